This is an optimization exercise on Yosys and OpenROAD, whose aim is small area, a short achievable clock period and few clock cycles per item, not a production implementation.
In this exercise RTL edits were held to simulation tests only and were not proved equivalent to the original.
Order is by start time. A run may have started before the one above it ended, and the first run may already hold edits.
The series may have gaps, and a smaller design here may also do less where the tests do not look.
No activity file was given, so power comes from the tool's default toggle rates.

**flow/design.v**
```verilog
module tone_planner (
    input  wire        clk,
    input  wire        rst,
    input  wire        in_valid,
    output wire        in_ready,
    input  wire        in_is_note,
    input  wire [7:0]  in_note,
    input  wire [15:0] in_freq,
    input  wire [15:0] in_dur,
    input  wire [7:0]  in_vol,
    output wire        out_valid,
    input  wire        out_ready,
    output reg  [15:0] out_freq,
    output reg         out_pre,
    output reg  [15:0] out_top,
    output reg  [15:0] out_duty,
    output reg  [15:0] out_timeout,
    output reg         out_fault
);
    localparam [2:0] S_IDLE  = 3'd0,
                     S_NOTE  = 3'd1,
                     S_PREP  = 3'd2,
                     S_DIV1  = 3'd3,
                     S_MUL   = 3'd4,
                     S_DIV2  = 3'd5,
                     S_DONE  = 3'd6;
    reg [2:0] state;
    reg        r_is_note;
    reg [7:0]  r_note;
    reg [15:0] r_freq;
    reg [15:0] r_dur;
    reg [7:0]  r_vol;
    reg [15:0] fw_eff;
    reg [3:0]  vol_eff;
    reg [14:0] f_div;      
    reg [13:0] f_hz;       
    reg [31:0] div_q;      
    reg [16:0] div_r;      
    reg [15:0] div_d;      
    reg [5:0]  div_cnt;
    assign in_ready  = (state == S_IDLE);
    assign out_valid = (state == S_DONE);
    function [9:0] note_table;
        input [3:0] k;
        begin
            case (k)
                4'd0:  note_table = 10'd412;
                4'd1:  note_table = 10'd437;
                4'd2:  note_table = 10'd462;
                4'd3:  note_table = 10'd490;
                4'd4:  note_table = 10'd519;
                4'd5:  note_table = 10'd550;
                4'd6:  note_table = 10'd583;
                4'd7:  note_table = 10'd617;
                4'd8:  note_table = 10'd654;
                4'd9:  note_table = 10'd693;
                4'd10: note_table = 10'd734;
                default: note_table = 10'd778;
            endcase
        end
    endfunction
    wire [7:0]  n_cl   = (r_note < 8'd16) ? 8'd16 : (r_note > 8'd111) ? 8'd111 : r_note;
    wire [6:0]  n_off  = n_cl - 8'd16;
    wire [2:0]  n_oct  = n_off / 7'd12;
    wire [3:0]  n_pc   = n_off % 7'd12;
    wire [9:0]  n_base = note_table(n_pc);
    wire [15:0] n_x    = {6'd0, n_base} << n_oct;
    wire [15:0] n_hz   = (n_x + 16'd5) / 16'd10;
    wire [15:0] n_top  = ({n_base, 6'd0} + 16'd2) / 16'd5;
    wire [15:0] n_freq = (n_oct == 3'd7) ? n_top :
                         (n_oct >= 3'd2) ? n_hz  : {1'b1, n_x[14:0]};
    wire        silent = r_is_note && ((r_note == 8'd255) || (r_vol == 8'd0));
    wire        tenths = fw_eff[15];
    wire [14:0] f_raw  = fw_eff[14:0];
    wire [14:0] f_lo   = tenths ? 15'd400 : 15'd40;
    wire [14:0] f_cl   = (f_raw < f_lo) ? f_lo :
                         (!tenths && f_raw > 15'd10000) ? 15'd10000 : f_raw;
    wire        div8   = tenths ? (f_cl <= 15'd2000) : (f_cl <= 15'd200);
    wire [26:0] rate   = div8 ? (tenths ? 27'd10000000 : 27'd1000000)
                              : (tenths ? 27'd80000000 : 27'd8000000);
    wire [26:0] num    = rate + {13'd0, f_cl[14:1]};
    wire [15:0] hz_t   = ({1'b0, f_cl} + 16'd5) / 16'd10;
    wire [13:0] hz     = tenths ? hz_t[13:0] : f_cl[13:0];
    wire [29:0] dur_hz = r_dur * f_hz;
    wire [16:0] div_sh  = {div_r[15:0], div_q[31]};
    wire [16:0] div_sub = div_sh - {1'b0, div_d};
    wire        div_ge  = !div_sub[16];
    always @(posedge clk) begin
        if (rst) begin
            state     <= S_IDLE;
            out_freq  <= 16'd0;
            out_pre   <= 1'b0;
            out_top   <= 16'd0;
            out_duty  <= 16'd0;
            out_timeout <= 16'd0;
            out_fault <= 1'b0;
        end else begin
            case (state)
                S_IDLE: begin
                    if (in_valid) begin
                        r_is_note <= in_is_note;
                        r_note    <= in_note;
                        r_freq    <= in_freq;
                        r_dur     <= in_dur;
                        r_vol     <= in_vol;
                        state     <= S_NOTE;
                    end
                end
                S_NOTE: begin
                    if (silent) begin
                        fw_eff  <= 16'd1000;
                        vol_eff <= 4'd0;
                    end else begin
                        fw_eff  <= r_is_note ? n_freq : r_freq;
                        vol_eff <= (r_vol > 8'd15) ? 4'd15 : r_vol[3:0];
                    end
                    state <= S_PREP;
                end
                S_PREP: begin
                    out_freq  <= {tenths, f_cl};
                    out_pre   <= div8;
                    out_fault <= 1'b0;
                    f_div     <= f_cl;
                    f_hz      <= hz;
                    div_q     <= {5'd0, num};
                    div_r     <= 17'd0;
                    div_d     <= {1'b0, f_cl};
                    div_cnt   <= 6'd0;
                    state     <= S_DIV1;
                end
                S_DIV1: begin
                    div_q   <= {div_q[30:0], div_ge};
                    div_r   <= div_ge ? div_sub : div_sh;
                    div_cnt <= div_cnt + 6'd1;
                    if (div_cnt == 6'd31) begin
                        out_top  <= {div_q[14:0], div_ge};
                        out_duty <= {div_q[14:0], div_ge} >> (5'd16 - {1'b0, vol_eff});
                        state    <= S_MUL;
                    end
                end
                S_MUL: begin
                    if (f_hz == 14'd1000) begin
                        out_timeout <= r_dur;
                        state       <= S_DONE;
                    end else if (dur_hz >= 30'd65536000) begin
                        out_fault <= 1'b1;
                        state     <= S_DONE;
                    end else begin
                        div_q   <= {2'd0, dur_hz};
                        div_r   <= 17'd0;
                        div_d   <= 16'd1000;
                        div_cnt <= 6'd0;
                        state   <= S_DIV2;
                    end
                end
                S_DIV2: begin
                    div_q   <= {div_q[30:0], div_ge};
                    div_r   <= div_ge ? div_sub : div_sh;
                    div_cnt <= div_cnt + 6'd1;
                    if (div_cnt == 6'd31) begin
                        out_timeout <= {div_q[14:0], div_ge};
                        state       <= S_DONE;
                    end
                end
                S_DONE: begin
                    if (out_ready)
                        state <= S_IDLE;
                end
                default: state <= S_IDLE;
            endcase
        end
    end
endmodule
module score_player (
    input  wire        clk,
    input  wire        rst,
    input  wire        start_valid,
    output wire        start_ready,
    input  wire [15:0] start_base,
    input  wire [15:0] start_len,
    output wire [15:0] mem_addr,
    input  wire [7:0]  mem_data,
    output wire        ev_valid,
    input  wire        ev_ready,
    output reg  [1:0]  ev_kind,      
    output reg  [2:0]  ev_fault,     
    output reg  [15:0] ev_freq,
    output reg         ev_pre,
    output reg  [15:0] ev_top,
    output reg  [15:0] ev_duty,
    output reg  [15:0] ev_timeout
);
    localparam [4:0] S_IDLE      = 5'd0,
                     S_PULL      = 5'd1,
                     S_TOK       = 5'd2,
                     S_M         = 5'd3,
                     S_NUM       = 5'd4,
                     S_DIV       = 5'd5,
                     S_ACC1      = 5'd6,
                     S_ACC2      = 5'd7,
                     S_DOT_INIT  = 5'd8,
                     S_DOT       = 5'd9,
                     S_STACC     = 5'd10,
                     S_PLAN_REQ  = 5'd11,
                     S_PLAN_WAIT = 5'd12,
                     S_EMIT      = 5'd13,
                     S_HALT      = 5'd14;
    localparam [2:0] NUM_O = 3'd0, NUM_T = 3'd1, NUM_L = 3'd2, NUM_V = 3'd3, NUM_D = 3'd4;
    localparam [1:0] OP_L = 2'd0, OP_T1 = 2'd1, OP_T2 = 2'd2, OP_D = 2'd3;
    localparam [1:0] EV_TONE = 2'd0, EV_END = 2'd1, EV_FAULT = 2'd2;
    localparam [2:0] F_OVF_NUM = 3'd1, F_DIV0 = 3'd2, F_OVF_DUR = 3'd3, F_OVF_TIMEOUT = 3'd4;
    reg [4:0] state;
    reg [15:0] octave;
    reg [15:0] note_type;
    reg [15:0] whole_ms;
    reg [15:0] duration;
    reg [3:0]  volume;
    reg        staccato;
    reg [15:0] seq_base;
    reg [15:0] seq_len;
    reg [15:0] seq_off;
    reg [15:0] stacc_rest;
    reg signed [19:0] tmp_oct;
    reg signed [23:0] idx;
    reg        is_rest;
    reg [16:0] num;
    reg [2:0]  num_op;
    reg [16:0] dur;
    reg [15:0] dot_add;
    reg [15:0] div_q;
    reg [15:0] div_r;
    reg [15:0] div_b;
    reg [4:0]  div_cnt;
    reg [1:0]  div_op;
    assign mem_addr = seq_base + seq_off;
    wire [7:0] c_raw = (seq_off >= seq_len) ? 8'h00 : mem_data;
    wire [7:0] c     = (c_raw >= 8'h41 && c_raw <= 8'h5A) ? c_raw + 8'h20 : c_raw;
    wire       c_space = (c == 8'h20);
    wire       c_digit = (c >= 8'h30 && c <= 8'h39);
    wire [15:0] off_next = (seq_off == seq_len) ? seq_off : seq_off + 16'd1;
    wire [20:0] num_next = num * 21'd10 + {17'd0, c[3:0]};
    wire [16:0] div_sh  = {div_r, div_q[15]};
    wire        div_ge  = (div_sh >= {1'b0, div_b});
    wire [16:0] div_rem = div_ge ? (div_sh - {1'b0, div_b}) : div_sh;
    wire [15:0] div_res = {div_q[14:0], div_ge};
    wire [17:0] tempo_w = div_res * 18'd10;
    wire [16:0] dot_sum = dur + {1'b0, dot_add};
    wire signed [23:0] oct12 = tmp_oct * 24'sd12;
    wire [7:0] note_cl = (idx < 24'sd16) ? 8'd16 : (idx > 24'sd111) ? 8'd111 : idx[7:0];
    wire        plan_in_ready, plan_out_valid, plan_pre, plan_fault;
    wire [15:0] plan_freq, plan_top, plan_duty, plan_timeout;
    tone_planner u_plan (
        .clk        (clk),
        .rst        (rst),
        .in_valid   (state == S_PLAN_REQ),
        .in_ready   (plan_in_ready),
        .in_is_note (1'b1),
        .in_note    (is_rest ? 8'd255 : note_cl),
        .in_freq    (16'd0),
        .in_dur     (dur[15:0]),
        .in_vol     (is_rest ? 8'd0 : {4'd0, volume}),
        .out_valid  (plan_out_valid),
        .out_ready  (state == S_PLAN_WAIT),
        .out_freq   (plan_freq),
        .out_pre    (plan_pre),
        .out_top    (plan_top),
        .out_duty   (plan_duty),
        .out_timeout(plan_timeout),
        .out_fault  (plan_fault)
    );
    assign start_ready = (state == S_IDLE);
    assign ev_valid    = (state == S_EMIT);
    task fault;
        input [2:0] code;
        begin
            ev_kind  <= EV_FAULT;
            ev_fault <= code;
            state    <= S_EMIT;
        end
    endtask
    task start_div;
        input [15:0] a;
        input [15:0] b;
        input [1:0]  op;
        begin
            div_q   <= a;
            div_r   <= 16'd0;
            div_b   <= b;
            div_cnt <= 5'd0;
            div_op  <= op;
            state   <= S_DIV;
        end
    endtask
    always @(posedge clk) begin
        if (rst) begin
            state      <= S_IDLE;
            octave     <= 16'd4;
            note_type  <= 16'd4;
            whole_ms   <= 16'd2000;
            duration   <= 16'd500;
            volume     <= 4'd15;
            staccato   <= 1'b0;
            stacc_rest <= 16'd0;
            seq_base   <= 16'd0;
            seq_len    <= 16'd0;
            seq_off    <= 16'd0;
            ev_kind    <= EV_TONE;
            ev_fault   <= 3'd0;
            ev_freq    <= 16'd0;
            ev_pre     <= 1'b0;
            ev_top     <= 16'd0;
            ev_duty    <= 16'd0;
            ev_timeout <= 16'd0;
        end else begin
            case (state)
                S_IDLE: begin
                    if (start_valid) begin
                        seq_base   <= start_base;
                        seq_len    <= start_len;
                        seq_off    <= 16'd0;
                        stacc_rest <= 16'd0;
                        state      <= S_PULL;
                    end
                end
                S_PULL: begin
                    if (staccato && stacc_rest != 16'd0) begin
                        is_rest    <= 1'b1;
                        dur        <= {1'b0, stacc_rest};
                        stacc_rest <= 16'd0;
                        state      <= S_PLAN_REQ;
                    end else begin
                        tmp_oct <= {4'd0, octave};
                        state   <= S_TOK;
                    end
                end
                S_TOK: begin
                    seq_off <= off_next;
                    if (!c_space) begin
                        case (c)
                            8'h3E: tmp_oct <= tmp_oct + 20'sd1;           
                            8'h3C: tmp_oct <= tmp_oct - 20'sd1;           
                            8'h61, 8'h62, 8'h63, 8'h64, 8'h65, 8'h66, 8'h67: begin
                                case (c)
                                    8'h61: idx <= oct12 + 24'sd9;
                                    8'h62: idx <= oct12 + 24'sd11;
                                    8'h63: idx <= oct12;
                                    8'h64: idx <= oct12 + 24'sd2;
                                    8'h65: idx <= oct12 + 24'sd4;
                                    8'h66: idx <= oct12 + 24'sd5;
                                    default: idx <= oct12 + 24'sd7;
                                endcase
                                is_rest <= 1'b0;
                                state   <= S_ACC1;
                            end
                            8'h72: begin                                   
                                is_rest <= 1'b1;
                                state   <= S_ACC1;
                            end
                            8'h6F: begin num <= 17'd0; num_op <= NUM_O; state <= S_NUM; end
                            8'h74: begin num <= 17'd0; num_op <= NUM_T; state <= S_NUM; end
                            8'h6C: begin num <= 17'd0; num_op <= NUM_L; state <= S_NUM; end
                            8'h76: begin num <= 17'd0; num_op <= NUM_V; state <= S_NUM; end
                            8'h6D: state <= S_M;
                            8'h21: begin                                   
                                octave    <= 16'd4;
                                whole_ms  <= 16'd2000;
                                note_type <= 16'd4;
                                duration  <= 16'd500;
                                volume    <= 4'd15;
                                staccato  <= 1'b0;
                                tmp_oct   <= 20'sd4;
                            end
                            default: begin                                 
                                ev_kind <= EV_END;
                                state   <= S_EMIT;
                            end
                        endcase
                    end
                end
                S_M: begin
                    seq_off <= off_next;
                    if (!c_space) begin
                        if (c == 8'h6C) begin
                            staccato <= 1'b0;
                        end else begin
                            staccato   <= 1'b1;
                            stacc_rest <= 16'd0;
                        end
                        state <= S_TOK;
                    end
                end
                S_NUM: begin
                    if (c_space) begin
                        seq_off <= off_next;
                    end else if (c_digit) begin
                        if (num_next > 21'd65535) begin
                            fault(F_OVF_NUM);
                        end else begin
                            num     <= num_next[16:0];
                            seq_off <= off_next;
                        end
                    end else begin
                        case (num_op)
                            NUM_O: begin
                                octave  <= num[15:0];
                                tmp_oct <= {4'd0, num[15:0]};
                                state   <= S_TOK;
                            end
                            NUM_V: begin
                                volume <= (num > 17'd15) ? 4'd15 : num[3:0];
                                state  <= S_TOK;
                            end
                            NUM_L: begin
                                if (num == 17'd0) fault(F_DIV0);
                                else begin
                                    note_type <= num[15:0];
                                    start_div(whole_ms, num[15:0], OP_L);
                                end
                            end
                            NUM_T: begin
                                if (num == 17'd0) fault(F_DIV0);
                                else start_div(16'd24000, num[15:0], OP_T1);
                            end
                            default: begin  
                                if (num == 17'd0) fault(F_DIV0);
                                else start_div(whole_ms, num[15:0], OP_D);
                            end
                        endcase
                    end
                end
                S_DIV: begin
                    div_q   <= div_res;
                    div_r   <= div_rem[15:0];
                    div_cnt <= div_cnt + 5'd1;
                    if (div_cnt == 5'd15) begin
                        case (div_op)
                            OP_L: begin
                                duration <= div_res;
                                state    <= S_TOK;
                            end
                            OP_T1: begin
                                if (tempo_w > 18'd65535) fault(F_OVF_DUR);
                                else begin
                                    whole_ms <= tempo_w[15:0];
                                    start_div(tempo_w[15:0], note_type, OP_T2);
                                end
                            end
                            OP_T2: begin
                                duration <= div_res;
                                state    <= S_TOK;
                            end
                            default: begin  
                                dur   <= {1'b0, div_res};
                                state <= S_DOT_INIT;
                            end
                        endcase
                    end
                end
                S_ACC1: begin
                    if (c_space) begin
                        seq_off <= off_next;
                    end else if (c == 8'h2B || c == 8'h23) begin         
                        idx     <= idx + 24'sd1;
                        seq_off <= off_next;
                    end else begin
                        state <= S_ACC2;
                    end
                end
                S_ACC2: begin
                    if (c_space) begin
                        seq_off <= off_next;
                    end else if (c == 8'h2D) begin                       
                        idx     <= idx - 24'sd1;
                        seq_off <= off_next;
                    end else if (c_digit) begin
                        num    <= 17'd0;
                        num_op <= NUM_D;
                        state  <= S_NUM;
                    end else begin
                        dur   <= {1'b0, duration};
                        state <= S_DOT_INIT;
                    end
                end
                S_DOT_INIT: begin
                    dot_add <= dur[15:1];
                    state   <= S_DOT;
                end
                S_DOT: begin
                    if (c_space) begin
                        seq_off <= off_next;
                    end else if (c == 8'h2E) begin                       
                        seq_off <= off_next;
                        if (dot_sum > 17'd65535) fault(F_OVF_DUR);
                        else begin
                            dur     <= dot_sum;
                            dot_add <= {1'b0, dot_add[15:1]};
                        end
                    end else begin
                        state <= S_STACC;
                    end
                end
                S_STACC: begin
                    if (staccato) begin
                        stacc_rest <= dur[16:1];
                        dur        <= dur - {1'b0, dur[16:1]};
                    end
                    state <= S_PLAN_REQ;
                end
                S_PLAN_REQ: begin
                    if (plan_in_ready)
                        state <= S_PLAN_WAIT;
                end
                S_PLAN_WAIT: begin
                    if (plan_out_valid) begin
                        if (plan_fault) begin
                            fault(F_OVF_TIMEOUT);
                        end else begin
                            ev_kind    <= EV_TONE;
                            ev_freq    <= plan_freq;
                            ev_pre     <= plan_pre;
                            ev_top     <= plan_top;
                            ev_duty    <= plan_duty;
                            ev_timeout <= plan_timeout;
                            state      <= S_EMIT;
                        end
                    end
                end
                S_EMIT: begin
                    if (ev_ready) begin
                        case (ev_kind)
                            EV_TONE:  state <= S_PULL;
                            EV_END:   state <= S_IDLE;
                            default:  state <= S_HALT;
                        endcase
                    end
                end
                S_HALT: state <= S_HALT;
                default: state <= S_IDLE;
            endcase
        end
    end
endmodule
```
**flow/run.sh**
```bash
#!/bin/bash
# synth_recipe.tcl (not shown) runs the flow's synth.tcl, then flattens the netlist and writes it again
# the make line also repeats each setting of config.mk as NAME=value (left out here)
make -C /OpenROAD-flow-scripts/flow DESIGN_CONFIG=/design/flow/config.mk WORK_HOME=/design/flow/orfs CLKGATE_MAP_FILE= SYNTH_SCRIPT=/design/flow/synth_recipe.tcl finish
```
**flow/config.mk**
```make
export PLATFORM = sky130hd
export DESIGN_NAME = score_player
export DESIGN_NICKNAME = score_player
export VERILOG_FILES = /design/flow/design.v
export SDC_FILE = /design/flow/constraint.sdc
export NUM_CORES = 4
export LEC_CHECK = 0
export CAP_MARGIN = 20
export CORE_MARGIN = 2
export CORE_UTILIZATION = 40
export SLEW_MARGIN = 20
```
**flow/constraint.sdc**
```tcl
create_clock -name core_clock -period 12.0 [get_ports {clk}]
set_input_delay 2.4000 -clock core_clock [delete_from_list [all_inputs] [get_ports {clk}]]
set_output_delay 2.4000 -clock core_clock [all_outputs]
set_load 0.01 [all_outputs]
```
==> flow_summary_export.csv, run 1 <==
group,metric,value,unit
floorplanning,core,116000,um2
logic_synthesis,synth-edff-count,283,
global_route,grt_first_pass_wirelength,213000,um
logic_synthesis,synth_top_cell_area_share,18.3,%
pwr,p_leak,0.0210,uW
pwr,power,7620,uW
global_route,grt_pass1_vias,39400,
clocking,h-tree-depth,3,
logic_synthesis,synth.most_common_cell,"nand2_1",
place,gp_congestion,0.908,
logic_synthesis,syn_inst,5566,
timing,setup_ws,0.709,ns
critical_path,crit_arrival,11.69,ns
finish,finalNetCount,6151,
detailed_routing,wl_met1,61000,um
finish,nFillCells,11400,
global_route,grt.total_usage,21.7,%
logic_synthesis,synth-async-reset-ratio,0,%
logic_synthesis,synth_common_cells,"nand2_1 (821), nor2_1 (475), a21oi_1 (468)",
clocking,clk_latency,0.67,ns
clocking,cts_setup_buffers,0,
place,dpl_worst_slack,0.784,ns
finish,area_growth,11.1,%
finish,final_core_util,44.6,%
detailed_routing,ant_nets,0,
clocking,clockBufferDepth,3,
logic_synthesis,synth_flop_cell,"edfxtp_1",
pwr,power.density,147,nW/um2
logic_synthesis,yosysSeqAreaShare,30.1,%
floorplanning,start_util,40.2,%
timing,clock_skew,0.0360,ns
finish,multi_input_area,30000,um2
finish,diodes,0,
timing,maxSlewHeadroom,21.8,%
detailed_routing,wl_met3,7210,um
place,dp_hpwl,97800,um
logic_synthesis,yosys_warnings,2,
timing,grt_setup_unrepaired,"no",
timing,setup_tns,0,ns
floorplanning,num_rows,125,
critical_path,path_common_cell,"ha_1",
global_route,grt_max_degree,118,
run,maxCapViolCount,0,
global_route,grt.overflow.total,0,
global_route,antenna_found_initial,6,
clocking,tritoncts,"done",
timing,final.min_clock_period,11.29,ns
detailed_routing,drtPass1Iterations,6,
critical_path,critPathMaxStageDelay,0.57,ns
clocking,cts.clk_slew.worst_paths,0.06,ns
detailed_routing,routed.top_layer,"met5",
timing,finalHoldViolations,0,
hold_path,min_path_type,"reg2reg",
timing,post-route-period-util,94.1,%
logic_synthesis,ys_types,119,
detailed_routing,wl_met2,60300,um
logic_synthesis,yosysTopAreaCell,"edfxtp_1",
logic_synthesis,synth_area,46600,um2
critical_path,worst_ep_required_time,12.40,ns
detailed_routing,vias,40400,
timing,maxSlewViolCount,0,
timing,max_clock_freq,0.0886,GHz
detailed_routing,wl_per_cell,18.5,um
detailed_routing,drc,0,
detailed_routing,viasPerCell,5.65,
finish,drive_gt1_share,5.58,%
critical_path,startpoint_type,"register",
logic_synthesis,syn_area_per_cell,8.37,um2
run_status,outcome,"no timing/DRC/antenna violations",
clocking,ctsRootBufferMaster,"clkbuf_16",
critical_path,endpoint_kind,"register",
place,portBuffers,131,
finish,seq_area,14000,um2
timing,setup_viol_count_final,0,
floorplanning,dieArea,119000,um2
clocking,clock-sinks,558,
detailed_routing,drt_iter0_drc,3189,
detailed_routing,routed_wl,132000,um
critical_path,cp_top_family,"compound AO/OA/AOI/OAI gates",
logic_synthesis,ys_seq_elements,558,
floorplanning,chipWidth,345,um
timing,tightestPinTransition,1.17,ns
critical_path,critPathMaxFanout,12,
critical_path,critical_path.slowest_cell,"o32ai_1",
pwr,ir_worst_vdd,0.000127,V
logic_synthesis,netlist_top_cells_area,"edfxtp_1 (18%), dfxtp_1 (12%), ha_1 (9.9%), fa_1 (7.6%), nand2_1 (6.6%)",
critical_path,path_buf_inv,7,
clocking,cts_inserted_buffers,72,
critical_path,path_class,"reg2reg",
floorplanning,die_h,345,um
floorplanning,io_pins,132,
state kept, by name (all words and copies together) (netlist names), 17 cells and up:
signal	flops
num	17
u_plan.div_q	32
tmp_oct	20
idx	24
dur	17
cell usage in the layout (no fill, tap or decap), types with 60 or more instances in the layout:
master	n
nand2_1	820
nor2_1	473
a21oi_1	465
inv_1	399
ha_1	366
edfxtp_1	283
dfxtp_1	275
o21ai_0	219
xnor2_1	177
fa_1	177
clkdlybuf4s50_1	130
and2_1	127
nand3_1	126
o21bai_1	97
a21o_1	93
xor2_1	92
buf_4	89
nor3_1	86
clkbuf_16	73
o211ai_1	67
a22oi_1	65
mux2i_1	60
logic make-up (layout without fill, tap and decap cells):
kind of cell,after synthesis,in the layout,share of synthesized area (%)
AO/OA/AOI/OAI,1420,1420,19.9
other,1,1,0.00805
XOR/XNOR,272,272,5.13
multiplexers,80,80,1.83
AND/OR/NAND/NOR,1989,1989,19.7
adder cells (fa/ha/maj),545,545,17.5
flip-flops,558,558,30.1
buffers and inverters,701,758,5.83
path summary, 6_finish.rpt:
| path | startpoint | end | slack, ns | depth (start not counted) |
|---|---|---|---|---|
| worst max register to register | u_plan.r_note[6] | u_plan.fw_eff[0] | 0.71 | 45 |
| worst max-delay path | u_plan.r_note[6] | u_plan.fw_eff[0] | 0.71 | 45 |
| worst min-delay path | ev_timeout[15] | ev_timeout[15] | 0.45 | 2 |
| worst min register to register | ev_timeout[15] | ev_timeout[15] | 0.45 | 2 |
worst min-delay path: cells and delay by family (launching register included):
kind	cells	cell delay [ns]
AO/OA/AOI/OAI	1	0.05
flip-flops	1	0.30
AND/OR/NAND/NOR	1	0.05
where the power goes:
part	switching, uW	internal [uW]
Combinational	1890	1220
Clock	936	1230
Sequential	121	2210
Total	2950	4670
what timing repair did:
item | 4_1_cts | 5_1_grt
gates resized for setup | 0 | 6
setup endpoints to repair | 0 | 2
hold buffers | 0 | 0
per-stage QoR:
stage / cell area, um2 / cells / hold WS (ns)
global placement: 49300 / 7012 / 0.436
detailed placement: 49300 / 7013 / 0.444
global route: 51700 / 7147 / 0.463
finish: 51700 / 7147 / 0.446
CTS: 51700 / 7147 / 0.450
floorplan: 46600 / 5566 / 0.429
routing by layer:
layer,up-vias,GRT usage (%)
li1,19600,-
met2,1011,35.3
met4,10,6.53
met5,-,0
met1,19600,29.7
met3,208,3.41
layout make-up:
type / instances / share of cell area (%)
multi-input combinational: 4307 / 57.9
sequential: 558 / 27.1
tap: 1524 / 3.69
timing repair buffer: 220 / 3.84
clock inverter: 35 / 0.687
clock buffer: 99 / 3.86
inverter: 404 / 2.94
Testbench counts, summed over its fixed seeds: cycles 425,343, events 6,327.
==> inputs of run 2 (changes only) <==
==> flow/design.v (replaced) <==
module tone_planner (
    input  wire        clk,
    input  wire        rst,
    input  wire        in_valid,
    output wire        in_ready,     
    input  wire [1:0]  in_kind,      
    input  wire [2:0]  in_code,
    input  wire        in_silent,    
    input  wire [6:0]  in_off,       
    input  wire [3:0]  in_vol,
    input  wire [15:0] in_d,         
    input  wire        in_stacc,
    input  wire        in_endf,      
    output reg         ev_valid,
    input  wire        ev_ready,
    output reg  [1:0]  ev_kind,
    output reg  [2:0]  ev_fault,
    output reg  [15:0] ev_freq,
    output reg         ev_pre,
    output reg  [15:0] ev_top,
    output reg  [15:0] ev_duty,
    output reg  [15:0] ev_timeout
);
    wire adv = !ev_valid || ev_ready;
    reg        r_v;
    reg [1:0]  r_ph;     
    reg [1:0]  r_kind;
    reg [2:0]  r_code;
    reg        r_sil;
    reg [6:0]  r_off;
    reg [3:0]  r_vol;
    reg [13:0] r_fhz;
    reg [15:0] r_d;
    reg        r_st;
    reg        r_endf;
    wire [14:0] r_half  = r_d[15:1];
    wire        r_rest2 = (r_kind == 2'd0) && r_st && (r_half != 15'd0);
    wire [1:0]  r_ph_n  = (r_ph == 2'd0 && r_rest2) ? 2'd1 :
                          (r_ph != 2'd2 && r_endf)  ? 2'd2 : 2'd3;
    wire        r_take  = adv && r_v && (r_ph_n == 2'd3);
    wire        r_free  = !r_v || r_take;
    reg        s_v;
    reg [1:0]  s_kind;
    reg [2:0]  s_code;
    reg        s_sil;
    reg [6:0]  s_off;
    reg [3:0]  s_vol;
    reg [15:0] s_d;
    reg        s_st;
    reg        s_endf;
    assign in_ready = !s_v;
    wire        ld_v    = s_v || in_valid;
    wire [1:0]  ld_kind = s_v ? s_kind : in_kind;
    wire [2:0]  ld_code = s_v ? s_code : in_code;
    wire        ld_sil  = s_v ? s_sil  : in_silent;
    wire [6:0]  ld_off  = s_v ? s_off  : in_off;
    wire [3:0]  ld_vol  = s_v ? s_vol  : in_vol;
    wire [15:0] ld_d    = s_v ? s_d    : in_d;
    wire        ld_st   = s_v ? s_st   : in_stacc;
    wire        ld_endf = s_v ? s_endf : in_endf;
    wire        sil_iss  = (r_ph != 2'd0) || r_sil;
    wire [15:0] d_mul    = r_st ? {1'b0, r_half} : r_d;
    wire [13:0] f_extra  = (r_st && r_d[0]) ? r_fhz : 14'd0;
    wire [15:0] d_silent = (r_ph != 2'd0) ? {1'b0, r_half} :
                           r_st ? ({1'b0, r_half} + {15'd0, r_d[0]}) : r_d;
    reg        x_v;
    reg [1:0]  x_kind;
    reg [2:0]  x_code;
    reg        x_sil;
    reg [6:0]  x_off;
    reg [3:0]  x_vol;
    reg [29:0] x_p;
    wire [15:0] h0 = x_p[25:10];
    wire [20:0] s1 = {1'b0, h0, 4'd0} + {2'b0, h0, 3'd0} + {11'd0, x_p[9:0]};
    wire [10:0] h1 = s1[20:10];
    wire [15:0] s2 = {1'b0, h1, 4'd0} + {2'b0, h1, 3'd0} + {6'd0, s1[9:0]};
    wire        x_ovf = (x_p >= 30'd65536000);
    reg        y_v;
    reg [1:0]  y_kind;
    reg [2:0]  y_code;
    reg        y_sil;
    reg [6:0]  y_off;
    reg [3:0]  y_vol;
    reg        y_ovf;
    reg [15:0] y_hs;     
    reg [15:0] y_s2;
    wire [5:0]  h2 = y_s2[15:10];
    wire [10:0] s3 = {h2, 4'd0} + {1'b0, h2, 3'd0} + {1'b0, y_s2[9:0]};
    wire        h3 = s3[10];
    wire [10:0] s4 = {1'b0, s3[9:0]} + (h3 ? 11'd24 : 11'd0);
    wire        ge = (s4 >= 11'd1000);
    wire [15:0] tmo = y_hs + {10'd0, h2} + {15'd0, h3} + {15'd0, ge};
    reg [32:0] rom;
    always @* begin
        case (y_off)
            7'd0: rom = {16'd33180, 1'b1, 16'd24272};
            7'd1: rom = {16'd33205, 1'b1, 16'd22883};
            7'd2: rom = {16'd33230, 1'b1, 16'd21645};
            7'd3: rom = {16'd33258, 1'b1, 16'd20408};
            7'd4: rom = {16'd33287, 1'b1, 16'd19268};
            7'd5: rom = {16'd33318, 1'b1, 16'd18182};
            7'd6: rom = {16'd33351, 1'b1, 16'd17153};
            7'd7: rom = {16'd33385, 1'b1, 16'd16207};
            7'd8: rom = {16'd33422, 1'b1, 16'd15291};
            7'd9: rom = {16'd33461, 1'b1, 16'd14430};
            7'd10: rom = {16'd33502, 1'b1, 16'd13624};
            7'd11: rom = {16'd33546, 1'b1, 16'd12853};
            7'd12: rom = {16'd33592, 1'b1, 16'd12136};
            7'd13: rom = {16'd33642, 1'b1, 16'd11442};
            7'd14: rom = {16'd33692, 1'b1, 16'd10823};
            7'd15: rom = {16'd33748, 1'b1, 16'd10204};
            7'd16: rom = {16'd33806, 1'b1, 16'd9634};
            7'd17: rom = {16'd33868, 1'b1, 16'd9091};
            7'd18: rom = {16'd33934, 1'b1, 16'd8576};
            7'd19: rom = {16'd34002, 1'b1, 16'd8104};
            7'd20: rom = {16'd34076, 1'b1, 16'd7645};
            7'd21: rom = {16'd34154, 1'b1, 16'd7215};
            7'd22: rom = {16'd34236, 1'b1, 16'd6812};
            7'd23: rom = {16'd34324, 1'b1, 16'd6427};
            7'd24: rom = {16'd165, 1'b1, 16'd6061};
            7'd25: rom = {16'd175, 1'b1, 16'd5714};
            7'd26: rom = {16'd185, 1'b1, 16'd5405};
            7'd27: rom = {16'd196, 1'b1, 16'd5102};
            7'd28: rom = {16'd208, 1'b0, 16'd38462};
            7'd29: rom = {16'd220, 1'b0, 16'd36364};
            7'd30: rom = {16'd233, 1'b0, 16'd34335};
            7'd31: rom = {16'd247, 1'b0, 16'd32389};
            7'd32: rom = {16'd262, 1'b0, 16'd30534};
            7'd33: rom = {16'd277, 1'b0, 16'd28881};
            7'd34: rom = {16'd294, 1'b0, 16'd27211};
            7'd35: rom = {16'd311, 1'b0, 16'd25723};
            7'd36: rom = {16'd330, 1'b0, 16'd24242};
            7'd37: rom = {16'd350, 1'b0, 16'd22857};
            7'd38: rom = {16'd370, 1'b0, 16'd21622};
            7'd39: rom = {16'd392, 1'b0, 16'd20408};
            7'd40: rom = {16'd415, 1'b0, 16'd19277};
            7'd41: rom = {16'd440, 1'b0, 16'd18182};
            7'd42: rom = {16'd466, 1'b0, 16'd17167};
            7'd43: rom = {16'd494, 1'b0, 16'd16194};
            7'd44: rom = {16'd523, 1'b0, 16'd15296};
            7'd45: rom = {16'd554, 1'b0, 16'd14440};
            7'd46: rom = {16'd587, 1'b0, 16'd13629};
            7'd47: rom = {16'd622, 1'b0, 16'd12862};
            7'd48: rom = {16'd659, 1'b0, 16'd12140};
            7'd49: rom = {16'd699, 1'b0, 16'd11445};
            7'd50: rom = {16'd739, 1'b0, 16'd10825};
            7'd51: rom = {16'd784, 1'b0, 16'd10204};
            7'd52: rom = {16'd830, 1'b0, 16'd9639};
            7'd53: rom = {16'd880, 1'b0, 16'd9091};
            7'd54: rom = {16'd933, 1'b0, 16'd8574};
            7'd55: rom = {16'd987, 1'b0, 16'd8105};
            7'd56: rom = {16'd1046, 1'b0, 16'd7648};
            7'd57: rom = {16'd1109, 1'b0, 16'd7214};
            7'd58: rom = {16'd1174, 1'b0, 16'd6814};
            7'd59: rom = {16'd1245, 1'b0, 16'd6426};
            7'd60: rom = {16'd1318, 1'b0, 16'd6070};
            7'd61: rom = {16'd1398, 1'b0, 16'd5722};
            7'd62: rom = {16'd1478, 1'b0, 16'd5413};
            7'd63: rom = {16'd1568, 1'b0, 16'd5102};
            7'd64: rom = {16'd1661, 1'b0, 16'd4816};
            7'd65: rom = {16'd1760, 1'b0, 16'd4545};
            7'd66: rom = {16'd1866, 1'b0, 16'd4287};
            7'd67: rom = {16'd1974, 1'b0, 16'd4053};
            7'd68: rom = {16'd2093, 1'b0, 16'd3822};
            7'd69: rom = {16'd2218, 1'b0, 16'd3607};
            7'd70: rom = {16'd2349, 1'b0, 16'd3406};
            7'd71: rom = {16'd2490, 1'b0, 16'd3213};
            7'd72: rom = {16'd2637, 1'b0, 16'd3034};
            7'd73: rom = {16'd2797, 1'b0, 16'd2860};
            7'd74: rom = {16'd2957, 1'b0, 16'd2705};
            7'd75: rom = {16'd3136, 1'b0, 16'd2551};
            7'd76: rom = {16'd3322, 1'b0, 16'd2408};
            7'd77: rom = {16'd3520, 1'b0, 16'd2273};
            7'd78: rom = {16'd3731, 1'b0, 16'd2144};
            7'd79: rom = {16'd3949, 1'b0, 16'd2026};
            7'd80: rom = {16'd4186, 1'b0, 16'd1911};
            7'd81: rom = {16'd4435, 1'b0, 16'd1804};
            7'd82: rom = {16'd4698, 1'b0, 16'd1703};
            7'd83: rom = {16'd4979, 1'b0, 16'd1607};
            7'd84: rom = {16'd5274, 1'b0, 16'd1517};
            7'd85: rom = {16'd5594, 1'b0, 16'd1430};
            7'd86: rom = {16'd5914, 1'b0, 16'd1353};
            7'd87: rom = {16'd6272, 1'b0, 16'd1276};
            7'd88: rom = {16'd6643, 1'b0, 16'd1204};
            7'd89: rom = {16'd7040, 1'b0, 16'd1136};
            7'd90: rom = {16'd7462, 1'b0, 16'd1072};
            7'd91: rom = {16'd7898, 1'b0, 16'd1013};
            7'd92: rom = {16'd8371, 1'b0, 16'd956};
            7'd93: rom = {16'd8870, 1'b0, 16'd902};
            7'd94: rom = {16'd9395, 1'b0, 16'd852};
            7'd95: rom = {16'd9958, 1'b0, 16'd803};
            default: rom = 33'd0;
        endcase
    end
    reg [13:0] ld_fhz;
    always @* begin
        case (ld_off)
            7'd0: ld_fhz = 14'd41;
            7'd1: ld_fhz = 14'd44;
            7'd2: ld_fhz = 14'd46;
            7'd3: ld_fhz = 14'd49;
            7'd4: ld_fhz = 14'd52;
            7'd5: ld_fhz = 14'd55;
            7'd6: ld_fhz = 14'd58;
            7'd7: ld_fhz = 14'd62;
            7'd8: ld_fhz = 14'd65;
            7'd9: ld_fhz = 14'd69;
            7'd10: ld_fhz = 14'd73;
            7'd11: ld_fhz = 14'd78;
            7'd12: ld_fhz = 14'd82;
            7'd13: ld_fhz = 14'd87;
            7'd14: ld_fhz = 14'd92;
            7'd15: ld_fhz = 14'd98;
            7'd16: ld_fhz = 14'd104;
            7'd17: ld_fhz = 14'd110;
            7'd18: ld_fhz = 14'd117;
            7'd19: ld_fhz = 14'd123;
            7'd20: ld_fhz = 14'd131;
            7'd21: ld_fhz = 14'd139;
            7'd22: ld_fhz = 14'd147;
            7'd23: ld_fhz = 14'd156;
            7'd24: ld_fhz = 14'd165;
            7'd25: ld_fhz = 14'd175;
            7'd26: ld_fhz = 14'd185;
            7'd27: ld_fhz = 14'd196;
            7'd28: ld_fhz = 14'd208;
            7'd29: ld_fhz = 14'd220;
            7'd30: ld_fhz = 14'd233;
            7'd31: ld_fhz = 14'd247;
            7'd32: ld_fhz = 14'd262;
            7'd33: ld_fhz = 14'd277;
            7'd34: ld_fhz = 14'd294;
            7'd35: ld_fhz = 14'd311;
            7'd36: ld_fhz = 14'd330;
            7'd37: ld_fhz = 14'd350;
            7'd38: ld_fhz = 14'd370;
            7'd39: ld_fhz = 14'd392;
            7'd40: ld_fhz = 14'd415;
            7'd41: ld_fhz = 14'd440;
            7'd42: ld_fhz = 14'd466;
            7'd43: ld_fhz = 14'd494;
            7'd44: ld_fhz = 14'd523;
            7'd45: ld_fhz = 14'd554;
            7'd46: ld_fhz = 14'd587;
            7'd47: ld_fhz = 14'd622;
            7'd48: ld_fhz = 14'd659;
            7'd49: ld_fhz = 14'd699;
            7'd50: ld_fhz = 14'd739;
            7'd51: ld_fhz = 14'd784;
            7'd52: ld_fhz = 14'd830;
            7'd53: ld_fhz = 14'd880;
            7'd54: ld_fhz = 14'd933;
            7'd55: ld_fhz = 14'd987;
            7'd56: ld_fhz = 14'd1046;
            7'd57: ld_fhz = 14'd1109;
            7'd58: ld_fhz = 14'd1174;
            7'd59: ld_fhz = 14'd1245;
            7'd60: ld_fhz = 14'd1318;
            7'd61: ld_fhz = 14'd1398;
            7'd62: ld_fhz = 14'd1478;
            7'd63: ld_fhz = 14'd1568;
            7'd64: ld_fhz = 14'd1661;
            7'd65: ld_fhz = 14'd1760;
            7'd66: ld_fhz = 14'd1866;
            7'd67: ld_fhz = 14'd1974;
            7'd68: ld_fhz = 14'd2093;
            7'd69: ld_fhz = 14'd2218;
            7'd70: ld_fhz = 14'd2349;
            7'd71: ld_fhz = 14'd2490;
            7'd72: ld_fhz = 14'd2637;
            7'd73: ld_fhz = 14'd2797;
            7'd74: ld_fhz = 14'd2957;
            7'd75: ld_fhz = 14'd3136;
            7'd76: ld_fhz = 14'd3322;
            7'd77: ld_fhz = 14'd3520;
            7'd78: ld_fhz = 14'd3731;
            7'd79: ld_fhz = 14'd3949;
            7'd80: ld_fhz = 14'd4186;
            7'd81: ld_fhz = 14'd4435;
            7'd82: ld_fhz = 14'd4698;
            7'd83: ld_fhz = 14'd4979;
            7'd84: ld_fhz = 14'd5274;
            7'd85: ld_fhz = 14'd5594;
            7'd86: ld_fhz = 14'd5914;
            7'd87: ld_fhz = 14'd6272;
            7'd88: ld_fhz = 14'd6643;
            7'd89: ld_fhz = 14'd7040;
            7'd90: ld_fhz = 14'd7462;
            7'd91: ld_fhz = 14'd7898;
            7'd92: ld_fhz = 14'd8371;
            7'd93: ld_fhz = 14'd8870;
            7'd94: ld_fhz = 14'd9395;
            7'd95: ld_fhz = 14'd9958;
            default: ld_fhz = 14'd0;
        endcase
    end
    wire [15:0] top = rom[15:0];
    wire [31:0] top_v = {16'd0, top} << y_vol;
    reg dead;    
    always @(posedge clk) begin
        if (rst) begin
            r_v      <= 1'b0;
            r_ph     <= 2'd0;
            s_v      <= 1'b0;
            x_v      <= 1'b0;
            y_v      <= 1'b0;
            ev_valid <= 1'b0;
            dead     <= 1'b0;
            ev_kind  <= 2'd0;
            ev_fault <= 3'd0;
        end else begin
            if (adv) begin
                x_v <= r_v;
                if (r_v) begin
                    x_kind <= (r_ph == 2'd2) ? 2'd1 : r_kind;
                    x_code <= r_code;
                    x_sil  <= sil_iss;
                    x_off  <= r_off;
                    x_vol  <= r_vol;
                    x_p    <= sil_iss ? {14'd0, d_silent} : (d_mul * r_fhz + {16'd0, f_extra});
                    if (r_ph_n == 2'd3) begin
                        r_v  <= 1'b0;
                        r_ph <= 2'd0;
                    end else
                        r_ph <= r_ph_n;
                end
                y_v <= x_v;
                if (x_v) begin
                    y_kind <= x_kind;
                    y_code <= x_code;
                    y_sil  <= x_sil;
                    y_off  <= x_off;
                    y_vol  <= x_vol;
                    y_ovf  <= x_ovf && !x_sil;
                    y_hs   <= x_sil ? x_p[15:0] : (h0 + {5'd0, h1});
                    y_s2   <= x_sil ? 16'd0 : s2;
                end
                ev_valid <= y_v && !dead;
                if (y_v && !dead) begin
                    if (y_kind == 2'd0 && y_ovf) begin
                        ev_kind  <= 2'd2;
                        ev_fault <= 3'd4;
                        dead     <= 1'b1;
                    end else begin
                        ev_kind  <= y_kind;
                        ev_fault <= y_code;
                        if (y_kind == 2'd2) dead <= 1'b1;
                    end
                    ev_freq    <= y_sil ? 16'd1000 : rom[32:17];
                    ev_pre     <= y_sil ? 1'b0 : rom[16];
                    ev_top     <= y_sil ? 16'd8000 : top;
                    ev_duty    <= y_sil ? 16'd0 : top_v[31:16];
                    ev_timeout <= tmo;
                end
            end
            if (ld_v && r_free) begin
                r_v    <= 1'b1;
                r_ph   <= 2'd0;
                r_endf <= ld_endf;
                r_kind <= ld_kind;
                r_code <= ld_code;
                r_sil  <= ld_sil;
                r_off  <= ld_off;
                r_vol  <= ld_vol;
                r_fhz  <= ld_fhz;
                r_d    <= ld_d;
                r_st   <= ld_st;
            end
            if (s_v) begin
                if (r_free) s_v <= 1'b0;
            end else if (in_valid && !r_free) begin
                s_v    <= 1'b1;
                s_endf <= in_endf;
                s_kind <= in_kind;
                s_code <= in_code;
                s_sil  <= in_silent;
                s_off  <= in_off;
                s_vol  <= in_vol;
                s_d    <= in_d;
                s_st   <= in_stacc;
            end
        end
    end
endmodule
module score_player (
    input  wire        clk,
    input  wire        rst,
    input  wire        start_valid,
    output wire        start_ready,
    input  wire [15:0] start_base,
    input  wire [15:0] start_len,
    output wire [15:0] mem_addr,
    input  wire [7:0]  mem_data,
    output wire        ev_valid,
    input  wire        ev_ready,
    output wire [1:0]  ev_kind,      
    output wire [2:0]  ev_fault,     
    output wire [15:0] ev_freq,
    output wire        ev_pre,
    output wire [15:0] ev_top,
    output wire [15:0] ev_duty,
    output wire [15:0] ev_timeout
);
    localparam [3:0] P_IDLE = 4'd0,    
                     P_TOK  = 4'd1,    
                     P_M    = 4'd2,    
                     P_NUM  = 4'd3,    
                     P_ACCP = 4'd4,    
                     P_ACCM = 4'd5,    
                     P_NUMD = 4'd6,    
                     P_DOT  = 4'd7,    
                     P_DIV  = 4'd8,    
                     P_DIVF = 4'd9,    
                     P_ENDW = 4'd11,   
                     P_HALT = 4'd12;   
    localparam [1:0] N_O = 2'd0, N_T = 2'd1, N_L = 2'd2, N_V = 2'd3;
    localparam [1:0] D_L = 2'd0, D_T1 = 2'd1, D_T2 = 2'd2, D_D = 2'd3;
    localparam [1:0] EV_TONE = 2'd0, EV_END = 2'd1, EV_FAULT = 2'd2;
    reg [3:0]  pst;
    reg [15:0] addr;
    reg [15:0] rem;
    reg [19:0] oct12;
    reg [15:0] nt;
    reg [15:0] whole;
    reg [15:0] dur;
    reg [3:0]  vol;
    reg        stacc;
    reg signed [21:0] t12;
    reg [3:0]  pc;
    reg        is_rest;
    reg [15:0] num;
    reg [1:0]  nop;
    reg [15:0] d;
    reg [15:0] add;
    reg [3:0]  dcnt;
    reg [1:0]  dop;
    assign mem_addr = addr;
    wire [7:0] raw = (rem == 16'd0) ? 8'h00 : mem_data;
    wire [7:0] c   = (raw >= 8'h41 && raw <= 8'h5A) ? (raw | 8'h20) : raw;
    wire c_sp    = (c == 8'h20);
    wire c_dig   = (c >= 8'h30 && c <= 8'h39);
    wire c_plus  = (c == 8'h2B) || (c == 8'h23);
    wire c_minus = (c == 8'h2D);
    wire c_dot   = (c == 8'h2E);
    wire [19:0] num10   = {1'b0, num, 3'b000} + {3'b000, num, 1'b0};
    wire [4:0]  num_lo  = {1'b0, num10[3:0]} + {1'b0, c[3:0]};
    wire [15:0] num_hi1 = num10[19:4] + 16'd1;
    wire [19:0] num_nx  = {num_lo[4] ? num_hi1 : num10[19:4], num_lo[3:0]};
    wire        num_ovf = (num10[19:16] != 4'd0) || (num_lo[4] && num10[15:4] == 12'hFFF);
    wire [19:0] num12   = {1'b0, num, 3'b000} + {2'b00, num, 2'b00};
    wire [19:0] q10;
    wire [15:0] sh_src  = (pst == P_DIVF) ? nt : num;
    wire [15:0] sh_in   = (pst == P_DIVF) ? q10[15:0] : whole;
    wire        sh_pow2 = (sh_src != 16'd0) && ((sh_src & (sh_src - 16'd1)) == 16'd0);
    wire [3:0]  sh_amt;
    assign sh_amt[0] = |(sh_src & 16'hAAAA);
    assign sh_amt[1] = |(sh_src & 16'hCCCC);
    assign sh_amt[2] = |(sh_src & 16'hF0F0);
    assign sh_amt[3] = |(sh_src & 16'hFF00);
    wire [15:0] sh_out  = sh_in >> sh_amt;
    wire [15:0] dv_b   = (dop == D_T2) ? nt : num;
    wire [16:0] dv_sh  = {add, d[15]};
    wire [16:0] dv_sub = dv_sh - {1'b0, dv_b};
    wire        dv_ge  = !dv_sub[16];
    assign q10 = {1'b0, d, 3'b000} + {3'b000, d, 1'b0};
    wire signed [21:0] idx = t12 + {18'd0, pc};
    wire [6:0] n_off = (idx < 22'sd16)  ? 7'd0 :
                       (idx > 22'sd111) ? 7'd95 : (idx[6:0] - 7'd16);
    wire        rec_ready;
    reg         push;
    reg  [1:0]  r_kind;
    reg  [2:0]  r_code;
    reg  [15:0] r_d;
    reg         r_endf;
    reg [3:0]  pst_n;
    reg [15:0] addr_n, rem_n;
    reg [19:0] oct12_n;
    reg [15:0] nt_n, whole_n, dur_n;
    reg [3:0]  vol_n;
    reg        stacc_n;
    reg signed [21:0] t12_n;
    reg [3:0]  pc_n;
    reg        is_rest_n;
    reg [15:0] num_n;
    reg [1:0]  nop_n;
    reg [15:0] d_n, add_n;
    reg [3:0]  dcnt_n;
    reg [1:0]  dop_n;
    reg        adv;
    reg        tok_go, tok_after_note, dot_go;
    reg signed [21:0] tok_t;
    reg [15:0] dot_d, dot_a;
    reg [16:0] dot_sum;
    always @* begin
        pst_n = pst; addr_n = addr; rem_n = rem;
        oct12_n = oct12; nt_n = nt; whole_n = whole; dur_n = dur;
        vol_n = vol; stacc_n = stacc;
        t12_n = t12; pc_n = pc; is_rest_n = is_rest; num_n = num; nop_n = nop;
        d_n = d; add_n = add; dcnt_n = dcnt; dop_n = dop;
        adv = 1'b0;
        push = 1'b0; r_kind = EV_TONE; r_code = 3'd0; r_d = d; r_endf = 1'b0;
        tok_go = 1'b0; tok_after_note = 1'b0; tok_t = t12;
        dot_go = 1'b0; dot_d = d; dot_a = add;
        dot_sum = 17'd0;
        case (pst)
            P_IDLE: begin
                if (start_valid) begin
                    addr_n = start_base;
                    rem_n  = start_len;
                    t12_n  = {2'b00, oct12};
                    pst_n  = P_TOK;
                end
            end
            P_TOK: begin
                tok_go = 1'b1;
            end
            P_M: begin
                adv = 1'b1;
                if (!c_sp) begin
                    stacc_n = (c != 8'h6C);
                    pst_n   = P_TOK;
                end
            end
            P_NUM: begin
                if (c_sp) begin
                    adv = 1'b1;
                end else if (c_dig) begin
                    if (num_ovf) begin
                        push = 1'b1; r_kind = EV_FAULT; r_code = 3'd1; pst_n = P_HALT;
                    end else begin
                        num_n = num_nx[15:0];
                        adv   = 1'b1;
                    end
                end else begin
                    case (nop)
                        N_O: begin
                            oct12_n = num12;
                            tok_go  = 1'b1;
                            tok_t   = {2'b00, num12};
                        end
                        N_V: begin
                            vol_n  = (num > 16'd15) ? 4'd15 : num[3:0];
                            tok_go = 1'b1;
                        end
                        N_L: begin
                            if (num == 16'd0) begin
                                push = 1'b1; r_kind = EV_FAULT; r_code = 3'd2; pst_n = P_HALT;
                            end else begin
                                nt_n = num;
                                if (sh_pow2) begin
                                    dur_n  = sh_out;
                                    tok_go = 1'b1;
                                end else begin
                                    d_n = whole; add_n = 16'd0; dcnt_n = 4'd0; dop_n = D_L;
                                    pst_n = P_DIV;
                                end
                            end
                        end
                        default: begin  
                            if (num == 16'd0) begin
                                push = 1'b1; r_kind = EV_FAULT; r_code = 3'd2; pst_n = P_HALT;
                            end else if (num < 16'd4) begin
                                push = 1'b1; r_kind = EV_FAULT; r_code = 3'd3; pst_n = P_HALT;
                            end else begin
                                dop_n = D_T1;
                                pst_n = P_DIV;
                                if (num >= 16'd94) begin
                                    d_n = 16'hC000; add_n = 16'd93; dcnt_n = 4'd8;
                                end else if (num >= 16'd12) begin
                                    d_n = 16'hB800; add_n = 16'd11; dcnt_n = 4'd5;
                                end else begin
                                    d_n = 16'hEE00; add_n = 16'd2; dcnt_n = 4'd3;
                                end
                            end
                        end
                    endcase
                end
            end
            P_ACCP, P_ACCM: begin
                if (c_sp) begin
                    adv = 1'b1;
                end else if (c_plus && pst == P_ACCP) begin
                    t12_n = t12 + 22'sd1;
                    adv   = 1'b1;
                end else if (c_minus) begin
                    t12_n = t12 - 22'sd1;
                    adv   = 1'b1;
                    pst_n = P_ACCM;
                end else if (c_dig) begin
                    num_n = {12'd0, c[3:0]};
                    adv   = 1'b1;
                    pst_n = P_NUMD;
                end else begin
                    dot_go = 1'b1;
                    dot_d  = dur;
                    dot_a  = {1'b0, dur[15:1]};
                end
            end
            P_NUMD: begin
                if (c_sp) begin
                    adv = 1'b1;
                end else if (c_dig) begin
                    if (num_ovf) begin
                        push = 1'b1; r_kind = EV_FAULT; r_code = 3'd1; pst_n = P_HALT;
                    end else begin
                        num_n = num_nx[15:0];
                        adv   = 1'b1;
                    end
                end else if (num == 16'd0) begin
                    push = 1'b1; r_kind = EV_FAULT; r_code = 3'd2; pst_n = P_HALT;
                end else if (sh_pow2) begin
                    dot_go = 1'b1;
                    dot_d  = sh_out;
                    dot_a  = {1'b0, sh_out[15:1]};
                end else begin
                    d_n = whole; add_n = 16'd0; dcnt_n = 4'd0; dop_n = D_D;
                    pst_n = P_DIV;
                end
            end
            P_DOT: begin
                if (c_sp) adv = 1'b1;
                else dot_go = 1'b1;
            end
            P_DIV: begin
                d_n    = {d[14:0], dv_ge};
                add_n  = dv_ge ? dv_sub[15:0] : dv_sh[15:0];
                dcnt_n = dcnt + 4'd1;
                if (dcnt == 4'd15) pst_n = P_DIVF;
            end
            P_DIVF: begin
                case (dop)
                    D_L, D_T2: begin
                        dur_n = d;
                        pst_n = P_TOK;
                    end
                    D_T1: begin
                        whole_n = q10[15:0];
                        if (sh_pow2) begin
                            dur_n = sh_out;
                            pst_n = P_TOK;
                        end else begin
                            d_n = q10[15:0]; add_n = 16'd0; dcnt_n = 4'd0; dop_n = D_T2;
                            pst_n = P_DIV;
                        end
                    end
                    default: begin  
                        add_n = {1'b0, d[15:1]};
                        pst_n = P_DOT;
                    end
                endcase
            end
            P_ENDW: begin
                if (ev_valid && ev_ready && ev_kind == EV_END) pst_n = P_IDLE;
            end
            default: ;  
        endcase
        if (dot_go) begin
            dot_sum = {1'b0, dot_d} + {1'b0, dot_a};
            if (c_dot) begin
                if (dot_sum[16]) begin
                    push = 1'b1; r_kind = EV_FAULT; r_code = 3'd3; pst_n = P_HALT;
                end else begin
                    d_n   = dot_sum[15:0];
                    add_n = {1'b0, dot_a[15:1]};
                    adv   = 1'b1;
                    pst_n = P_DOT;
                end
            end else begin
                push = 1'b1; r_kind = EV_TONE; r_d = dot_d;
                tok_go = 1'b1;
                tok_after_note = 1'b1;
                tok_t = {2'b00, oct12};
            end
        end
        if (tok_go) begin
            t12_n = tok_t;
            pst_n = P_TOK;
            adv   = 1'b1;
            if (!c_sp) begin
                case (c)
                    8'h3E: t12_n = tok_t + 22'sd12;                  
                    8'h3C: t12_n = tok_t - 22'sd12;                  
                    8'h6F: begin num_n = 16'd0; nop_n = N_O; pst_n = P_NUM; end
                    8'h74: begin num_n = 16'd0; nop_n = N_T; pst_n = P_NUM; end
                    8'h6C: begin num_n = 16'd0; nop_n = N_L; pst_n = P_NUM; end
                    8'h76: begin num_n = 16'd0; nop_n = N_V; pst_n = P_NUM; end
                    8'h6D: pst_n = P_M;
                    8'h21: begin                                     
                        oct12_n = 20'd48;
                        whole_n = 16'd2000;
                        nt_n    = 16'd4;
                        dur_n   = 16'd500;
                        vol_n   = 4'd15;
                        stacc_n = 1'b0;
                        t12_n   = 22'sd48;
                    end
                    8'h61, 8'h62, 8'h63, 8'h64, 8'h65, 8'h66, 8'h67, 8'h72: begin
                        case (c[2:0])
                            3'd1: pc_n = 4'd9;    
                            3'd2: pc_n = 4'd11;   
                            3'd3: pc_n = 4'd0;    
                            3'd4: pc_n = 4'd2;    
                            3'd5: pc_n = 4'd4;    
                            3'd6: pc_n = 4'd5;    
                            default: pc_n = 4'd7;  
                        endcase
                        is_rest_n = (c == 8'h72);
                        pst_n = P_ACCP;
                    end
                    default: begin                                   
                        pst_n = P_ENDW;
                        if (tok_after_note) r_endf = 1'b1;    
                        else begin
                            push = 1'b1; r_kind = EV_END;
                        end
                    end
                endcase
            end
        end
        if (adv && rem != 16'd0) begin
            addr_n = addr + 16'd1;
            rem_n  = rem - 16'd1;
        end
    end
    wire stall = !rec_ready;    
    always @(posedge clk) begin
        if (rst) begin
            pst   <= P_IDLE;
            oct12 <= 20'd48;
            nt    <= 16'd4;
            whole <= 16'd2000;
            dur   <= 16'd500;
            vol   <= 4'd15;
            stacc <= 1'b0;
        end else if (!stall) begin
            pst   <= pst_n;
            oct12 <= oct12_n;
            nt    <= nt_n;
            whole <= whole_n;
            dur   <= dur_n;
            vol   <= vol_n;
            stacc <= stacc_n;
        end
        if (!stall) begin
            addr    <= addr_n;
            rem     <= rem_n;
            t12     <= t12_n;
            pc      <= pc_n;
            is_rest <= is_rest_n;
            num     <= num_n;
            nop     <= nop_n;
            d       <= d_n;
            add     <= add_n;
            dcnt    <= dcnt_n;
            dop     <= dop_n;
        end
    end
    assign start_ready = (pst == P_IDLE);
    tone_planner u_plan (
        .clk       (clk),
        .rst       (rst),
        .in_valid  (push),
        .in_ready  (rec_ready),
        .in_kind   (r_kind),
        .in_code   (r_code),
        .in_silent (is_rest || vol == 4'd0),
        .in_off    (n_off),
        .in_vol    (vol),
        .in_d      (r_d),
        .in_stacc  (stacc),
        .in_endf   (r_endf),
        .ev_valid  (ev_valid),
        .ev_ready  (ev_ready),
        .ev_kind   (ev_kind),
        .ev_fault  (ev_fault),
        .ev_freq   (ev_freq),
        .ev_pre    (ev_pre),
        .ev_top    (ev_top),
        .ev_duty   (ev_duty),
        .ev_timeout(ev_timeout)
    );
endmodule
--- a/flow/config.mk
+++ b/flow/config.mk
@@ -10,2 +10,3 @@
 export CORE_UTILIZATION = 40
+export SETUP_SLACK_MARGIN = 5
 export SLEW_MARGIN = 20
==> flow_summary_export.csv, run 2 <==
group,metric,value,unit
run_status,outcome,"no timing/DRC/antenna violations",
timing,setup_tns,0,ns
critical_path,critical_path.slowest_cell,"fa_2",
logic_synthesis,netlist_top_cells_area,"edfxtp_1 (23%), ha_1 (9.7%), fa_1 (9.2%), nand2_1 (5.4%), dfxtp_1 (5.3%)",
detailed_routing,drc,0,
clocking,clockBufferDepth,3,
global_route,grt.overflow.total,0,
detailed_routing,routed_wl,157000,um
floorplanning,start_util,40.3,%
detailed_routing,wl_per_cell,22.1,um
timing,max_clock_freq,0.141,GHz
finish,area_growth,16.0,%
finish,drive_gt1_share,12.1,%
floorplanning,num_rows,124,
logic_synthesis,syn_area_per_cell,8.49,um2
critical_path,critPathMaxFanout,7,
detailed_routing,drtPass1Iterations,9,
finish,final_cell_mix,"nand2_1 (657), nor2_1 (475), a21oi_1 (377)",
clocking,clock-sinks,474,
critical_path,worst_ep_required_time,12.39,ns
hold_path,hold_depth,0,
critical_path,critPathMaxStageDelay,0.57,ns
global_route,grt_pass1_vias,39600,
critical_path,endpoint_kind,"register",
hold_path,min_path_type,"reg2reg",
critical_path,regToRegStartpoint,"u_plan.r_st",
finish,largest_reg_flops,32,
hold_path,whs_endpoint,"u_plan.y_code[1]",
logic_synthesis,synth_top_cell_area_share,23.0,%
place,place_area,48700,um2
critical_path,path_common_cell,"fa_2",
logic_synthesis,ys_seq_elements,474,
critical_path,r2r_setup_slack,4.90,ns
floorplanning,core,114000,um2
floorplanning,chipWidth,343,um
detailed_routing,vias,42400,
critical_path,crit_arrival,7.49,ns
timing,post-route-period-util,59.1,%
critical_path,crit_start,"u_plan.r_st",
clocking,cts.clk_slew.worst_paths,0.06,ns
place,portBuffers,129,
logic_synthesis,synth_area,46000,um2
detailed_routing,viasPerCell,5.97,
timing,tightestPinTransition,1.03,ns
run,maxCapViolCount,0,
logic_synthesis,yosysTopAreaCell,"edfxtp_1",
floorplanning,die_h,343,um
timing,final.min_clock_period,7.10,ns
timing,grt_setup_unrepaired,"yes",
critical_path,path_buf_inv,8,
critical_path,cp_top_family,"adder cells",
floorplanning,io_pins,132,
finish,diodes,0,
global_route,grt.total_usage,25.4,%
clocking,ctsRootBufferMaster,"clkbuf_16",
logic_synthesis,yosys_warnings,2,
logic_synthesis,synth.most_common_cell,"nand2_1",
detailed_routing,ant_nets,0,
logic_synthesis,ys_types,109,
finish,nFillCells,11200,
timing,setup_viol_count_final,0,
hold_path,worstHoldStart,"u_plan.x_code[1]",
timing,finalHoldViolations,0,
global_route,grt_first_pass_wirelength,236000,um
critical_path,path_class,"reg2reg",
global_route,grt_max_degree,88,
timing,maxSlewHeadroom,31.6,%
clocking,tritoncts,"done",
logic_synthesis,synth_common_cells,"nand2_1 (667), nor2_1 (496), a21oi_1 (395)",
timing,maxSlewViolCount,0,
finish,final_area,53400,um2
floorplanning,dieArea,118000,um2
clocking,h-tree-depth,2,
logic_synthesis,yosysSeqAreaShare,28.3,%
clocking,clk_latency,0.67,ns
timing,finalHoldWorstSlack,0.422,ns
critical_path,reg2reg_to,"u_plan.x_p[28]",
finish,layout_commonest_cell,"nand2_1",
logic_synthesis,synth-async-reset-ratio,0,%
finish,finalNetCount,6158,
logic_synthesis,synth-edff-count,352,
clocking,cts_inserted_buffers,56,
timing,clock_skew,0.0496,ns
place,dp_hpwl,110000,um
detailed_routing,drt_iter0_drc,3988,
logic_synthesis,syn_inst,5418,
place,gp_congestion,0.952,
logic_synthesis,synth_flop_cell,"edfxtp_1",
global_route,antenna_found_initial,3,
critical_path,startpoint_type,"register",
critical_path,reg2reg_depth,26,
## run 2: cell types whose count changed after synthesis, sizes merged, moves of 27 or more
cell,delta
a21oi,-74
dfxtp,-153
edfxtp,+69
fa,+35
inv,-65
mux2,+47
nand2,-153
nor3,+27
o211ai,-34
o21ai,+122
o21bai,-48
xnor2,-27
## run 2: layout make-up
cell class                 count  area (um2)  share of cell area, %
sequential                   474       13000                   24.4
clock inverter                33         364                  0.682
inverter                     337        1270                   2.38
timing repair buffer         384        3730                   6.99
clock buffer                  73        1550                   2.90
multi-input combinational   4291       31500                   59.1
tap                         1512        1890                   3.55
## run 2: metrics by stage
stage,std cells,util (%),setup slack (ns)
after global routing,7104,46.7,4.70
after detailed placement,6809,42.6,2.55
after floorplan,5419,-,4.30
after global placement,6809,42.6,2.62
after CTS,7019,45.7,5.00
final,7104,46.7,4.90
## run 2: per-layer routing
layer	global-route usage [%]	wire, um	up-vias
met4	8.11	5400	4
li1	-	-	19700
met2	40.1	70500	1762
met3	3.44	11500	324
met1	35.8	69200	20600
met5	0	28	-
## run 2: logic make-up after synthesis
logic type / Yosys count / share of synthesized area [%]
mux: 121 / 2.81
flops: 474 / 28.3
fa+ha+maj: 573 / 19.0
buf+inv: 661 / 5.58
xor+xnor: 231 / 4.40
compound gates: 1494 / 21.1
simple gates: 1863 / 18.8
other cells: 1 / 0.00815
## run 2: worst max path at each step
stage	slack, ns	cells after the start	to
2_1_floorplan	4.30	24	addr[0]
3_3_place_gp	2.62	25	rem[4]
3_5_place_dp	2.55	23	rem[2]
4_1_cts	5.00	33	rem[14]
5_1_grt	4.70	26	u_plan.x_p[28]
6_report	4.90	26	u_plan.x_p[28]
## run 2: timing repair
| item | 4_1_cts | 5_1_grt |
|---|---|---|
| pin swaps | 39 | 93 |
| gates resized for setup | 158 | 141 |
| hold buffers | 0 | 0 |
| setup buffers | 89 | 76 |
| endpoints found under the setup margin | 212 | 212 |
| cloned | 15 | 9 |
## run 2: worst reg2reg max path: cells and delay by family, from the launching register on
family	cells	cell delay (ns)
adder cells (fa/ha/maj)	7	3.31
AO/OA/AOI/OAI	6	1.35
buffers and inverters	8	0.83
AND/OR/NAND/NOR	4	0.82
flip-flops	1	0.37
XOR/XNOR	1	0.16
Testbench counts for the RTL of run 2, summed over its fixed seeds: cycles 14,869, events 6,327.
Power of run 2 is left out: the tool's default activity adds up to more than one toggle a clock period on the data nets, which glitch-free logic cannot reach.
==> inputs of run 3 (changes only) <==
--- a/flow/design.v
+++ b/flow/design.v
@@ -60,7 +60,34 @@
     wire        ld_endf = s_v ? s_endf : in_endf;
-    wire        sil_iss  = (r_ph != 2'd0) || r_sil;
-    wire [15:0] d_mul    = r_st ? {1'b0, r_half} : r_d;
-    wire [13:0] f_extra  = (r_st && r_d[0]) ? r_fhz : 14'd0;
-    wire [15:0] d_silent = (r_ph != 2'd0) ? {1'b0, r_half} :
-                           r_st ? ({1'b0, r_half} + {15'd0, r_d[0]}) : r_d;
+    wire        sil_iss = (r_ph != 2'd0) || r_sil;
+    wire [15:0] d_mul   = r_st ? {1'b0, r_half} : r_d;
+    wire [13:0] f_eff   = sil_iss ? 14'd1 : r_fhz;
+    wire [13:0] f_extra = (r_st && r_d[0] && r_ph == 2'd0) ? f_eff : 14'd0;
+    wire [29:0] pp [0:14];
+    genvar g;
+    generate
+        for (g = 0; g < 14; g = g + 1) begin : g_pp
+            assign pp[g] = f_eff[g] ? ({14'd0, d_mul} << g) : 30'd0;
+        end
+    endgenerate
+    assign pp[14] = {16'd0, f_extra};
+    wire [29:0] a1s0, a1c0, a1s1, a1c1, a1s2, a1c2, a1s3, a1c3, a1s4, a1c4;
+    tp_csa #(30) u_a10 (pp[0],  pp[1],  pp[2],  a1s0, a1c0);
+    tp_csa #(30) u_a11 (pp[3],  pp[4],  pp[5],  a1s1, a1c1);
+    tp_csa #(30) u_a12 (pp[6],  pp[7],  pp[8],  a1s2, a1c2);
+    tp_csa #(30) u_a13 (pp[9],  pp[10], pp[11], a1s3, a1c3);
+    tp_csa #(30) u_a14 (pp[12], pp[13], pp[14], a1s4, a1c4);
+    wire [29:0] a2s0, a2c0, a2s1, a2c1, a2s2, a2c2;
+    tp_csa #(30) u_a20 (a1s0, a1c0, a1s1, a2s0, a2c0);
+    tp_csa #(30) u_a21 (a1c1, a1s2, a1c2, a2s1, a2c1);
+    tp_csa #(30) u_a22 (a1s3, a1c3, a1s4, a2s2, a2c2);
+    wire [29:0] a3s0, a3c0, a3s1, a3c1;
+    tp_csa #(30) u_a30 (a2s0, a2c0, a2s1, a3s0, a3c0);
+    tp_csa #(30) u_a31 (a2c1, a2s2, a2c2, a3s1, a3c1);
+    wire [29:0] a4s0, a4c0;
+    tp_csa #(30) u_a40 (a3s0, a3c0, a3s1, a4s0, a4c0);
+    wire [29:0] a5s0, a5c0;
+    tp_csa #(30) u_a50 (a4s0, a4c0, a3c1, a5s0, a5c0);
+    wire [29:0] a6s0, a6c0;
+    tp_csa #(30) u_a60 (a5s0, a5c0, a1c4, a6s0, a6c0);
+    wire [29:0] prod = a6s0 + a6c0;
     reg        x_v;
@@ -73,6 +100,11 @@
     wire [15:0] h0 = x_p[25:10];
-    wire [20:0] s1 = {1'b0, h0, 4'd0} + {2'b0, h0, 3'd0} + {11'd0, x_p[9:0]};
+    wire [20:0] s1a, s1b;
+    tp_csa #(21) u_s1 ({1'b0, h0, 4'd0}, {2'b0, h0, 3'd0}, {11'd0, x_p[9:0]}, s1a, s1b);
+    wire [20:0] s1 = s1a + s1b;
     wire [10:0] h1 = s1[20:10];
-    wire [15:0] s2 = {1'b0, h1, 4'd0} + {2'b0, h1, 3'd0} + {6'd0, s1[9:0]};
-    wire        x_ovf = (x_p >= 30'd65536000);
+    wire [15:0] s2a, s2b;
+    tp_csa #(16) u_s2 ({1'b0, h1, 4'd0}, {2'b0, h1, 3'd0}, {6'd0, s1[9:0]}, s2a, s2b);
+    wire [15:0] s2 = s2a + s2b;
+    wire [13:0] ph = x_p[29:16];
+    wire        x_ovf = (|ph[13:10]) || ((&ph[9:5]) && (ph[4] || ph[3]));
     reg        y_v;
@@ -84,3 +116,4 @@
     reg        y_ovf;
-    reg [15:0] y_hs;     
+    reg [15:0] y_h0;     
+    reg [10:0] y_h1;
     reg [15:0] y_s2;
@@ -90,4 +123,8 @@
     wire [10:0] s4 = {1'b0, s3[9:0]} + (h3 ? 11'd24 : 11'd0);
-    wire        ge = (s4 >= 11'd1000);
-    wire [15:0] tmo = y_hs + {10'd0, h2} + {15'd0, h3} + {15'd0, ge};
+    wire        ge = s4[10] || ((&s4[9:5]) && (s4[4] || s4[3]));    
+    wire [15:0] ta, tb;
+    wire [15:0] t3a, t3b;
+    tp_csa #(16) u_t1 (y_h0, {5'd0, y_h1}, {10'd0, h2}, t3a, t3b);
+    tp_csa #(16) u_t2 (t3a, t3b, {14'd0, h3 & ge, h3 ^ ge}, ta, tb);
+    wire [15:0] tmo = ta + tb;
     reg [32:0] rom;
@@ -319,3 +356,3 @@
                     x_vol  <= r_vol;
-                    x_p    <= sil_iss ? {14'd0, d_silent} : (d_mul * r_fhz + {16'd0, f_extra});
+                    x_p    <= prod;
                     if (r_ph_n == 2'd3) begin
@@ -334,3 +371,4 @@
                     y_ovf  <= x_ovf && !x_sil;
-                    y_hs   <= x_sil ? x_p[15:0] : (h0 + {5'd0, h1});
+                    y_h0   <= x_sil ? x_p[15:0] : h0;
+                    y_h1   <= x_sil ? 11'd0 : h1;
                     y_s2   <= x_sil ? 16'd0 : s2;
@@ -384,2 +422,13 @@
 endmodule
+module tp_csa #(parameter W = 16) (
+    input  wire [W-1:0] a,
+    input  wire [W-1:0] b,
+    input  wire [W-1:0] c,
+    output wire [W-1:0] s,
+    output wire [W-1:0] cy
+);
+    wire [W-1:0] m = (a & b) | (a & c) | (b & c);
+    assign s  = a ^ b ^ c;
+    assign cy = {m[W-2:0], 1'b0};
+endmodule
 module score_player (
@@ -413,4 +462,4 @@
                      P_DIVF = 4'd9,    
-                     P_ENDW = 4'd11,   
-                     P_HALT = 4'd12;   
+                     P_ENDW = 4'd10,   
+                     P_HALT = 4'd11;   
     localparam [1:0] N_O = 2'd0, N_T = 2'd1, N_L = 2'd2, N_V = 2'd3;
@@ -421,3 +470,3 @@
     reg [15:0] rem;
-    reg [19:0] oct12;
+    reg [15:0] octave;
     reg [15:0] nt;
@@ -427,4 +476,4 @@
     reg        stacc;
-    reg signed [21:0] t12;
-    reg [3:0]  pc;
+    reg [17:0] tmp;      
+    reg [17:0] acc;      
     reg        is_rest;
@@ -436,4 +485,6 @@
     reg [1:0]  dop;
+    integer i;
     assign mem_addr = addr;
-    wire [7:0] raw = (rem == 16'd0) ? 8'h00 : mem_data;
+    wire       at_end = (rem == 16'd0);
+    wire [7:0] raw = at_end ? 8'h00 : mem_data;
     wire [7:0] c   = (raw >= 8'h41 && raw <= 8'h5A) ? (raw | 8'h20) : raw;
@@ -444,3 +495,54 @@
     wire c_dot   = (c == 8'h2E);
-    wire [19:0] num10   = {1'b0, num, 3'b000} + {3'b000, num, 1'b0};
+    wire c_oct   = (c == 8'h3E) || (c == 8'h3C);    
+    reg [15:0] addr_inc, rem_dec;
+    reg [17:0] src_inc, src_dec, acc_inc, acc_dec;
+    reg        cy_a, cy_r, cy_si, cy_sd, cy_ai, cy_ad;
+    wire [17:0] tok_src = (pst == P_TOK) ? tmp :
+                          (pst == P_NUM) ? ((nop == N_O) ? {2'b00, num} : tmp) :
+                          {2'b00, octave};
+    always @* begin
+        cy_a = 1'b1; cy_r = 1'b1;
+        for (i = 0; i < 16; i = i + 1) begin
+            addr_inc[i] = addr[i] ^ cy_a;  cy_a = cy_a & addr[i];
+            rem_dec[i]  = rem[i] ^ cy_r;   cy_r = cy_r & ~rem[i];
+        end
+        cy_si = 1'b1; cy_sd = 1'b1; cy_ai = 1'b1; cy_ad = 1'b1;
+        for (i = 0; i < 18; i = i + 1) begin
+            src_inc[i] = tok_src[i] ^ cy_si;  cy_si = cy_si & tok_src[i];
+            src_dec[i] = tok_src[i] ^ cy_sd;  cy_sd = cy_sd & ~tok_src[i];
+            acc_inc[i] = acc[i] ^ cy_ai;      cy_ai = cy_ai & acc[i];
+            acc_dec[i] = acc[i] ^ cy_ad;      cy_ad = cy_ad & ~acc[i];
+        end
+    end
+    wire [15:0] dv_b = (dop == D_T2) ? nt : num;
+    reg  [19:0] sa_a, sa_b;
+    reg         sa_ci;
+    always @* begin
+        sa_ci = 1'b0;
+        case (pst)
+            P_NUM, P_NUMD: begin
+                sa_a = {1'b0, num, 3'b000};
+                sa_b = {3'b000, num, 1'b0};
+            end
+            P_ACCP, P_ACCM: begin
+                sa_a = {4'd0, dur};
+                sa_b = {5'd0, dur[15:1]};
+            end
+            P_DIV: begin
+                sa_a  = {3'd0, add, d[15]};
+                sa_b  = {3'd0, ~{1'b0, dv_b}};
+                sa_ci = 1'b1;
+            end
+            P_DIVF: begin
+                sa_a = {1'b0, d, 3'b000};
+                sa_b = {3'b000, d, 1'b0};
+            end
+            default: begin  
+                sa_a = {4'd0, d};
+                sa_b = {4'd0, add};
+            end
+        endcase
+    end
+    wire [19:0] sa = sa_a + sa_b + {19'd0, sa_ci};
+    wire [19:0] num10   = sa;
     wire [4:0]  num_lo  = {1'b0, num10[3:0]} + {1'b0, c[3:0]};
@@ -449,7 +551,18 @@
     wire        num_ovf = (num10[19:16] != 4'd0) || (num_lo[4] && num10[15:4] == 12'hFFF);
-    wire [19:0] num12   = {1'b0, num, 3'b000} + {2'b00, num, 2'b00};
-    wire [19:0] q10;
-    wire [15:0] sh_src  = (pst == P_DIVF) ? nt : num;
-    wire [15:0] sh_in   = (pst == P_DIVF) ? q10[15:0] : whole;
-    wire        sh_pow2 = (sh_src != 16'd0) && ((sh_src & (sh_src - 16'd1)) == 16'd0);
+    wire        num_z   = (num == 16'd0);
+    wire [16:0] dot_sum = sa[16:0];
+    wire [16:0] dv_sh = {add, d[15]};
+    wire        dv_ge = sa[17];
+    wire [15:0] q10   = sa[15:0];
+    wire [15:0] sh_src = (pst == P_DIVF) ? nt : num;
+    wire [15:0] sh_in  = (pst == P_DIVF) ? q10 : whole;
+    reg         sh_any, sh_two;
+    always @* begin
+        sh_any = 1'b0; sh_two = 1'b0;
+        for (i = 0; i < 16; i = i + 1) begin
+            sh_two = sh_two | (sh_any & sh_src[i]);
+            sh_any = sh_any | sh_src[i];
+        end
+    end
+    wire        sh_pow2 = sh_any && !sh_two;
     wire [3:0]  sh_amt;
@@ -459,11 +572,7 @@
     assign sh_amt[3] = |(sh_src & 16'hFF00);
-    wire [15:0] sh_out  = sh_in >> sh_amt;
-    wire [15:0] dv_b   = (dop == D_T2) ? nt : num;
-    wire [16:0] dv_sh  = {add, d[15]};
-    wire [16:0] dv_sub = dv_sh - {1'b0, dv_b};
-    wire        dv_ge  = !dv_sub[16];
-    assign q10 = {1'b0, d, 3'b000} + {3'b000, d, 1'b0};
-    wire signed [21:0] idx = t12 + {18'd0, pc};
-    wire [6:0] n_off = (idx < 22'sd16)  ? 7'd0 :
-                       (idx > 22'sd111) ? 7'd95 : (idx[6:0] - 7'd16);
+    wire [15:0] sh_out = sh_in >> sh_amt;
+    wire [21:0] idx_m16 = {tmp[17], tmp, 3'b000} + {{2{tmp[17]}}, tmp, 2'b00} +
+                          {{4{acc[17]}}, acc} - 22'd16;
+    wire [6:0]  n_off = idx_m16[21] ? 7'd0 :
+                        ((|idx_m16[20:7]) || idx_m16[6:0] > 7'd95) ? 7'd95 : idx_m16[6:0];
     wire        rec_ready;
@@ -476,3 +585,3 @@
     reg [15:0] addr_n, rem_n;
-    reg [19:0] oct12_n;
+    reg [15:0] octave_n;
     reg [15:0] nt_n, whole_n, dur_n;
@@ -480,4 +589,3 @@
     reg        stacc_n;
-    reg signed [21:0] t12_n;
-    reg [3:0]  pc_n;
+    reg [17:0] tmp_n, acc_n;
     reg        is_rest_n;
@@ -489,11 +597,9 @@
     reg        adv;
-    reg        tok_go, tok_after_note, dot_go;
-    reg signed [21:0] tok_t;
-    reg [15:0] dot_d, dot_a;
-    reg [16:0] dot_sum;
+    reg        tok_go, tok_after_note, tok_after_o, dot_go;
+    reg [15:0] dot_d;
     always @* begin
         pst_n = pst; addr_n = addr; rem_n = rem;
-        oct12_n = oct12; nt_n = nt; whole_n = whole; dur_n = dur;
+        octave_n = octave; nt_n = nt; whole_n = whole; dur_n = dur;
         vol_n = vol; stacc_n = stacc;
-        t12_n = t12; pc_n = pc; is_rest_n = is_rest; num_n = num; nop_n = nop;
+        tmp_n = tmp; acc_n = acc; is_rest_n = is_rest; num_n = num; nop_n = nop;
         d_n = d; add_n = add; dcnt_n = dcnt; dop_n = dop;
@@ -501,5 +607,4 @@
         push = 1'b0; r_kind = EV_TONE; r_code = 3'd0; r_d = d; r_endf = 1'b0;
-        tok_go = 1'b0; tok_after_note = 1'b0; tok_t = t12;
-        dot_go = 1'b0; dot_d = d; dot_a = add;
-        dot_sum = 17'd0;
+        tok_go = 1'b0; tok_after_note = 1'b0; tok_after_o = 1'b0;
+        dot_go = 1'b0; dot_d = d;
         case (pst)
@@ -509,3 +614,3 @@
                     rem_n  = start_len;
-                    t12_n  = {2'b00, oct12};
+                    tmp_n  = {2'b00, octave};
                     pst_n  = P_TOK;
@@ -536,8 +641,9 @@
                         N_O: begin
-                            oct12_n = num12;
-                            tok_go  = 1'b1;
-                            tok_t   = {2'b00, num12};
+                            octave_n = num;
+                            tmp_n    = {2'b00, num};
+                            tok_go   = 1'b1;
+                            tok_after_o = 1'b1;
                         end
                         N_V: begin
-                            vol_n  = (num > 16'd15) ? 4'd15 : num[3:0];
+                            vol_n  = (|num[15:4]) ? 4'd15 : num[3:0];
                             tok_go = 1'b1;
@@ -545,3 +651,3 @@
                         N_L: begin
-                            if (num == 16'd0) begin
+                            if (num_z) begin
                                 push = 1'b1; r_kind = EV_FAULT; r_code = 3'd2; pst_n = P_HALT;
@@ -559,5 +665,5 @@
                         default: begin  
-                            if (num == 16'd0) begin
+                            if (num_z) begin
                                 push = 1'b1; r_kind = EV_FAULT; r_code = 3'd2; pst_n = P_HALT;
-                            end else if (num < 16'd4) begin
+                            end else if (!(|num[15:2])) begin
                                 push = 1'b1; r_kind = EV_FAULT; r_code = 3'd3; pst_n = P_HALT;
@@ -566,5 +672,7 @@
                                 pst_n = P_DIV;
-                                if (num >= 16'd94) begin
+                                if (|num[15:7]) begin
                                     d_n = 16'hC000; add_n = 16'd93; dcnt_n = 4'd8;
-                                end else if (num >= 16'd12) begin
+                                end else if (num[6]) begin
+                                    d_n = 16'hE000; add_n = 16'd46; dcnt_n = 4'd7;
+                                end else if (|num[5:4]) begin
                                     d_n = 16'hB800; add_n = 16'd11; dcnt_n = 4'd5;
@@ -582,6 +690,6 @@
                 end else if (c_plus && pst == P_ACCP) begin
-                    t12_n = t12 + 22'sd1;
+                    acc_n = acc_inc;
                     adv   = 1'b1;
                 end else if (c_minus) begin
-                    t12_n = t12 - 22'sd1;
+                    acc_n = acc_dec;
                     adv   = 1'b1;
@@ -595,3 +703,2 @@
                     dot_d  = dur;
-                    dot_a  = {1'b0, dur[15:1]};
                 end
@@ -608,11 +715,14 @@
                     end
-                end else if (num == 16'd0) begin
+                end else if (num_z) begin
                     push = 1'b1; r_kind = EV_FAULT; r_code = 3'd2; pst_n = P_HALT;
-                end else if (sh_pow2) begin
-                    dot_go = 1'b1;
-                    dot_d  = sh_out;
-                    dot_a  = {1'b0, sh_out[15:1]};
-                end else begin
+                end else if (!sh_pow2) begin
                     d_n = whole; add_n = 16'd0; dcnt_n = 4'd0; dop_n = D_D;
                     pst_n = P_DIV;
+                end else if (c_dot) begin
+                    d_n   = sh_out;
+                    add_n = {1'b0, sh_out[15:1]};
+                    pst_n = P_DOT;
+                end else begin
+                    dot_go = 1'b1;
+                    dot_d  = sh_out;
                 end
@@ -625,27 +735,27 @@
                 d_n    = {d[14:0], dv_ge};
-                add_n  = dv_ge ? dv_sub[15:0] : dv_sh[15:0];
+                add_n  = dv_ge ? sa[15:0] : dv_sh[15:0];
                 dcnt_n = dcnt + 4'd1;
-                if (dcnt == 4'd15) pst_n = P_DIVF;
-            end
-            P_DIVF: begin
-                case (dop)
-                    D_L, D_T2: begin
-                        dur_n = d;
-                        pst_n = P_TOK;
-                    end
-                    D_T1: begin
-                        whole_n = q10[15:0];
-                        if (sh_pow2) begin
-                            dur_n = sh_out;
+                if (dcnt == 4'd15) begin
+                    case (dop)
+                        D_L, D_T2: begin
+                            dur_n = {d[14:0], dv_ge};
                             pst_n = P_TOK;
-                        end else begin
-                            d_n = q10[15:0]; add_n = 16'd0; dcnt_n = 4'd0; dop_n = D_T2;
-                            pst_n = P_DIV;
                         end
-                    end
-                    default: begin  
-                        add_n = {1'b0, d[15:1]};
-                        pst_n = P_DOT;
-                    end
-                endcase
+                        D_T1: pst_n = P_DIVF;
+                        default: begin  
+                            add_n = {1'b0, d[14:0]};
+                            pst_n = P_DOT;
+                        end
+                    endcase
+                end
+            end
+            P_DIVF: begin
+                whole_n = q10;
+                if (sh_pow2) begin
+                    dur_n = sh_out;
+                    pst_n = P_TOK;
+                end else begin
+                    d_n = q10; add_n = 16'd0; dcnt_n = 4'd0; dop_n = D_T2;
+                    pst_n = P_DIV;
+                end
             end
@@ -657,3 +767,2 @@
         if (dot_go) begin
-            dot_sum = {1'b0, dot_d} + {1'b0, dot_a};
             if (c_dot) begin
@@ -663,3 +772,3 @@
                     d_n   = dot_sum[15:0];
-                    add_n = {1'b0, dot_a[15:1]};
+                    add_n = {1'b0, ((pst == P_DOT) ? add[15:1] : dur[15:2])};
                     adv   = 1'b1;
@@ -671,3 +780,3 @@
                 tok_after_note = 1'b1;
-                tok_t = {2'b00, oct12};
+                tmp_n = {2'b00, octave};
             end
@@ -675,3 +784,2 @@
         if (tok_go) begin
-            t12_n = tok_t;
             pst_n = P_TOK;
@@ -680,4 +788,6 @@
                 case (c)
-                    8'h3E: t12_n = tok_t + 22'sd12;                  
-                    8'h3C: t12_n = tok_t - 22'sd12;                  
+                    8'h3E, 8'h3C: begin                              
+                        if (tok_after_o) adv = 1'b0;                
+                        else tmp_n = c[1] ? src_inc : src_dec;
+                    end
                     8'h6F: begin num_n = 16'd0; nop_n = N_O; pst_n = P_NUM; end
@@ -688,9 +798,9 @@
                     8'h21: begin                                     
-                        oct12_n = 20'd48;
-                        whole_n = 16'd2000;
-                        nt_n    = 16'd4;
-                        dur_n   = 16'd500;
-                        vol_n   = 4'd15;
-                        stacc_n = 1'b0;
-                        t12_n   = 22'sd48;
+                        octave_n = 16'd4;
+                        whole_n  = 16'd2000;
+                        nt_n     = 16'd4;
+                        dur_n    = 16'd500;
+                        vol_n    = 4'd15;
+                        stacc_n  = 1'b0;
+                        tmp_n    = 18'd4;
                     end
@@ -698,9 +808,9 @@
                         case (c[2:0])
-                            3'd1: pc_n = 4'd9;    
-                            3'd2: pc_n = 4'd11;   
-                            3'd3: pc_n = 4'd0;    
-                            3'd4: pc_n = 4'd2;    
-                            3'd5: pc_n = 4'd4;    
-                            3'd6: pc_n = 4'd5;    
-                            default: pc_n = 4'd7;  
+                            3'd1: acc_n = 18'd9;    
+                            3'd2: acc_n = 18'd11;   
+                            3'd3: acc_n = 18'd0;    
+                            3'd4: acc_n = 18'd2;    
+                            3'd5: acc_n = 18'd4;    
+                            3'd6: acc_n = 18'd5;    
+                            default: acc_n = 18'd7;  
                         endcase
@@ -719,5 +829,5 @@
         end
-        if (adv && rem != 16'd0) begin
-            addr_n = addr + 16'd1;
-            rem_n  = rem - 16'd1;
+        if (adv && !at_end) begin
+            addr_n = addr_inc;
+            rem_n  = rem_dec;
         end
@@ -727,17 +837,17 @@
         if (rst) begin
-            pst   <= P_IDLE;
-            oct12 <= 20'd48;
-            nt    <= 16'd4;
-            whole <= 16'd2000;
-            dur   <= 16'd500;
-            vol   <= 4'd15;
-            stacc <= 1'b0;
+            pst    <= P_IDLE;
+            octave <= 16'd4;
+            nt     <= 16'd4;
+            whole  <= 16'd2000;
+            dur    <= 16'd500;
+            vol    <= 4'd15;
+            stacc  <= 1'b0;
         end else if (!stall) begin
-            pst   <= pst_n;
-            oct12 <= oct12_n;
-            nt    <= nt_n;
-            whole <= whole_n;
-            dur   <= dur_n;
-            vol   <= vol_n;
-            stacc <= stacc_n;
+            pst    <= pst_n;
+            octave <= octave_n;
+            nt     <= nt_n;
+            whole  <= whole_n;
+            dur    <= dur_n;
+            vol    <= vol_n;
+            stacc  <= stacc_n;
         end
@@ -746,4 +856,4 @@
             rem     <= rem_n;
-            t12     <= t12_n;
-            pc      <= pc_n;
+            tmp     <= tmp_n;
+            acc     <= acc_n;
             is_rest <= is_rest_n;
@@ -761,3 +871,3 @@
         .rst       (rst),
-        .in_valid  (push),
+        .in_valid  (push && !stall),
         .in_ready  (rec_ready),
==> flow_summary_export.csv, run 3 <==
group,metric,value,unit
floorplanning,dieArea,118000,um2
clocking,cts_inserted_buffers,59,
place,dp_hpwl,118000,um
floorplanning,die_h,344,um
logic_synthesis,yosysTopAreaCell,"edfxtp_1",
hold_path,min_path_type,"reg2reg",
logic_synthesis,synth_common_cells,"nor2_1 (695), nand2_1 (499), inv_1 (439)",
logic_synthesis,synth_flop_cell,"edfxtp_1",
run_status,outcome,"no timing/DRC/antenna violations",
logic_synthesis,ys_types,116,
logic_synthesis,synth-async-reset-ratio,0,%
timing,max_clock_freq,0.144,GHz
detailed_routing,drc,0,
clocking,clockBufferDepth,3,
run,maxCapViolCount,0,
timing,tightestPinTransition,1.21,ns
timing,maxSlewHeadroom,19.3,%
clocking,clock-sinks,491,
floorplanning,core,115000,um2
timing,finalHoldViolations,0,
detailed_routing,ant_nets,0,
finish,layout_commonest_cell,"nor2_1",
critical_path,worst_ep_required_time,12.55,ns
place,gp_congestion,1.02,
global_route,grt.overflow.total,0,
finish,final_cell_mix,"nor2_1 (687), nand2_1 (488), inv_1 (439)",
global_route,grt_first_pass_wirelength,243000,um
timing,setup_tns,0,ns
detailed_routing,drt_iter0_drc,5164,
finish,drive_gt1_share,9.25,%
logic_synthesis,syn_inst,5399,
finish,area_growth,12.2,%
global_route,grt_max_degree,83,
clocking,ctsRootBufferMaster,"clkbuf_16",
finish,finalNetCount,5982,
critical_path,path_class,"reg2reg",
clocking,cts.clk_slew.worst_paths,0.07,ns
logic_synthesis,yosys_warnings,2,
logic_synthesis,synth_top_cell_area_share,24.2,%
logic_synthesis,synth.most_common_cell,"nor2_1",
floorplanning,num_rows,124,
clocking,tritoncts,"done",
critical_path,endpoint_kind,"register",
floorplanning,chipWidth,344,um
logic_synthesis,ys_seq_elements,491,
floorplanning,start_util,40.4,%
place,portBuffers,129,
timing,grt_setup_unrepaired,"yes",
logic_synthesis,synth_area,46300,um2
floorplanning,io_pins,132,
clocking,cts_hold_buffers,0,
finish,nFillCells,11100,
critical_path,crit_arrival,7.52,ns
finish,stdcell_count,6938,
detailed_routing,viasPerCell,6.10,
timing,setup_viol_count_final,0,
timing,clock_skew,0.0497,ns
detailed_routing,drtPass1Iterations,7,
critical_path,critPathMaxFanout,63,
timing,final.min_clock_period,6.97,ns
logic_synthesis,syn_area_per_cell,8.57,um2
logic_synthesis,netlist_top_cells_area,"edfxtp_1 (24%), fa_1 (10%), ha_1 (9.0%), nor2_1 (5.6%), dfxtp_1 (5.1%)",
clocking,clk_latency,0.70,ns
place,dp_cells,6788,
global_route,antenna_found_initial,2,
timing,post-route-period-util,58.0,%
clocking,h-tree-depth,2,
finish,largest_reg_flops,32,
logic_synthesis,synth-edff-count,373,
global_route,grt.total_usage,26.5,%
detailed_routing,wl_per_cell,23.1,um
detailed_routing,vias,42300,
timing,maxSlewViolCount,0,
logic_synthesis,yosysSeqAreaShare,29.3,%
critical_path,startpoint_type,"register",
global_route,grt_pass1_vias,39800,
detailed_routing,routed_wl,161000,um
[run 3: changes by cell type in the layout (fill, tap and decap cells not counted), sizes merged, moves of 73 or more]
cell	before	now
a21oi	396	318
and2	107	34
buf	255	143
inv	336	450
nand2	669	499
nor2	497	695
[run 3: cell type report]
cell class	count	area (um2)	share of cell area, %
Inverter	445	1670	3.22
Timing Repair Buffer	272	2470	4.75
Antenna cell	1	2.50	0.00482
Clock buffer	80	1770	3.42
Multi-Input combinational cell	4105	30200	58.2
Clock inverter	32	339	0.653
Tap cell	1512	1890	3.64
Sequential cell	491	13600	26.1
[run 3: critical path: stages (launching register included)]
cell and delay (ns):
dfxtp_1 0.30, buf_4 0.34, and4bb_2 0.50, buf_4 0.67, a221oi_1 0.29, a21oi_1 0.32
ha_1 0.38, a211oi_2 0.34, o21bai_1 0.19, a221oi_4 0.37, a21o_1 0.29, xnor2_1 0.32
o211ai_1 0.25, or2_2 0.37, a311oi_1 0.80, nor2_1 0.19, a211oi_1 0.67, a211o_1 0.19
[run 3: layer usage]
metal,global-route usage [%],wire length [um],vias up
li1,-,-,19300
met1,35.3,66200,20200
met2,41.5,70700,2229
met3,4.25,14300,479
met4,13.4,9350,2
met5,0,12,-
[run 3: repair_timing]
item / 4_1_cts / 5_1_grt
pin swaps: 11 / 14
resized for setup: 43 / 74
endpoints found under the setup margin: 192 / 192
setup buffers: 15 / 20
gates cloned: 1 / 1
[run 3: path summary, 6_finish.rpt]
check | start | cells past startpoint | endpoint | slack (ns)
worst max-delay path | pst[3] | 17 | d[4] | 5.03
worst min-delay path | u_plan.r_vol[2] | 0 | u_plan.x_vol[2] | 0.41
worst max register to register | pst[3] | 17 | d[4] | 5.03
worst min register to register | u_plan.r_vol[2] | 0 | u_plan.x_vol[2] | 0.41
[run 3: logic make-up (layout without fill, tap and decap cells)]
logic type / count (synthesis) / in the layout / synth area share, %
compound gates: 1451 / 1452 / 21.0
xor+xnor: 111 / 111 / 2.10
fa+ha+maj: 565 / 565 / 19.0
buf+inv: 805 / 829 / 6.76
flops: 491 / 491 / 29.3
mux: 162 / 162 / 3.75
other cells: 1 / 3 / 0.00811
simple gates: 1813 / 1813 / 18.1
[run 3: per-stage QoR]
stage / instance area [um2] / setup slack (ns) / hold WS, ns / util, %
final: 51900 / 5.03 / 0.414 / 45.3
after global routing: 51900 / 4.91 / 0.433 / 45.3
after CTS: 51400 / 5.02 / 0.418 / 44.9
after detailed placement: 49000 / 3.92 / 0.405 / 42.8
after global placement: 49000 / 4.18 / 0.400 / 42.8
after floorplan: 46300 / 5.05 / 0.400 / -
Testbench counts for the RTL of run 3, summed over its fixed seeds: cycles 15,113, events 6,327.
Power of run 3 is left out for the same reason.
==> inputs of run 4 (changes only) <==
--- a/flow/design.v
+++ b/flow/design.v
@@ -4,3 +4,3 @@
     input  wire        in_valid,
-    output wire        in_ready,     
+    output wire        in_ready,
     input  wire [1:0]  in_kind,      
@@ -17,6 +17,6 @@
     output reg  [2:0]  ev_fault,
-    output reg  [15:0] ev_freq,
-    output reg         ev_pre,
-    output reg  [15:0] ev_top,
-    output reg  [15:0] ev_duty,
+    output wire [15:0] ev_freq,
+    output wire        ev_pre,
+    output wire [15:0] ev_top,
+    output wire [15:0] ev_duty,
     output reg  [15:0] ev_timeout
@@ -31,3 +31,2 @@
     reg [3:0]  r_vol;
-    reg [13:0] r_fhz;
     reg [15:0] r_d;
@@ -35,2 +34,105 @@
     reg        r_endf;
+    reg [13:0] r_fhz;
+    reg [13:0] in_fhz;
+    always @* begin
+        case (in_off)
+            7'd0: in_fhz = 14'd41;
+            7'd1: in_fhz = 14'd44;
+            7'd2: in_fhz = 14'd46;
+            7'd3: in_fhz = 14'd49;
+            7'd4: in_fhz = 14'd52;
+            7'd5: in_fhz = 14'd55;
+            7'd6: in_fhz = 14'd58;
+            7'd7: in_fhz = 14'd62;
+            7'd8: in_fhz = 14'd65;
+            7'd9: in_fhz = 14'd69;
+            7'd10: in_fhz = 14'd73;
+            7'd11: in_fhz = 14'd78;
+            7'd12: in_fhz = 14'd82;
+            7'd13: in_fhz = 14'd87;
+            7'd14: in_fhz = 14'd92;
+            7'd15: in_fhz = 14'd98;
+            7'd16: in_fhz = 14'd104;
+            7'd17: in_fhz = 14'd110;
+            7'd18: in_fhz = 14'd117;
+            7'd19: in_fhz = 14'd123;
+            7'd20: in_fhz = 14'd131;
+            7'd21: in_fhz = 14'd139;
+            7'd22: in_fhz = 14'd147;
+            7'd23: in_fhz = 14'd156;
+            7'd24: in_fhz = 14'd165;
+            7'd25: in_fhz = 14'd175;
+            7'd26: in_fhz = 14'd185;
+            7'd27: in_fhz = 14'd196;
+            7'd28: in_fhz = 14'd208;
+            7'd29: in_fhz = 14'd220;
+            7'd30: in_fhz = 14'd233;
+            7'd31: in_fhz = 14'd247;
+            7'd32: in_fhz = 14'd262;
+            7'd33: in_fhz = 14'd277;
+            7'd34: in_fhz = 14'd294;
+            7'd35: in_fhz = 14'd311;
+            7'd36: in_fhz = 14'd330;
+            7'd37: in_fhz = 14'd350;
+            7'd38: in_fhz = 14'd370;
+            7'd39: in_fhz = 14'd392;
+            7'd40: in_fhz = 14'd415;
+            7'd41: in_fhz = 14'd440;
+            7'd42: in_fhz = 14'd466;
+            7'd43: in_fhz = 14'd494;
+            7'd44: in_fhz = 14'd523;
+            7'd45: in_fhz = 14'd554;
+            7'd46: in_fhz = 14'd587;
+            7'd47: in_fhz = 14'd622;
+            7'd48: in_fhz = 14'd659;
+            7'd49: in_fhz = 14'd699;
+            7'd50: in_fhz = 14'd739;
+            7'd51: in_fhz = 14'd784;
+            7'd52: in_fhz = 14'd830;
+            7'd53: in_fhz = 14'd880;
+            7'd54: in_fhz = 14'd933;
+            7'd55: in_fhz = 14'd987;
+            7'd56: in_fhz = 14'd1046;
+            7'd57: in_fhz = 14'd1109;
+            7'd58: in_fhz = 14'd1174;
+            7'd59: in_fhz = 14'd1245;
+            7'd60: in_fhz = 14'd1318;
+            7'd61: in_fhz = 14'd1398;
+            7'd62: in_fhz = 14'd1478;
+            7'd63: in_fhz = 14'd1568;
+            7'd64: in_fhz = 14'd1661;
+            7'd65: in_fhz = 14'd1760;
+            7'd66: in_fhz = 14'd1866;
+            7'd67: in_fhz = 14'd1974;
+            7'd68: in_fhz = 14'd2093;
+            7'd69: in_fhz = 14'd2218;
+            7'd70: in_fhz = 14'd2349;
+            7'd71: in_fhz = 14'd2490;
+            7'd72: in_fhz = 14'd2637;
+            7'd73: in_fhz = 14'd2797;
+            7'd74: in_fhz = 14'd2957;
+            7'd75: in_fhz = 14'd3136;
+            7'd76: in_fhz = 14'd3322;
+            7'd77: in_fhz = 14'd3520;
+            7'd78: in_fhz = 14'd3731;
+            7'd79: in_fhz = 14'd3949;
+            7'd80: in_fhz = 14'd4186;
+            7'd81: in_fhz = 14'd4435;
+            7'd82: in_fhz = 14'd4698;
+            7'd83: in_fhz = 14'd4979;
+            7'd84: in_fhz = 14'd5274;
+            7'd85: in_fhz = 14'd5594;
+            7'd86: in_fhz = 14'd5914;
+            7'd87: in_fhz = 14'd6272;
+            7'd88: in_fhz = 14'd6643;
+            7'd89: in_fhz = 14'd7040;
+            7'd90: in_fhz = 14'd7462;
+            7'd91: in_fhz = 14'd7898;
+            7'd92: in_fhz = 14'd8371;
+            7'd93: in_fhz = 14'd8870;
+            7'd94: in_fhz = 14'd9395;
+            7'd95: in_fhz = 14'd9958;
+            default: in_fhz = 14'd0;
+        endcase
+    end
     wire [14:0] r_half  = r_d[15:1];
@@ -41,21 +143,3 @@
     wire        r_free  = !r_v || r_take;
-    reg        s_v;
-    reg [1:0]  s_kind;
-    reg [2:0]  s_code;
-    reg        s_sil;
-    reg [6:0]  s_off;
-    reg [3:0]  s_vol;
-    reg [15:0] s_d;
-    reg        s_st;
-    reg        s_endf;
-    assign in_ready = !s_v;
-    wire        ld_v    = s_v || in_valid;
-    wire [1:0]  ld_kind = s_v ? s_kind : in_kind;
-    wire [2:0]  ld_code = s_v ? s_code : in_code;
-    wire        ld_sil  = s_v ? s_sil  : in_silent;
-    wire [6:0]  ld_off  = s_v ? s_off  : in_off;
-    wire [3:0]  ld_vol  = s_v ? s_vol  : in_vol;
-    wire [15:0] ld_d    = s_v ? s_d    : in_d;
-    wire        ld_st   = s_v ? s_st   : in_stacc;
-    wire        ld_endf = s_v ? s_endf : in_endf;
+    assign in_ready = r_free;
     wire        sil_iss = (r_ph != 2'd0) || r_sil;
@@ -129,5 +213,8 @@
     wire [15:0] tmo = ta + tb;
+    reg  [6:0]  ev_off;
+    reg  [3:0]  ev_vol;
+    reg         ev_sil;
     reg [32:0] rom;
     always @* begin
-        case (y_off)
+        case (ev_off)
             7'd0: rom = {16'd33180, 1'b1, 16'd24272};
@@ -231,106 +318,8 @@
     end
-    reg [13:0] ld_fhz;
-    always @* begin
-        case (ld_off)
-            7'd0: ld_fhz = 14'd41;
-            7'd1: ld_fhz = 14'd44;
-            7'd2: ld_fhz = 14'd46;
-            7'd3: ld_fhz = 14'd49;
-            7'd4: ld_fhz = 14'd52;
-            7'd5: ld_fhz = 14'd55;
-            7'd6: ld_fhz = 14'd58;
-            7'd7: ld_fhz = 14'd62;
-            7'd8: ld_fhz = 14'd65;
-            7'd9: ld_fhz = 14'd69;
-            7'd10: ld_fhz = 14'd73;
-            7'd11: ld_fhz = 14'd78;
-            7'd12: ld_fhz = 14'd82;
-            7'd13: ld_fhz = 14'd87;
-            7'd14: ld_fhz = 14'd92;
-            7'd15: ld_fhz = 14'd98;
-            7'd16: ld_fhz = 14'd104;
-            7'd17: ld_fhz = 14'd110;
-            7'd18: ld_fhz = 14'd117;
-            7'd19: ld_fhz = 14'd123;
-            7'd20: ld_fhz = 14'd131;
-            7'd21: ld_fhz = 14'd139;
-            7'd22: ld_fhz = 14'd147;
-            7'd23: ld_fhz = 14'd156;
-            7'd24: ld_fhz = 14'd165;
-            7'd25: ld_fhz = 14'd175;
-            7'd26: ld_fhz = 14'd185;
-            7'd27: ld_fhz = 14'd196;
-            7'd28: ld_fhz = 14'd208;
-            7'd29: ld_fhz = 14'd220;
-            7'd30: ld_fhz = 14'd233;
-            7'd31: ld_fhz = 14'd247;
-            7'd32: ld_fhz = 14'd262;
-            7'd33: ld_fhz = 14'd277;
-            7'd34: ld_fhz = 14'd294;
-            7'd35: ld_fhz = 14'd311;
-            7'd36: ld_fhz = 14'd330;
-            7'd37: ld_fhz = 14'd350;
-            7'd38: ld_fhz = 14'd370;
-            7'd39: ld_fhz = 14'd392;
-            7'd40: ld_fhz = 14'd415;
-            7'd41: ld_fhz = 14'd440;
-            7'd42: ld_fhz = 14'd466;
-            7'd43: ld_fhz = 14'd494;
-            7'd44: ld_fhz = 14'd523;
-            7'd45: ld_fhz = 14'd554;
-            7'd46: ld_fhz = 14'd587;
-            7'd47: ld_fhz = 14'd622;
-            7'd48: ld_fhz = 14'd659;
-            7'd49: ld_fhz = 14'd699;
-            7'd50: ld_fhz = 14'd739;
-            7'd51: ld_fhz = 14'd784;
-            7'd52: ld_fhz = 14'd830;
-            7'd53: ld_fhz = 14'd880;
-            7'd54: ld_fhz = 14'd933;
-            7'd55: ld_fhz = 14'd987;
-            7'd56: ld_fhz = 14'd1046;
-            7'd57: ld_fhz = 14'd1109;
-            7'd58: ld_fhz = 14'd1174;
-            7'd59: ld_fhz = 14'd1245;
-            7'd60: ld_fhz = 14'd1318;
-            7'd61: ld_fhz = 14'd1398;
-            7'd62: ld_fhz = 14'd1478;
-            7'd63: ld_fhz = 14'd1568;
-            7'd64: ld_fhz = 14'd1661;
-            7'd65: ld_fhz = 14'd1760;
-            7'd66: ld_fhz = 14'd1866;
-            7'd67: ld_fhz = 14'd1974;
-            7'd68: ld_fhz = 14'd2093;
-            7'd69: ld_fhz = 14'd2218;
-            7'd70: ld_fhz = 14'd2349;
-            7'd71: ld_fhz = 14'd2490;
-            7'd72: ld_fhz = 14'd2637;
-            7'd73: ld_fhz = 14'd2797;
-            7'd74: ld_fhz = 14'd2957;
-            7'd75: ld_fhz = 14'd3136;
-            7'd76: ld_fhz = 14'd3322;
-            7'd77: ld_fhz = 14'd3520;
-            7'd78: ld_fhz = 14'd3731;
-            7'd79: ld_fhz = 14'd3949;
-            7'd80: ld_fhz = 14'd4186;
-            7'd81: ld_fhz = 14'd4435;
-            7'd82: ld_fhz = 14'd4698;
-            7'd83: ld_fhz = 14'd4979;
-            7'd84: ld_fhz = 14'd5274;
-            7'd85: ld_fhz = 14'd5594;
-            7'd86: ld_fhz = 14'd5914;
-            7'd87: ld_fhz = 14'd6272;
-            7'd88: ld_fhz = 14'd6643;
-            7'd89: ld_fhz = 14'd7040;
-            7'd90: ld_fhz = 14'd7462;
-            7'd91: ld_fhz = 14'd7898;
-            7'd92: ld_fhz = 14'd8371;
-            7'd93: ld_fhz = 14'd8870;
-            7'd94: ld_fhz = 14'd9395;
-            7'd95: ld_fhz = 14'd9958;
-            default: ld_fhz = 14'd0;
-        endcase
-    end
-    wire [15:0] top = rom[15:0];
-    wire [31:0] top_v = {16'd0, top} << y_vol;
+    wire [15:0] top   = rom[15:0];
+    wire [31:0] top_v = {16'd0, top} << ev_vol;
+    assign ev_freq = ev_sil ? 16'd1000 : rom[32:17];
+    assign ev_pre  = ev_sil ? 1'b0 : rom[16];
+    assign ev_top  = ev_sil ? 16'd8000 : top;
+    assign ev_duty = ev_sil ? 16'd0 : top_v[31:16];
     reg dead;    
@@ -340,3 +329,2 @@
             r_ph     <= 2'd0;
-            s_v      <= 1'b0;
             x_v      <= 1'b0;
@@ -386,6 +374,5 @@
                     end
-                    ev_freq    <= y_sil ? 16'd1000 : rom[32:17];
-                    ev_pre     <= y_sil ? 1'b0 : rom[16];
-                    ev_top     <= y_sil ? 16'd8000 : top;
-                    ev_duty    <= y_sil ? 16'd0 : top_v[31:16];
+                    ev_sil     <= y_sil;
+                    ev_off     <= y_off;
+                    ev_vol     <= y_vol;
                     ev_timeout <= tmo;
@@ -393,27 +380,14 @@
             end
-            if (ld_v && r_free) begin
+            if (in_valid && r_free) begin
                 r_v    <= 1'b1;
                 r_ph   <= 2'd0;
-                r_endf <= ld_endf;
-                r_kind <= ld_kind;
-                r_code <= ld_code;
-                r_sil  <= ld_sil;
-                r_off  <= ld_off;
-                r_vol  <= ld_vol;
-                r_fhz  <= ld_fhz;
-                r_d    <= ld_d;
-                r_st   <= ld_st;
-            end
-            if (s_v) begin
-                if (r_free) s_v <= 1'b0;
-            end else if (in_valid && !r_free) begin
-                s_v    <= 1'b1;
-                s_endf <= in_endf;
-                s_kind <= in_kind;
-                s_code <= in_code;
-                s_sil  <= in_silent;
-                s_off  <= in_off;
-                s_vol  <= in_vol;
-                s_d    <= in_d;
-                s_st   <= in_stacc;
+                r_endf <= in_endf;
+                r_kind <= in_kind;
+                r_code <= in_code;
+                r_sil  <= in_silent;
+                r_off  <= in_off;
+                r_fhz  <= in_fhz;
+                r_vol  <= in_vol;
+                r_d    <= in_d;
+                r_st   <= in_stacc;
             end
@@ -485,2 +459,3 @@
     reg [1:0]  dop;
+    reg        pf;
     integer i;
@@ -489,5 +464,7 @@
     wire [7:0] raw = at_end ? 8'h00 : mem_data;
-    wire [7:0] c   = (raw >= 8'h41 && raw <= 8'h5A) ? (raw | 8'h20) : raw;
+    wire       upper = (raw[7:5] == 3'b010) && (|raw[4:0]) &&
+                       !(raw[4] && raw[3] && (raw[2] || (raw[1] && raw[0])));
+    wire [7:0] c   = {raw[7:6], raw[5] | upper, raw[4:0]};
     wire c_sp    = (c == 8'h20);
-    wire c_dig   = (c >= 8'h30 && c <= 8'h39);
+    wire c_dig   = (c[7:4] == 4'h3) && !(c[3] && (c[2] || c[1]));
     wire c_plus  = (c == 8'h2B) || (c == 8'h23);
@@ -548,3 +525,10 @@
     wire [4:0]  num_lo  = {1'b0, num10[3:0]} + {1'b0, c[3:0]};
-    wire [15:0] num_hi1 = num10[19:4] + 16'd1;
+    reg  [15:0] num_hi1;
+    reg         cy_n;
+    always @* begin
+        cy_n = 1'b1;
+        for (i = 0; i < 16; i = i + 1) begin
+            num_hi1[i] = num10[4 + i] ^ cy_n;  cy_n = cy_n & num10[4 + i];
+        end
+    end
     wire [19:0] num_nx  = {num_lo[4] ? num_hi1 : num10[19:4], num_lo[3:0]};
@@ -573,6 +557,11 @@
     wire [15:0] sh_out = sh_in >> sh_amt;
-    wire [21:0] idx_m16 = {tmp[17], tmp, 3'b000} + {{2{tmp[17]}}, tmp, 2'b00} +
-                          {{4{acc[17]}}, acc} - 22'd16;
+    wire [21:0] ix_a = {tmp[17], tmp, 3'b000};
+    wire [21:0] ix_b = {{2{tmp[17]}}, tmp, 2'b00};
+    wire [21:0] ix_c = {{4{acc[17]}}, acc};
+    wire [21:0] ix_s = ix_a ^ ix_b ^ ix_c;
+    wire [21:0] ix_m = (ix_a & ix_b) | (ix_a & ix_c) | (ix_b & ix_c);
+    wire [21:0] idx_m16 = ix_s + {ix_m[20:0], 1'b0};
+    wire        ix_hi = idx_m16[6] && idx_m16[5] && (|idx_m16[4:0]);     
     wire [6:0]  n_off = idx_m16[21] ? 7'd0 :
-                        ((|idx_m16[20:7]) || idx_m16[6:0] > 7'd95) ? 7'd95 : idx_m16[6:0];
+                        ((|idx_m16[20:7]) || ix_hi) ? 7'd95 : idx_m16[6:0];
     wire        rec_ready;
@@ -596,2 +585,3 @@
     reg [1:0]  dop_n;
+    reg        pf_n;
     reg        adv;
@@ -605,2 +595,3 @@
         d_n = d; add_n = add; dcnt_n = dcnt; dop_n = dop;
+        pf_n = 1'b0;
         adv = 1'b0;
@@ -629,11 +620,10 @@
             P_NUM: begin
-                if (c_sp) begin
+                if (pf) begin
+                    push = 1'b1; r_kind = EV_FAULT; r_code = 3'd1; pst_n = P_HALT;
+                end else if (c_sp) begin
                     adv = 1'b1;
                 end else if (c_dig) begin
-                    if (num_ovf) begin
-                        push = 1'b1; r_kind = EV_FAULT; r_code = 3'd1; pst_n = P_HALT;
-                    end else begin
-                        num_n = num_nx[15:0];
-                        adv   = 1'b1;
-                    end
+                    num_n = num_nx[15:0];
+                    pf_n  = num_ovf;
+                    adv   = 1'b1;
                 end else begin
@@ -706,11 +696,10 @@
             P_NUMD: begin
-                if (c_sp) begin
+                if (pf) begin
+                    push = 1'b1; r_kind = EV_FAULT; r_code = 3'd1; pst_n = P_HALT;
+                end else if (c_sp) begin
                     adv = 1'b1;
                 end else if (c_dig) begin
-                    if (num_ovf) begin
-                        push = 1'b1; r_kind = EV_FAULT; r_code = 3'd1; pst_n = P_HALT;
-                    end else begin
-                        num_n = num_nx[15:0];
-                        adv   = 1'b1;
-                    end
+                    num_n = num_nx[15:0];
+                    pf_n  = num_ovf;
+                    adv   = 1'b1;
                 end else if (num_z) begin
@@ -730,3 +719,5 @@
             P_DOT: begin
-                if (c_sp) adv = 1'b1;
+                if (pf) begin
+                    push = 1'b1; r_kind = EV_FAULT; r_code = 3'd3; pst_n = P_HALT;
+                end else if (c_sp) adv = 1'b1;
                 else dot_go = 1'b1;
@@ -768,10 +759,7 @@
             if (c_dot) begin
-                if (dot_sum[16]) begin
-                    push = 1'b1; r_kind = EV_FAULT; r_code = 3'd3; pst_n = P_HALT;
-                end else begin
-                    d_n   = dot_sum[15:0];
-                    add_n = {1'b0, ((pst == P_DOT) ? add[15:1] : dur[15:2])};
-                    adv   = 1'b1;
-                    pst_n = P_DOT;
-                end
+                d_n   = dot_sum[15:0];
+                pf_n  = dot_sum[16];
+                add_n = {1'b0, ((pst == P_DOT) ? add[15:1] : dur[15:2])};
+                adv   = 1'b1;
+                pst_n = P_DOT;
             end else begin
@@ -808,9 +796,9 @@
                         case (c[2:0])
-                            3'd1: acc_n = 18'd9;    
-                            3'd2: acc_n = 18'd11;   
-                            3'd3: acc_n = 18'd0;    
-                            3'd4: acc_n = 18'd2;    
-                            3'd5: acc_n = 18'd4;    
-                            3'd6: acc_n = 18'd5;    
-                            default: acc_n = 18'd7;  
+                            3'd1: acc_n = 18'h3FFF9;    
+                            3'd2: acc_n = 18'h3FFFB;    
+                            3'd3: acc_n = 18'h3FFF0;    
+                            3'd4: acc_n = 18'h3FFF2;    
+                            3'd5: acc_n = 18'h3FFF4;    
+                            3'd6: acc_n = 18'h3FFF5;    
+                            default: acc_n = 18'h3FFF7;  
                         endcase
@@ -834,3 +822,3 @@
     end
-    wire stall = !rec_ready;    
+    wire stall = push && !rec_ready;    
     always @(posedge clk) begin
@@ -838,2 +826,3 @@
             pst    <= P_IDLE;
+            pf     <= 1'b0;
             octave <= 16'd4;
@@ -846,2 +835,3 @@
             pst    <= pst_n;
+            pf     <= pf_n;
             octave <= octave_n;
@@ -871,3 +861,3 @@
         .rst       (rst),
-        .in_valid  (push && !stall),
+        .in_valid  (push),
         .in_ready  (rec_ready),
==> flow_summary_export.csv, run 4 <==
group,metric,value,unit
logic_synthesis,syn_inst,5051,
finish,final_cell_mix,"nor2_1 (574), nand2_1 (446), inv_1 (398)",
timing,post-route-period-util,58.1,%
logic_synthesis,ys_seq_elements,422,
clocking,clk_latency,0.66,ns
timing,final.min_clock_period,6.97,ns
detailed_routing,wl_per_cell,24.7,um
critical_path,cp-endpoint,"whole[12]",
finish,finalNetCount,5692,
floorplanning,dieArea,109000,um2
logic_synthesis,yosysTopAreaCell,"edfxtp_1",
floorplanning,die_h,331,um
timing,maxSlewHeadroom,16.6,%
detailed_routing,drt_iter0_drc,4991,
clocking,clockBufferDepth,3,
global_route,antenna_found_initial,5,
timing,tightestPinTransition,1.23,ns
logic_synthesis,syn_area_per_cell,8.45,um2
global_route,grt_first_pass_wirelength,241000,um
logic_synthesis,synth_common_cells,"nor2_1 (595), nand2_1 (457), inv_1 (406)",
place,portBuffers,129,
clocking,ctsRootBufferMaster,"clkbuf_16",
floorplanning,num_rows,119,
critical_path,regToRegStartpoint,"pst[0]",
logic_synthesis,synth_flop_cell,"edfxtp_1",
logic_synthesis,yosys_warnings,2,
timing,setup_viol_count_final,0,
timing,maxSlewViolCount,0,
clocking,cts_inserted_buffers,54,
logic_synthesis,synth_area,42700,um2
logic_synthesis,synth-edff-count,304,
critical_path,r2r_setup_slack,5.12,ns
clocking,tritoncts,"done",
logic_synthesis,synth-async-reset-ratio,0,%
critical_path,startpoint_type,"primary input",
logic_synthesis,yosysSeqAreaShare,26.9,%
logic_synthesis,synth_top_cell_area_share,21.4,%
logic_synthesis,synth.most_common_cell,"nor2_1",
timing,finalHoldViolations,0,
floorplanning,start_util,40.4,%
timing,grt_setup_unrepaired,"yes",
detailed_routing,ant_nets,0,
critical_path,worst_ep_required_time,12.58,ns
clocking,h-tree-depth,2,
critical_path,critPathMaxFanout,53,
run_status,outcome,"no timing/DRC/antenna violations",
detailed_routing,routed_wl,161000,um
detailed_routing,vias,40700,
critical_path,crit_arrival,7.56,ns
clocking,clock-sinks,422,
run,maxCapViolCount,0,
critical_path,reg2reg_depth,20,
global_route,grt.overflow.total,0,
critical_path,endpoint_kind,"register",
timing,setup_tns,0,ns
floorplanning,core,106000,um2
hold_path,min_path_type,"reg2reg",
critical_path,reg2reg_to,"d[2]",
clocking,cts_hold_buffers,0,
detailed_routing,drc,0,
global_route,grt_pass1_vias,38800,
clocking,cts.clk_slew.worst_paths,0.06,ns
finish,drive_gt1_share,9.67,%
logic_synthesis,netlist_top_cells_area,"edfxtp_1 (21%), fa_1 (11%), ha_1 (9.7%), dfxtp_1 (5.5%), nor2_1 (5.2%)",
global_route,grt_max_degree,86,
critical_path,crit_start,"mem_data[0]",
timing,max_clock_freq,0.143,GHz
finish,diodes,0,
floorplanning,chipWidth,331,um
logic_synthesis,ys_types,103,
place,dp_hpwl,118000,um
finish,layout_commonest_cell,"nor2_1",
place,gp_congestion,0.999,
finish,area_growth,13.5,%
critical_path,path_class,"in2reg",
floorplanning,io_pins,132,
detailed_routing,drtPass1Iterations,8,
timing,clock_skew,0.0563,ns
detailed_routing,viasPerCell,6.25,
finish,nFillCells,10300,
finish,largest_reg_flops,32,
global_route,grt.total_usage,28.7,%
## run 4: per-stage QoR
step	util, %	std cells	hold WS (ns)	instance area (um2)	worst slack [ns]
floorplan	-	5052	0.400	42700	5.05
global placement	43.0	6354	0.404	45400	3.33
detailed placement	43.0	6354	0.405	45400	3.15
CTS	45.1	6474	0.416	47600	5.00
global route	45.9	6521	0.423	48400	4.88
finish	45.9	6521	0.415	48400	5.03
## run 4: what timing repair did
item,CTS,global route
setup endpoints to repair,294,112
resized for setup,52,122
pin swaps,9,37
cloned,1,2
setup buffers,17,45
## run 4: worst max-delay path: stages
cell and delay [ns]:
clkdlybuf4s50_1 0.91, nor3_1 0.12, o21ai_0 0.25, a211o_1 0.31, nand3_1 0.42, o32ai_1 0.55, nor2_1 0.27, o211a_2 0.38
nor2_2 0.45, buf_4 0.45, inv_4 0.07, buf_6 0.27, a21oi_2 0.40, a22o_1 0.21
## run 4: cells by family after synthesis
group | Yosys count | synth area share, %
AO/OA/AOI/OAI | 1411 | 22.1
XOR/XNOR | 99 | 2.03
adder cells (fa/ha/maj) | 566 | 20.7
buffers and inverters | 743 | 6.66
flip-flops | 422 | 26.9
multiplexers | 153 | 3.78
other | 1 | 0.00879
AND/OR/NAND/NOR | 1656 | 17.8
## run 4: layout make-up
cell class              count  area (um2)  share of cell area (%)
multi-input cells        3889       29000                    60.0
clock inverters            32         288                   0.594
flip-flops and latches    422       11500                    23.7
repair buffers            303        2730                    5.64
well taps                1391        1740                    3.59
inverters                 414        1560                    3.22
clock buffers              70        1570                    3.24
## run 4: worst min path at each step
stage,from,to,cells past startpoint
floorplan,u_plan.y_sil,u_plan.ev_sil,0
global placement,u_plan.y_vol[2],u_plan.ev_vol[2],0
detailed placement,u_plan.y_sil,u_plan.ev_sil,0
CTS,u_plan.y_sil,u_plan.ev_sil,0
global route,u_plan.y_sil,u_plan.ev_sil,0
finish,u_plan.y_sil,u_plan.ev_sil,0
## run 4: layer usage
metal / track usage (%) / share of wire (%) / vias up
li1: - / - / 18300
met1: 39.5 / 42 / 19600
met2: 43.3 / 43 / 2383
met3: 7.24 / 11 / 450
met4: 11.0 / 4.2 / 10
met5: 0.609 / 0.087 / -
Testbench counts for the RTL of run 4, summed over its fixed seeds: cycles 15,113, events 6,327.
Power of run 4 is left out for the same reason.
==> inputs of run 5 (changes only) <==
--- a/flow/design.v
+++ b/flow/design.v
@@ -11,2 +11,3 @@
     input  wire [15:0] in_d,         
+    input  wire        in_lsb,       
     input  wire        in_stacc,
@@ -33,2 +34,3 @@
     reg        r_st;
+    reg        r_lsb;
     reg        r_endf;
@@ -137,4 +139,12 @@
     end
-    wire [14:0] r_half  = r_d[15:1];
-    wire        r_rest2 = (r_kind == 2'd0) && r_st && (r_half != 15'd0);
+    wire        r_rest2 = (r_kind == 2'd0) && r_st && ((|r_d[15:1]) || (r_d[0] && !r_lsb));
+    reg  [15:0] r_rest;
+    reg         cy_r;
+    integer     i;
+    always @* begin
+        cy_r = r_lsb;
+        for (i = 0; i < 16; i = i + 1) begin
+            r_rest[i] = r_d[i] ^ cy_r;  cy_r = cy_r & ~r_d[i];
+        end
+    end
     wire [1:0]  r_ph_n  = (r_ph == 2'd0 && r_rest2) ? 2'd1 :
@@ -145,33 +155,37 @@
     wire        sil_iss = (r_ph != 2'd0) || r_sil;
-    wire [15:0] d_mul   = r_st ? {1'b0, r_half} : r_d;
-    wire [13:0] f_eff   = sil_iss ? 14'd1 : r_fhz;
-    wire [13:0] f_extra = (r_st && r_d[0] && r_ph == 2'd0) ? f_eff : 14'd0;
-    wire [29:0] pp [0:14];
-    genvar g;
+    wire [15:0] d_byp   = (r_ph != 2'd0) ? r_rest : r_d;
+    wire [16:0] fx = {2'b00, r_fhz, 1'b0};
+    wire [29:0] row [0:8];
+    wire [7:0]  neg;
+    genvar j;
     generate
-        for (g = 0; g < 14; g = g + 1) begin : g_pp
-            assign pp[g] = f_eff[g] ? ({14'd0, d_mul} << g) : 30'd0;
+        for (j = 0; j < 8; j = j + 1) begin : g_row
+            wire b0  = fx[2*j];
+            wire b1  = fx[2*j+1];
+            wire b2  = fx[2*j+2];
+            wire one = b1 ^ b0;
+            wire two = (b2 & ~b1 & ~b0) | (~b2 & b1 & b0);
+            assign neg[j] = b2 & ~(b1 & b0);
+            wire [16:0] pat = (({17{one}} & {1'b0, r_d}) | ({17{two}} & {r_d, 1'b0})) ^ {17{neg[j]}};
+            wire [31:0] r = {15'd0, ~neg[j], pat} << (2*j);
+            if (j == 0) begin : g_first
+                assign row[j] = r[29:0];
+            end else begin : g_next
+                assign row[j] = r[29:0] | ({29'd0, neg[j-1]} << (2*j-2));
+            end
         end
     endgenerate
-    assign pp[14] = {16'd0, f_extra};
-    wire [29:0] a1s0, a1c0, a1s1, a1c1, a1s2, a1c2, a1s3, a1c3, a1s4, a1c4;
-    tp_csa #(30) u_a10 (pp[0],  pp[1],  pp[2],  a1s0, a1c0);
-    tp_csa #(30) u_a11 (pp[3],  pp[4],  pp[5],  a1s1, a1c1);
-    tp_csa #(30) u_a12 (pp[6],  pp[7],  pp[8],  a1s2, a1c2);
-    tp_csa #(30) u_a13 (pp[9],  pp[10], pp[11], a1s3, a1c3);
-    tp_csa #(30) u_a14 (pp[12], pp[13], pp[14], a1s4, a1c4);
-    wire [29:0] a2s0, a2c0, a2s1, a2c1, a2s2, a2c2;
-    tp_csa #(30) u_a20 (a1s0, a1c0, a1s1, a2s0, a2c0);
-    tp_csa #(30) u_a21 (a1c1, a1s2, a1c2, a2s1, a2c1);
-    tp_csa #(30) u_a22 (a1s3, a1c3, a1s4, a2s2, a2c2);
-    wire [29:0] a3s0, a3c0, a3s1, a3c1;
-    tp_csa #(30) u_a30 (a2s0, a2c0, a2s1, a3s0, a3c0);
-    tp_csa #(30) u_a31 (a2c1, a2s2, a2c2, a3s1, a3c1);
+    assign row[8] = (30'd2731 << 17) | ({29'd0, neg[7]} << 14);
+    wire [29:0] a1s0, a1c0, a1s1, a1c1, a1s2, a1c2;
+    tp_csa #(30) u_m10 (row[0], row[1], row[2], a1s0, a1c0);
+    tp_csa #(30) u_m11 (row[3], row[4], row[5], a1s1, a1c1);
+    tp_csa #(30) u_m12 (row[6], row[7], row[8], a1s2, a1c2);
+    wire [29:0] a2s0, a2c0, a2s1, a2c1;
+    tp_csa #(30) u_m20 (a1s0, a1c0, a1s1, a2s0, a2c0);
+    tp_csa #(30) u_m21 (a1c1, a1s2, a1c2, a2s1, a2c1);
+    wire [29:0] a3s0, a3c0;
+    tp_csa #(30) u_m30 (a2s0, a2c0, a2s1, a3s0, a3c0);
     wire [29:0] a4s0, a4c0;
-    tp_csa #(30) u_a40 (a3s0, a3c0, a3s1, a4s0, a4c0);
-    wire [29:0] a5s0, a5c0;
-    tp_csa #(30) u_a50 (a4s0, a4c0, a3c1, a5s0, a5c0);
-    wire [29:0] a6s0, a6c0;
-    tp_csa #(30) u_a60 (a5s0, a5c0, a1c4, a6s0, a6c0);
-    wire [29:0] prod = a6s0 + a6c0;
+    tp_csa #(30) u_m40 (a3s0, a3c0, a2c1, a4s0, a4c0);
+    wire [29:0] prod = a4s0 + a4c0;
     reg        x_v;
@@ -200,4 +214,3 @@
     reg        y_ovf;
-    reg [15:0] y_h0;     
-    reg [10:0] y_h1;
+    reg [15:0] y_hs;     
     reg [15:0] y_s2;
@@ -208,7 +221,16 @@
     wire        ge = s4[10] || ((&s4[9:5]) && (s4[4] || s4[3]));    
-    wire [15:0] ta, tb;
-    wire [15:0] t3a, t3b;
-    tp_csa #(16) u_t1 (y_h0, {5'd0, y_h1}, {10'd0, h2}, t3a, t3b);
-    tp_csa #(16) u_t2 (t3a, t3b, {14'd0, h3 & ge, h3 ^ ge}, ta, tb);
-    wire [15:0] tmo = ta + tb;
+    wire [15:0] tb0 = y_hs + {10'd0, h2};
+    reg  [15:0] tb1, tb2;
+    reg         cy1, cy2;
+    always @* begin
+        cy1 = 1'b1; cy2 = 1'b1;
+        tb2[0] = tb0[0];
+        for (i = 0; i < 16; i = i + 1) begin
+            tb1[i] = tb0[i] ^ cy1;  cy1 = cy1 & tb0[i];
+        end
+        for (i = 1; i < 16; i = i + 1) begin
+            tb2[i] = tb0[i] ^ cy2;  cy2 = cy2 & tb0[i];
+        end
+    end
+    wire [15:0] tmo = (h3 && ge) ? tb2 : (h3 || ge) ? tb1 : tb0;
     reg  [6:0]  ev_off;
@@ -344,3 +366,3 @@
                     x_vol  <= r_vol;
-                    x_p    <= prod;
+                    x_p    <= sil_iss ? {14'd0, d_byp} : prod;
                     if (r_ph_n == 2'd3) begin
@@ -359,4 +381,3 @@
                     y_ovf  <= x_ovf && !x_sil;
-                    y_h0   <= x_sil ? x_p[15:0] : h0;
-                    y_h1   <= x_sil ? 11'd0 : h1;
+                    y_hs   <= x_sil ? x_p[15:0] : (h0 + {5'd0, h1});
                     y_s2   <= x_sil ? 16'd0 : s2;
@@ -392,2 +413,3 @@
                 r_st   <= in_stacc;
+                r_lsb  <= in_lsb;
             end
@@ -572,2 +594,4 @@
     reg         r_endf;
+    wire [16:0] r_d1 = {1'b0, r_d} + 17'd1;
+    wire [15:0] r_dn = stacc ? r_d1[16:1] : r_d;
     reg [3:0]  pst_n;
@@ -868,3 +892,4 @@
         .in_vol    (vol),
-        .in_d      (r_d),
+        .in_d      (r_dn),
+        .in_lsb    (r_d[0]),
         .in_stacc  (stacc),
--- a/flow/config.mk
+++ b/flow/config.mk
@@ -9,3 +9,3 @@
 export CORE_MARGIN = 2
-export CORE_UTILIZATION = 40
+export CORE_UTILIZATION = 50
 export SETUP_SLACK_MARGIN = 5
==> flow_summary_export.csv, run 5 <==
group,metric,value,unit
timing,maxSlewViolCount,0,
global_route,grt.overflow.total,0,
global_route,grt_first_pass_wirelength,254000,um
logic_synthesis,synth_top_cell_area_share,20.6,%
logic_synthesis,yosysTopAreaCell,"edfxtp_1",
floorplanning,die_h,297,um
global_route,antenna_found_initial,10,
global_route,grt_max_degree,84,
critical_path,cp_top_family,"simple AND/OR/NAND/NOR gates",
critical_path,startpoint_type,"primary input",
clocking,tritoncts,"done",
floorplanning,chipWidth,297,um
logic_synthesis,synth_flop_cell,"edfxtp_1",
timing,final.min_clock_period,6.94,ns
run,maxCapViolCount,0,
clocking,clock-sinks,412,
global_route,grt.total_usage,37.2,%
clocking,clockBufferDepth,3,
logic_synthesis,netlist_top_cells_area,"edfxtp_1 (21%), ha_1 (10%), fa_1 (6.2%), dfxtp_1 (5.5%), a21oi_1 (4.9%)",
detailed_routing,drc,0,
finish,seq_area,11200,um2
finish,largest_reg_flops,32,
logic_synthesis,synth-async-reset-ratio,0,%
finish,finalNetCount,5706,
finish,nFillCells,8033,
logic_synthesis,yosys_warnings,2,
timing,setup_ws,5.06,ns
critical_path,path_class,"in2reg",
timing,setup_tns,0,ns
clocking,ctsRootBufferMaster,"clkbuf_16",
clocking,cts_inserted_buffers,50,
detailed_routing,ant_nets,0,
clocking,clk_latency,0.66,ns
clocking,h-tree-depth,2,
timing,finalHoldWorstSlack,0.413,ns
critical_path,endpoint_kind,"register",
logic_synthesis,ys_seq_elements,412,
logic_synthesis,synth_area,43000,um2
timing,post-route-period-util,57.8,%
floorplanning,io_pins,132,
logic_synthesis,yosysSeqAreaShare,26.0,%
timing,clock_skew,0.0333,ns
finish,layout_commonest_cell,"nand2_1",
timing,max_clock_freq,0.144,GHz
floorplanning,num_rows,107,
logic_synthesis,syn_area_per_cell,8.20,um2
critical_path,worst_ep_required_time,12.54,ns
critical_path,critical_path.slowest_cell,"or4_1",
place,dpl_worst_slack,3.57,ns
timing,finalHoldViolations,0,
clocking,cts.clk_slew.worst_paths,0.07,ns
detailed_routing,vias,42500,
detailed_routing,drt_iter0_drc,5804,
detailed_routing,wl_per_cell,26.7,um
finish,multi_input_area,29600,um2
floorplanning,start_util,50.5,%
finish,drive_gt1_share,8.18,%
finish,final_cell_mix,"nand2_1 (521), nor2_1 (499), a21oi_1 (416)",
timing,grt_setup_unrepaired,"yes",
timing,setup_viol_count_final,0,
detailed_routing,viasPerCell,6.68,
logic_synthesis,synth-edff-count,294,
floorplanning,dieArea,88300,um2
finish,area_growth,10.8,%
logic_synthesis,synth_common_cells,"nand2_1 (526), nor2_1 (507), a21oi_1 (419)",
detailed_routing,routed_wl,170000,um
place,gp_congestion,1.10,
place,portBuffers,129,
timing,tightestPinTransition,1.30,ns
critical_path,path_buf_inv,2,
critical_path,critPathMaxFanout,24,
logic_synthesis,ys_types,114,
timing,maxSlewHeadroom,12.9,%
critical_path,crit_arrival,7.48,ns
critical_path,critPathMaxStageDelay,0.66,ns
hold_path,min_path_type,"reg2reg",
detailed_routing,drtPass1Iterations,8,
critical_path,crit_chain,"clkdlybuf4s50_1 -> or3b_2 -> nor2_1 -> o2111ai_2 -> nand2_2 -> nor2_1 -> or2_2 -> o21ai_2 -> buf_4 -> a21oi_1 -> nand2_1 -> nand2_2 -> or4_1 -> o22a_1",
run_status,outcome,"no timing/DRC/antenna violations",
logic_synthesis,synth.most_common_cell,"nand2_1",
floorplanning,core,85100,um2
place,dp_hpwl,124000,um
logic_synthesis,syn_inst,5239,
global_route,grt_pass1_vias,40300,
[run 5: changes by cell type after synthesis, moves of 24 or more]
cell | before | now
nor2_1 | 595 | 507
mux2i_1 | 106 | 81
clkbuf_1 | 262 | 324
or3_1 | 44 | 20
inv_1 | 406 | 282
nand2_1 | 457 | 526
xnor2_1 | 62 | 150
a22oi_1 | 58 | 180
fa_1 | 232 | 133
a211oi_1 | 53 | 84
xor2_1 | 37 | 93
a21oi_1 | 339 | 419
[run 5: path summary, 6_finish.rpt]
check / slack (ns) / end / from / cells past startpoint
worst max-delay path: 5.06 / vol[3] / mem_data[7] / 14
worst min-delay path: 0.41 / u_plan.x_off[6] / u_plan.r_off[6] / 0
worst max register to register: 5.20 / u_plan.r_d[9] / pst[1] / 20
worst min register to register: 0.41 / u_plan.x_off[6] / u_plan.r_off[6] / 0
[run 5: what timing repair did]
| item | in CTS | in global routing |
|---|---|---|
| setup buffers | 6 | 31 |
| hold buffers | 0 | 0 |
| resized for setup | 26 | 49 |
| cloned | 2 | 2 |
| pin swaps | 3 | 10 |
| endpoints found under the setup margin | 188 | 129 |
[run 5: area by class of cell]
cell class              instances  area share, %
multi-input cells            4147           62.2
flip-flops and latches        412           23.5
repair buffers                278           5.18
clock buffers                  70           3.04
well taps                    1144           3.01
inverters                     289           2.32
clock inverters                23          0.689
diodes                          5         0.0263
repair inverters                1         0.0105
[run 5: metal layers]
layer / up-vias / GRT usage [%] / wire length (um)
met4: 8 / 20.5 / 11200
met1: 20100 / 47.1 / 66700
met5: - / 0 / 45
met2: 2586 / 57.7 / 74400
met3: 670 / 9.80 / 18100
li1: 19100 / - / -
[run 5: per-stage QoR]
| stage | std cells | area (um2) | util [%] |
|---|---|---|---|
| 6_report | 6369 | 47600 | 55.9 |
| 5_1_grt | 6367 | 47600 | 55.9 |
| 4_1_cts | 6329 | 47100 | 55.3 |
| 3_5_place_dp | 6228 | 45100 | 53.0 |
| 3_3_place_gp | 6227 | 45100 | 53.0 |
| 2_1_floorplan | 5240 | 43000 | - |
[run 5: worst reg2reg max path, cell delays in order (launching register included)]
cell      delay (ns)
dfxtp_1         0.31
buf_4           0.27
nor2b_1         0.50
nand2_2         0.34
nand2_4         0.40
a221oi_1        0.18
a21oi_1         0.24
ha_1            0.38
a21oi_1         0.37
nand3_1         0.20
a221o_1         0.36
a21oi_2         0.31
mux2i_1         0.17
a211oi_2        0.64
a221oi_2        0.17
buf_4           0.23
o31ai_4         0.42
nor3b_4         0.41
nand4_1         0.19
nand2b_1        0.19
a32o_1          0.26
[run 5: cell families (layout without fill, tap and decap cells)]
kind of cell / after synthesis / in the layout / share of synthesized area (%)
adders and majority gates: 486 / 486 / 16.5
and+or+nand+nor: 1605 / 1605 / 17.3
muxes: 122 / 122 / 3.01
DFF: 412 / 412 / 26.0
buffers and inverters: 683 / 661 / 6.10
AOI/OAI and AO/OA: 1687 / 1688 / 26.1
other: 1 / 7 / 0.00873
xor gates and xnor gates: 243 / 244 / 4.95
Testbench counts for the RTL of run 5, summed over its fixed seeds: cycles 15,113, events 6,327.
Power of run 5 is left out for the same reason.

re-timing with driven ports:
No port has a modelled driver above. Below, the same layouts with a new extraction and two added sets of constraints.
Step 1 sets driving cells, clkbuf_16 on the clock port and buf_2 on the other inputs (assumed; they add their load-dependent delay and slew).
Step 2 moves the port delays by t, midway between the first and last clock arrival at a register: inputs arrive t later, outputs are due t later. That takes back most of the time a late clock gives input paths.
a / b / c = ideal / step 1 / step 2; a / b = the first two.
run	t, ns	setup WS [ns]	worst register clock-pin slew, ns	worst slew at a driven data input, ns	cell pins on the clock port's net
run 1	0.723	0.709 / 0.709 / 0.709	0.07 / 0.07	0.08	1
run 2	0.720	4.902 / 4.902 / 4.289	0.07 / 0.07	0.08	1
run 3	0.746	5.034 / 5.034 / 4.438	0.07 / 0.07	0.07	1
run 4	0.698	5.026 / 5.073 / 4.375	0.07 / 0.07	0.06	1
run 5	0.709	5.058 / 4.963 / 4.254	0.07 / 0.07	0.18	1
After both steps setup and hold are still met in every run listed. The setup slack of run 5, which loses most, moves by -0.095 ns with the drivers and by -0.804 ns with both steps.
